Context: an optimization exercise on an open-source flow, tuned for small area and few clock cycles. The choices shown serve that exercise and are no tape-out recipe.
Where RTL was checked, it was by simulation tests only, not by an equivalence proof against the original.
Runs are listed by start time; runs that overlapped did not see each other's results, and the first one shown may already differ from the original design.
Not every run is shown, and edits may drop behaviour that the tests do not exercise.
Only the layout flow was run in run 4; the RTL was not checked for function there.

### flow/config.mk
export PLATFORM = sky130hd
export DESIGN_NAME = frame_codec
export DESIGN_NICKNAME = frame_codec
export VERILOG_FILES = /design/flow/design.v
export SDC_FILE = /design/flow/constraint.sdc
export NUM_CORES = 4
export LEC_CHECK = 0
export CAP_MARGIN = 20
export CORE_MARGIN = 2
export CORE_UTILIZATION = 40
export PLACE_DENSITY = 0.6
export SLEW_MARGIN = 20
### flow/constraint.sdc
create_clock -name core_clock -period 7.0 [get_ports {clk}]
set_input_delay 1.4000 -clock core_clock [delete_from_list [all_inputs] [get_ports {clk}]]
set_output_delay 1.4000 -clock core_clock [all_outputs]
set_load 0.01 [all_outputs]
### flow/design.v
module frame_codec (
    input  wire        clk,
    input  wire        rst,
    input  wire        in_valid,
    input  wire [7:0]  in_data,
    output reg         in_ready,
    output reg         tx_valid,
    output reg  [7:0]  tx_data,
    output reg         tx_last,
    input  wire        tx_ready,
    output reg         dsp_valid,
    output reg  [7:0]  dsp_data,
    output reg         dsp_last,
    input  wire        dsp_ready,
    output reg         rsp_valid,
    output wire [31:0] rsp_data,
    input  wire        rsp_ready
);
    localparam [7:0]  DEFAULT_FRAG_SIZE = 8'd16;
    localparam [16:0] ACC_CAPACITY      = 17'd256;
    localparam [1:0] CLASS_CTRL     = 2'd0;
    localparam [1:0] CLASS_DATA     = 2'd1;
    localparam [5:0] SUB_DATA_NEG   = 6'h00;
    localparam [5:0] SUB_DATA_ERROR = 6'h12;
    localparam       SECMODE_CTRL_CHECK = 4;
    localparam       SECMODE_DATA_CHECK = 0;
    localparam [7:0] TYPE_ACK       = 8'h00;
    localparam [7:0] TYPE_ERROR     = 8'h49;
    localparam [7:0] ERR_CODE_CHECKSUM = 8'h01;
    localparam [7:0] ST_OK          = 8'h00;
    localparam [7:0] ST_SEQ_MISMATCH = 8'h01;
    localparam [7:0] ST_CHECKSUM    = 8'h02;
    localparam [7:0] ST_FRAG_OVERRUN = 8'h03;
    localparam [7:0] ST_ALLOC_FAIL  = 8'h04;
    localparam [7:0] ST_MALFORMED   = 8'h05;
    localparam [7:0] ST_NOT_ENABLED = 8'h06;
    localparam [7:0] ST_BAD_PARAM   = 8'h07;
    localparam [7:0] ST_BAD_OP      = 8'h08;
    localparam [3:0] OP_ATTACH  = 4'h1;
    localparam [3:0] OP_DETACH  = 4'h2;
    localparam [3:0] OP_SETFRAG = 4'h3;
    localparam [3:0] OP_SETSEC  = 4'h4;
    localparam [3:0] OP_SEND    = 4'h5;
    localparam [3:0] OP_RECV    = 4'h6;
    localparam [3:0] OP_RDREG   = 4'h7;
    localparam [3:0] S_CMD     = 4'd0;   
    localparam [3:0] S_EXEC    = 4'd1;   
    localparam [3:0] S_DISCARD = 4'd2;   
    localparam [3:0] S_HDR     = 4'd3;   
    localparam [3:0] S_ENV     = 4'd4;   
    localparam [3:0] S_PAY     = 4'd5;   
    localparam [3:0] S_CRC     = 4'd6;   
    localparam [3:0] S_NEXT    = 4'd7;   
    localparam [3:0] S_RSP     = 4'd8;   
    localparam [3:0] S_RX      = 4'd9;   
    localparam [3:0] S_RX_END  = 4'd10;  
    localparam [3:0] S_RX_POST = 4'd11;  
    localparam [3:0] S_DSP     = 4'd12;  
    localparam [1:0] RET_RSP     = 2'd0;
    localparam [1:0] RET_RX_POST = 2'd1;
    function [15:0] crc16_byte;
        input [15:0] crc_in;
        input [7:0]  b;
        integer k;
        reg [15:0] c;
        begin
            c = crc_in ^ {b, 8'h00};
            for (k = 0; k < 8; k = k + 1)
                c = c[15] ? ((c << 1) ^ 16'h1021) : (c << 1);
            crc16_byte = c;
        end
    endfunction
    reg        enabled;
    reg [7:0]  send_seq;
    reg [7:0]  recv_seq;
    reg [7:0]  sec_mode;
    reg [7:0]  frag_size;
    reg        ctx_valid;
    reg [15:0] ctx_total;
    reg [15:0] ctx_offset;
    reg [7:0]  ctx_type;
    reg [7:0]  acc [0:255];
    reg [3:0]  state;
    reg [31:0] cmd;
    reg [1:0]  byte_idx;
    reg [15:0] cnt;         
    reg [7:0]  rsp_status;
    reg [15:0] rsp_value;
    reg [7:0]  msg_type;
    reg        msg_int;     
    reg [7:0]  msg_byte;
    reg [1:0]  msg_ret;
    reg [15:0] rem;         
    reg        frame_frag;
    reg        frame_chk;
    reg [7:0]  frame_len;
    reg [7:0]  frame_take;
    reg [15:0] crc;
    reg [15:0] rx_pos;
    reg [7:0]  rx_type;
    reg [7:0]  rx_fc;
    reg [7:0]  rx_seq;
    reg [7:0]  rx_len;
    reg [15:0] rx_t;        
    reg [15:0] rx_sum;      
    reg        rx_size_bad;
    reg        rx_seq_bad;
    reg [7:0]  dsp_type;
    reg [15:0] dsp_len;
    reg [7:0]  dsp_ptr;     
    reg [16:0] dsp_idx;     
    wire [3:0]  cmd_op    = cmd[3:0];
    wire [3:0]  cmd_rsvd  = cmd[7:4];
    wire [7:0]  cmd_arg   = cmd[15:8];
    wire [15:0] cmd_len   = cmd[31:16];
    assign rsp_data = {rsp_value, 8'h00, rsp_status};
    wire [1:0] type_cls = msg_type[1:0];
    wire [5:0] type_sub = msg_type[7:2];
    wire       chk_req  = (type_cls == CLASS_CTRL) ? sec_mode[SECMODE_CTRL_CHECK] :
                          (type_cls == CLASS_DATA && type_sub != SUB_DATA_NEG &&
                           type_sub != SUB_DATA_ERROR) ? sec_mode[SECMODE_DATA_CHECK] :
                          1'b0;
    wire       next_frag = rem > {8'h00, frag_size};
    wire [7:0] next_take = next_frag ? frag_size : rem[7:0];
    wire [7:0] next_len  = next_frag ? frag_size + 8'd2 : rem[7:0];
    wire [7:0] frame_fc = {3'b000, frame_frag, 1'b0, 1'b1, frame_chk, 1'b0};
    wire        rx_frag      = rx_fc[4];
    wire        rx_chk       = rx_fc[1];
    wire [15:0] rx_k         = rx_pos - 16'd4;           
    wire        rx_in_pay    = rx_pos >= 16'd4 && rx_pos < 16'd4 + {8'h00, rx_len};
    wire [16:0] rx_content_n = {9'h000, rx_len} - 17'd2;  
    wire [15:0] rx_base      = ctx_valid ? ctx_offset : 16'h0000;
    wire        rx_hdr_ok    = !rx_size_bad && !rx_seq_bad;
    wire rx_frag_ok = (rx_len >= 8'd2) &&
                      (ctx_valid ? ({1'b0, ctx_offset} + rx_content_n <= {1'b0, ctx_total})
                                 : ({1'b0, rx_t} <= ACC_CAPACITY && rx_content_n <= {1'b0, rx_t}));
    wire rx_final_ok = ctx_valid ? ({1'b0, ctx_offset} + {9'h000, rx_len} <= {1'b0, ctx_total})
                                 : 1'b1;
    wire [15:0] rx_wr_addr = rx_frag ? rx_base + rx_k - 16'd2 : rx_base + rx_k;
    wire        rx_wr_en   = rx_hdr_ok && rx_in_pay &&
                             (rx_frag ? (rx_k >= 16'd2 && rx_frag_ok) : rx_final_ok);
    reg [7:0] gen_byte;
    always @(*) begin
        gen_byte = 8'h00;
        case (state)
            S_HDR: case (byte_idx)
                2'd0: gen_byte = msg_type;
                2'd1: gen_byte = frame_fc;
                2'd2: gen_byte = send_seq;
                default: gen_byte = frame_len;
            endcase
            S_ENV: gen_byte = byte_idx[0] ? rem[15:8] : rem[7:0];
            S_CRC: gen_byte = byte_idx[0] ? crc[15:8] : crc[7:0];
            default: gen_byte = 8'h00;
        endcase
    end
    always @(*) begin
        in_ready  = 1'b0;
        tx_valid  = 1'b0;
        tx_data   = 8'h00;
        tx_last   = 1'b0;
        dsp_valid = 1'b0;
        dsp_data  = 8'h00;
        dsp_last  = 1'b0;
        rsp_valid = 1'b0;
        case (state)
            S_CMD:     in_ready = 1'b1;
            S_DISCARD: in_ready = 1'b1;
            S_RX:      in_ready = 1'b1;
            S_HDR: begin
                tx_valid = 1'b1;
                tx_data  = gen_byte;
                tx_last  = (byte_idx == 2'd3) && (frame_len == 8'd0) && !frame_chk;
            end
            S_ENV: begin
                tx_valid = 1'b1;
                tx_data  = gen_byte;
            end
            S_PAY: begin
                if (msg_int) begin
                    tx_valid = 1'b1;
                    tx_data  = msg_byte;
                end else begin
                    in_ready = tx_ready;
                    tx_valid = in_valid;
                    tx_data  = in_data;
                end
                tx_last = (cnt == 16'd1) && !frame_chk;
            end
            S_CRC: begin
                tx_valid = 1'b1;
                tx_data  = gen_byte;
                tx_last  = byte_idx[0];
            end
            S_DSP: begin
                dsp_valid = 1'b1;
                case (dsp_idx)
                    17'd0: dsp_data = dsp_type;
                    17'd1: dsp_data = dsp_len[7:0];
                    17'd2: dsp_data = dsp_len[15:8];
                    default: dsp_data = acc[dsp_ptr];
                endcase
                dsp_last = (dsp_idx == {1'b0, dsp_len} + 17'd2);
            end
            S_RSP:     rsp_valid = 1'b1;
            default: ;
        endcase
    end
    wire in_fire  = in_valid && in_ready;
    wire tx_fire  = tx_valid && tx_ready;
    wire dsp_fire = dsp_valid && dsp_ready;
    always @(posedge clk) begin
        if (state == S_RX && in_fire && rx_wr_en)
            acc[rx_wr_addr[7:0]] <= in_data;
    end
    always @(posedge clk) begin
        if (rst) begin
            enabled     <= 1'b0;
            send_seq    <= 8'h00;
            recv_seq    <= 8'h00;
            sec_mode    <= 8'h00;
            frag_size   <= DEFAULT_FRAG_SIZE;
            ctx_valid   <= 1'b0;
            ctx_total   <= 16'h0;
            ctx_offset  <= 16'h0;
            ctx_type    <= 8'h00;
            state       <= S_CMD;
            cmd         <= 32'h0;
            byte_idx    <= 2'd0;
            cnt         <= 16'h0;
            rsp_status  <= 8'h00;
            rsp_value   <= 16'h0;
            msg_type    <= 8'h00;
            msg_int     <= 1'b0;
            msg_byte    <= 8'h00;
            msg_ret     <= RET_RSP;
            rem         <= 16'h0;
            frame_frag  <= 1'b0;
            frame_chk   <= 1'b0;
            frame_len   <= 8'h00;
            frame_take  <= 8'h00;
            crc         <= 16'h0;
            rx_pos      <= 16'h0;
            rx_type     <= 8'h00;
            rx_fc       <= 8'h00;
            rx_seq      <= 8'h00;
            rx_len      <= 8'h00;
            rx_t        <= 16'h0;
            rx_sum      <= 16'h0;
            rx_size_bad <= 1'b0;
            rx_seq_bad  <= 1'b0;
            dsp_type    <= 8'h00;
            dsp_len     <= 16'h0;
            dsp_idx     <= 17'h0;
            dsp_ptr     <= 8'h00;
        end else begin
            case (state)
                S_CMD: if (in_fire) begin
                    cmd      <= {in_data, cmd[31:8]};
                    byte_idx <= byte_idx + 2'd1;
                    if (byte_idx == 2'd3)
                        state <= S_EXEC;
                end
                S_EXEC: begin
                    rsp_status <= ST_OK;
                    rsp_value  <= 16'h0;
                    state      <= S_RSP;
                    if (cmd_rsvd != 4'h0 || cmd_op == 4'h0 || cmd_op[3]) begin
                        rsp_status <= ST_BAD_OP;
                        if (cmd_op == OP_SEND || cmd_op == OP_RECV) begin
                            cnt   <= cmd_len;
                            state <= (cmd_len != 16'h0) ? S_DISCARD : S_RSP;
                        end
                    end else begin
                        case (cmd_op)
                            OP_ATTACH: begin
                                enabled    <= 1'b1;
                                send_seq   <= 8'h00;
                                recv_seq   <= 8'h00;
                                sec_mode   <= 8'h00;
                                frag_size  <= DEFAULT_FRAG_SIZE;
                                ctx_valid  <= 1'b0;
                                ctx_total  <= 16'h0;
                                ctx_offset <= 16'h0;
                                ctx_type   <= 8'h00;
                            end
                            OP_DETACH: begin
                                if (!enabled) begin
                                    rsp_status <= ST_NOT_ENABLED;
                                end else begin
                                    enabled    <= 1'b0;
                                    send_seq   <= 8'h00;
                                    recv_seq   <= 8'h00;
                                    sec_mode   <= 8'h00;
                                    frag_size  <= DEFAULT_FRAG_SIZE;
                                    ctx_valid  <= 1'b0;
                                    ctx_total  <= 16'h0;
                                    ctx_offset <= 16'h0;
                                    ctx_type   <= 8'h00;
                                end
                            end
                            OP_SETFRAG: begin
                                if (!enabled)
                                    rsp_status <= ST_NOT_ENABLED;
                                else if (cmd_arg == 8'd0 || cmd_arg > 8'd250)
                                    rsp_status <= ST_BAD_PARAM;
                                else
                                    frag_size <= cmd_arg;
                            end
                            OP_SETSEC: begin
                                if (!enabled)
                                    rsp_status <= ST_NOT_ENABLED;
                                else
                                    sec_mode <= cmd_arg;
                            end
                            OP_SEND: begin
                                if (!enabled) begin
                                    rsp_status <= ST_NOT_ENABLED;
                                    cnt        <= cmd_len;
                                    state      <= (cmd_len != 16'h0) ? S_DISCARD : S_RSP;
                                end else begin
                                    msg_type <= cmd_arg;
                                    msg_int  <= 1'b0;
                                    msg_ret  <= RET_RSP;
                                    rem      <= cmd_len;
                                    state    <= S_NEXT;
                                end
                            end
                            OP_RECV: begin
                                if (!enabled) begin
                                    rsp_status <= ST_NOT_ENABLED;
                                    cnt        <= cmd_len;
                                    state      <= (cmd_len != 16'h0) ? S_DISCARD : S_RSP;
                                end else if (cmd_len < 16'd4) begin
                                    rsp_status <= ST_MALFORMED;
                                    cnt        <= cmd_len;
                                    state      <= (cmd_len != 16'h0) ? S_DISCARD : S_RSP;
                                end else begin
                                    rx_pos      <= 16'h0;
                                    rx_size_bad <= 1'b0;
                                    rx_seq_bad  <= 1'b0;
                                    state       <= S_RX;
                                end
                            end
                            OP_RDREG: begin
                                case (cmd_arg)
                                    8'h00: rsp_value <= {14'h0, ctx_valid, enabled};
                                    8'h01: rsp_value <= {8'h00, send_seq};
                                    8'h02: rsp_value <= {8'h00, recv_seq};
                                    8'h03: rsp_value <= {8'h00, sec_mode};
                                    8'h04: rsp_value <= {8'h00, frag_size};
                                    8'h05: rsp_value <= ctx_total;
                                    8'h06: rsp_value <= ctx_offset;
                                    8'h07: rsp_value <= {8'h00, ctx_type};
                                    default: rsp_status <= ST_BAD_PARAM;
                                endcase
                            end
                            default: rsp_status <= ST_BAD_OP;
                        endcase
                    end
                end
                S_DISCARD: if (in_fire) begin
                    cnt <= cnt - 16'd1;
                    if (cnt == 16'd1)
                        state <= S_RSP;
                end
                S_RX: if (in_fire) begin
                    rx_pos <= rx_pos + 16'd1;
                    case (rx_pos)
                        16'd0: rx_type <= in_data;
                        16'd1: rx_fc   <= in_data;
                        16'd2: begin
                            rx_seq <= in_data;
                            crc    <= crc16_byte({8'h00, in_data}, in_data);
                        end
                        16'd3: begin
                            rx_len      <= in_data;
                            crc         <= crc16_byte(crc, in_data);
                            rx_size_bad <= {1'b0, cmd_len} <
                                           17'd4 + {9'h000, in_data} + (rx_fc[1] ? 17'd2 : 17'd0);
                            rx_seq_bad  <= rx_seq != recv_seq;
                        end
                        default: begin
                            if (rx_in_pay) begin
                                crc <= crc16_byte(crc, in_data);
                                if (rx_k == 16'd0) rx_t[7:0]  <= in_data;
                                if (rx_k == 16'd1) rx_t[15:8] <= in_data;
                            end
                            if (rx_pos == 16'd4 + {8'h00, rx_len})
                                rx_sum[7:0] <= in_data;
                            if (rx_pos == 16'd5 + {8'h00, rx_len})
                                rx_sum[15:8] <= in_data;
                        end
                    endcase
                    if (rx_pos == cmd_len - 16'd1)
                        state <= S_RX_END;
                end
                S_RX_END: begin
                    state <= S_RSP;
                    if (rx_size_bad) begin
                        rsp_status <= ST_MALFORMED;
                    end else if (rx_seq_bad) begin
                        rsp_status <= ST_SEQ_MISMATCH;
                    end else begin
                        recv_seq <= recv_seq + 8'd1;
                        if (rx_chk && crc != rx_sum) begin
                            rsp_status <= ST_CHECKSUM;
                            msg_type   <= TYPE_ERROR;
                            msg_int    <= 1'b1;
                            msg_byte   <= ERR_CODE_CHECKSUM;
                            msg_ret    <= RET_RSP;
                            rem        <= 16'd1;
                            state      <= S_NEXT;
                        end else if (rx_fc[3]) begin
                            msg_type   <= TYPE_ACK;
                            msg_int    <= 1'b1;
                            msg_byte   <= rx_seq;
                            msg_ret    <= RET_RX_POST;
                            rem        <= 16'd1;
                            state      <= S_NEXT;
                        end else begin
                            state      <= S_RX_POST;
                        end
                    end
                end
                S_RX_POST: begin
                    state      <= S_RSP;
                    rsp_status <= ST_OK;
                    if (rx_frag) begin
                        if (rx_len < 8'd2) begin
                            rsp_status <= ST_MALFORMED;
                        end else if (!ctx_valid) begin
                            if ({1'b0, rx_t} > ACC_CAPACITY)
                                rsp_status <= ST_ALLOC_FAIL;
                            else if (rx_content_n > {1'b0, rx_t})
                                rsp_status <= ST_FRAG_OVERRUN;
                            else begin
                                ctx_valid  <= 1'b1;
                                ctx_total  <= rx_t;
                                ctx_offset <= rx_content_n[15:0];
                                ctx_type   <= rx_type;
                            end
                        end else begin
                            if (!rx_frag_ok)
                                rsp_status <= ST_FRAG_OVERRUN;
                            else
                                ctx_offset <= ctx_offset + rx_content_n[15:0];
                        end
                    end else begin
                        if (!rx_final_ok) begin
                            rsp_status <= ST_FRAG_OVERRUN;
                        end else begin
                            dsp_idx <= 17'h0;
                    dsp_ptr <= 8'h00;
                            state   <= S_DSP;
                            if (ctx_valid) begin
                                dsp_type   <= ctx_type;
                                dsp_len    <= ctx_total;
                                ctx_valid  <= 1'b0;
                                ctx_total  <= 16'h0;
                                ctx_offset <= 16'h0;
                                ctx_type   <= 8'h00;
                            end else begin
                                dsp_type <= rx_type;
                                dsp_len  <= {8'h00, rx_len};
                            end
                        end
                    end
                end
                S_DSP: if (dsp_fire) begin
                    dsp_idx <= dsp_idx + 17'd1;
                    if (dsp_idx >= 17'd3)
                        dsp_ptr <= dsp_ptr + 8'd1;
                    if (dsp_last)
                        state <= S_RSP;
                end
                S_NEXT: begin
                    frame_frag <= next_frag;
                    frame_chk  <= chk_req;
                    frame_len  <= next_len;
                    frame_take <= next_take;
                    crc        <= {8'h00, send_seq};
                    byte_idx   <= 2'd0;
                    state      <= S_HDR;
                end
                S_HDR: if (tx_fire) begin
                    byte_idx <= byte_idx + 2'd1;
                    if (byte_idx == 2'd2 || byte_idx == 2'd3)
                        crc <= crc16_byte(crc, gen_byte);
                    if (byte_idx == 2'd3) begin
                        byte_idx <= 2'd0;
                        cnt      <= {8'h00, frame_take};
                        if (frame_frag)
                            state <= S_ENV;
                        else if (frame_take != 8'd0)
                            state <= S_PAY;
                        else if (frame_chk)
                            state <= S_CRC;
                        else begin
                            send_seq <= send_seq + 8'd1;
                            state    <= (msg_ret == RET_RX_POST) ? S_RX_POST : S_RSP;
                        end
                    end
                end
                S_ENV: if (tx_fire) begin
                    crc      <= crc16_byte(crc, gen_byte);
                    byte_idx <= byte_idx + 2'd1;
                    if (byte_idx[0]) begin
                        byte_idx <= 2'd0;
                        state    <= S_PAY;
                    end
                end
                S_PAY: if (tx_fire) begin
                    crc <= crc16_byte(crc, tx_data);
                    cnt <= cnt - 16'd1;
                    if (cnt == 16'd1) begin
                        if (frame_chk) begin
                            byte_idx <= 2'd0;
                            state    <= S_CRC;
                        end else begin
                            send_seq <= send_seq + 8'd1;
                            rem      <= rem - {8'h00, frame_take};
                            state    <= frame_frag ? S_NEXT :
                                        (msg_ret == RET_RX_POST) ? S_RX_POST : S_RSP;
                        end
                    end
                end
                S_CRC: if (tx_fire) begin
                    byte_idx <= byte_idx + 2'd1;
                    if (byte_idx[0]) begin
                        byte_idx <= 2'd0;
                        send_seq <= send_seq + 8'd1;
                        rem      <= rem - {8'h00, frame_take};
                        state    <= frame_frag ? S_NEXT :
                                    (msg_ret == RET_RX_POST) ? S_RX_POST : S_RSP;
                    end
                end
                S_RSP: if (rsp_ready) begin
                    byte_idx <= 2'd0;
                    state    <= S_CMD;
                end
                default: state <= S_CMD;
            endcase
        end
    end
endmodule
### flow/run.sh
#!/bin/bash
# synth_recipe.tcl (not shown) runs the flow's synth.tcl, then flattens the netlist and writes it again
# the make line also repeats each setting of config.mk as NAME=value (left out here)
make -C /OpenROAD-flow-scripts/flow DESIGN_CONFIG=/design/flow/config.mk WORK_HOME=/design/flow/orfs CLKGATE_MAP_FILE= SYNTH_SCRIPT=/design/flow/synth_recipe.tcl finish
==> out/results.txt, run 1 <==
status: complete, no violations
asr flop ratio synth: 0
Setup violations, final: 0
vias per inst: 5.913
Req. time, crit path: 5.60 ns
crit end category: output port
multiplexer share of the synthesized area: 0.1589
Final Skew: 0.08834 ns
via count: 61,840
wire per inst: 28.92 um
TritonCTS Buffers: 267
Final Critical Period: 6.723 ns
vias in the first global route: 60,410
area of the multi-input gates: 0.03407 sq mm
synth cell count leaders: 2,048 x edfxtp_1, 658 x mux4_2, 574 x nor2_1
Placement Setup Slack: 0.1655 ns
GRT overflow: 0
GP Congestion: 0.9232
dpl cells: 9,990
endpoints failing hold: 0
top-count cell post-synth: edfxtp_1
Fmax achieved: 0.1487 GHz
Top FF cell, synth: edfxtp_1
relative slew slack: 0.1970
critical path class: flip-flop to output port
Layout area overhead: 14.94%
Post-synth EDFFs: 2,048
Die X-Extent: 514.6 um
Post-Route Setup TNS: 0 ns
simple-gate share of the synthesized area: 0.07169
Worst Max-Slew Pin Slew: 1.205 ns
Synth top area share: 0.5897
layout cell share with drive strength beyond 1: 0.2276
drt total wl: 302.5 mm
Port Buffers: 55
hold_buf cts: 0
DRC Markers: 0
xor/xnor cell area share of the yosys netlist: 0.02228
First DRT Iteration DRCs: 7,803
FF+latch count, synth: 2,397
register area: 0.06850 sq mm
Cell Rows: 187
maximum root-to-sink buffer count: 4
Total Routing Usage GR: 0.2254
post-route setup slack: 0.2771 ns
initial core utilization: 0.4019
DRT antenna net count: 0
Adder-Cell Fraction of Synth Area: 0.01840
Die Y: 514.6 um
post-synthesis sequential area ratio: 0.6567
final cell count without fillers: 10,460
fin crit share: 0.9604
Post-Syn Area: 0.1043 sq mm
io pins: 68
Sink Count: 2,397
worst reg-to-reg path cell count: 23
largest area contributor in the netlist: edfxtp_1
Hold Crit Depth: 2
layout net count: 7,023
fin. max-slew vios: 0
clock tree from TritonCTS: done
largest cells by area after synthesis: edfxtp_1 59%, mux4_2 14%, dfxtp_1 6.7%
Clock Latency Late Sink: 0.87 ns
max cap viols: 0
Reg clk slew, reported paths: 0.05 ns
FILL cells: 21,960
number of synthesis warnings: 1
first-pass GRT wire length: 438.0 mm
Avg Cell Area, Syn: 15.92 sq um
Compound-Gate Fraction of Synth Area: 0.05103
Critical Path AT: 5.32 ns
cells after synthesis: 6,552
Yosys cell types: 97
RSZ-0062 raised after global routing: false
CORE AREA: 0.2595 sq mm
main combinational cell family by area after synthesis: multiplexers
H-tree levels: 5
startpoint class of the critical path: flip-flop
Clock Root Buffer: clkbuf_16
Hold Crit Class: flip-flop to flip-flop
DRT Pass-1 Iters: 6
pin count of the biggest net entering global routing: 149
initial antenna violation count: 13
Critical Path Fanout Max: 46
Final HPWL DP: 204.2 mm
Die Area: 0.2648 sq mm
[layer usage]
metal  global-route usage  wire length, um
met1               0.3187           126700
met2               0.3484           138900
met3              0.04098            24610
met4              0.08296            12210
met5                    0               73
[metrics by stage]
| stage | utilization | hold WS, ns | area (sq um) |
|---|---|---|---|
| final | 0.4620 | 0.4504 | 119900 |
| after global routing | 0.4620 | 0.4823 | 119900 |
| after CTS | 0.4618 | 0.4534 | 119800 |
| after detailed placement | 0.4283 | 0.4462 | 111100 |
| after global placement | 0.4283 | 0.4365 | 111100 |
| after floorplan | - | 0.4308 | 104300 |
[kinds of logic after synthesis]
kind of cell               Yosys count
adders and majority gates          151
muxes                              831
other                                1
buffers and inverters              554
DFF                               2397
and+or+nand+nor                   1571
xor gates and xnor gates           259
AOI/OAI and AO/OA                  788
[sequential cells by signal, indices dropped and copies added, names as in the netlist, 16 cells and up, named ones only]
register and count:
ctx_total 16, rsp_value 16, rx_t 16, crc 16
ctx_offset 16, rx_sum 16, dsp_len 16, dsp_idx 17
acc 2048, rx_pos 16, cmd 32, cnt 16
rem 16
[cell type report]
type,count,share of cell area
flip-flops and latches,2397,0.5715
multi-input cells,3612,0.2843
clock buffers,322,0.05955
well taps,3402,0.03551
repair buffers,454,0.03234
clock inverters,145,0.01283
inverters,126,0.003977
diodes,1,0.00002088
[worst paths after layout]
| kind | startpoint | end | slack [ns] |
|---|---|---|---|
| min | cmd[4]$_SDFFE_PP0P_ | cmd[4]$_SDFFE_PP0P_ | 0.45 |
| max reg2reg | rx_len[2]$_SDFFE_PP0P_ | acc[95][7]$_DFFE_PP_ | 0.42 |
| min reg2reg | cmd[4]$_SDFFE_PP0P_ | cmd[4]$_SDFFE_PP0P_ | 0.45 |
| max | flip-flop | dsp_data[0] | 0.28 |
[worst max-delay path, stage by stage (launching register included)]
cell and delay, ns:
dfxtp_4 0.85, buf_4 0.68, mux4_2 0.45, mux4_2 0.51, mux2_2 0.27, nand2_1 0.06
o21ai_0 0.27, a22o_1 0.32, or3_1 0.52, clkdlybuf4s50_1 0.54
[repair_timing]
item / CTS / global route
setup buffers: 0 / 1
resized for setup: 0 / 14
endpoints found under the setup margin: 0 / 1216
[placed cells by master, fill, tap and decap left out, types with 73 or more instances in the layout]
| cell | count |
|---|---|
| edfxtp_1 | 2048 |
| clkbuf_16 | 275 |
| xor2_1 | 105 |
| nor2_1 | 560 |
| nand2_1 | 378 |
| xnor2_1 | 150 |
| buf_4 | 375 |
| nand3_1 | 94 |
| ha_1 | 147 |
| mux2i_1 | 154 |
| inv_1 | 123 |
| nor3_1 | 73 |
| a21oi_1 | 238 |
| nand2b_1 | 81 |
| o21ai_0 | 125 |
| mux4_2 | 658 |
| dfxtp_1 | 342 |
Testbench counts, summed over its fixed seeds: cycles 64,146.
Power of run 1 is not shown: the default activity estimate is doubtful for this run.
==> run 2, diff against run 1 <==
==> flow/design.v (replaced) <==
module frame_codec (
    input  wire        clk,
    input  wire        rst,
    input  wire        in_valid,
    input  wire [7:0]  in_data,
    output reg         in_ready,
    output reg         tx_valid,
    output reg  [7:0]  tx_data,
    output reg         tx_last,
    input  wire        tx_ready,
    output reg         dsp_valid,
    output reg  [7:0]  dsp_data,
    output reg         dsp_last,
    input  wire        dsp_ready,
    output reg         rsp_valid,
    output wire [31:0] rsp_data,
    input  wire        rsp_ready
);
    localparam PW = 8;                  
    localparam PR = 8;                  
    localparam LW = 3;                  
    localparam LR = 3;                  
    localparam [7:0]  DEFAULT_FRAG_SIZE = 8'd16;
    localparam [3:0] ST_OK           = 4'h0;
    localparam [3:0] ST_SEQ_MISMATCH = 4'h1;
    localparam [3:0] ST_CHECKSUM     = 4'h2;
    localparam [3:0] ST_FRAG_OVERRUN = 4'h3;
    localparam [3:0] ST_ALLOC_FAIL   = 4'h4;
    localparam [3:0] ST_MALFORMED    = 4'h5;
    localparam [3:0] ST_NOT_ENABLED  = 4'h6;
    localparam [3:0] ST_BAD_PARAM    = 4'h7;
    localparam [3:0] ST_BAD_OP       = 4'h8;
    localparam [3:0] OP_ATTACH  = 4'h1;
    localparam [3:0] OP_DETACH  = 4'h2;
    localparam [3:0] OP_SETFRAG = 4'h3;
    localparam [3:0] OP_SETSEC  = 4'h4;
    localparam [3:0] OP_SEND    = 4'h5;
    localparam [3:0] OP_RECV    = 4'h6;
    localparam [3:0] OP_RDREG   = 4'h7;
    localparam [2:0] F_CMD  = 3'd0;    
    localparam [2:0] F_WAIT = 3'd1;    
    localparam [2:0] F_DISC = 3'd2;    
    localparam [2:0] F_RX   = 3'd3;    
    localparam [2:0] F_SEND = 3'd4;    
    localparam [2:0] B_IDLE = 3'd0;
    localparam [2:0] B_HDR  = 3'd1;    
    localparam [2:0] B_ENV  = 3'd2;    
    localparam [2:0] B_PAY  = 3'd3;    
    localparam [2:0] B_CRC  = 3'd4;    
    localparam [2:0] B_DSPH = 3'd5;    
    localparam [2:0] B_DSPP = 3'd6;    
    localparam [2:0] B_RSP  = 3'd7;    
    function [15:0] crc16_byte;
        input [15:0] crc_in;
        input [7:0]  b;
        integer k;
        reg [15:0] c;
        begin
            c = crc_in ^ {b, 8'h00};
            for (k = 0; k < 8; k = k + 1)
                c = c[15] ? ((c << 1) ^ 16'h1021) : (c << 1);
            crc16_byte = c;
        end
    endfunction
    reg        enabled;
    reg [7:0]  send_seq;
    reg [7:0]  recv_seq;
    reg [7:0]  sec_mode;
    reg [7:0]  frag_size;
    reg        ctx_valid;
    reg [8:0]  ctx_total;       
    reg [8:0]  ctx_offset;      
    reg [7:0]  ctx_type;
    reg [2047:0] ring;          
    reg [2:0]  f_state;
    reg [31:0] cmd;
    reg [1:0]  bidx;
    reg [15:0] cnt;             
    reg [3:0]  f_status;        
    reg        f_rsp;           
    reg [8:0]  pos;             
    reg [7:0]  rx_type;
    reg        rx_chk;
    reg        rx_ack;
    reg        rx_frag;
    reg [7:0]  rx_len;
    reg [7:0]  rx_tlo;
    reg [8:0]  rx_t;            
    reg        rx_tbig;         
    reg [15:0] rx_crc;
    reg        rx_lo_ok;
    reg        rx_hi_ok;
    reg        rx_size_bad;
    reg        rx_seq_bad;
    reg [8:0]  wp;              
    reg        rx_done;         
    reg [7:0]  beta;            
    reg [2:0]  b_state;
    reg [1:0]  hidx;
    reg        msg_int;         
    reg [7:0]  msg_type;
    reg [7:0]  msg_byte;
    reg [15:0] rem;             
    reg [7:0]  pcnt;            
    reg [15:0] tx_crc;
    reg        dsp_busy;        
    reg [7:0]  dsp_type;
    reg [8:0]  dsp_len;
    reg [7:0]  dbeta;           
    reg [8:0]  rd_ptr;
    reg [3:0]  b_status;
    reg        b_rd;            
    reg [2:0]  b_rsel;
    wire in_fire  = in_valid && in_ready;
    wire tx_fire  = tx_valid && tx_ready;
    wire dsp_fire = dsp_valid && dsp_ready;
    wire be_free = (b_state == B_IDLE) || (b_state == B_RSP && rsp_ready);
    wire       chk_req   = (msg_type[1:0] == 2'd0) ? sec_mode[4] :
                           (msg_type[1:0] == 2'd1 && msg_type[7:2] != 6'h00 &&
                            msg_type[7:2] != 6'h12) ? sec_mode[0] : 1'b0;
    wire       fr_frag   = rem > {8'h00, frag_size};
    wire [7:0] fr_take   = fr_frag ? frag_size : rem[7:0];
    wire [7:0] fr_len    = fr_frag ? frag_size + 8'd2 : rem[7:0];
    wire [7:0] fr_fc     = {3'b000, fr_frag, 1'b0, 1'b1, chk_req, 1'b0};
    wire [15:0] rem_next = rem - {8'h00, fr_take};
    wire [8:0] k9       = pos - 9'd4;
    wire       in_pay   = (pos >= 9'd4) && (k9 < {1'b0, rx_len});
    wire       is_data  = (f_state == F_RX) && in_pay && (!rx_frag || pos >= 9'd6);
    wire       need_wr  = is_data && !wp[8];
    wire       first_wr = !ctx_valid && (wp == 9'd0);
    wire [7:0] bx       = dsp_busy ? dbeta - dsp_len[7:0] : beta;
    wire [7:0] beta_new = (bx[LW-1:0] == {LW{1'b1}}) ? bx :
                          {bx[7:LW] - 1'b1, {LW{1'b1}}};
    wire [7:0] beta_eff = first_wr ? beta_new : beta;
    wire [7:0] wpos     = beta_eff - wp[7:0];           
    wire [7:0] wtap_pos = wpos + 8'd1;                  
    wire       w_align  = (wtap_pos[LW-1:0] == {LW{1'b0}});
    wire [7:0] w_other  = dbeta - wpos;                 
    wire       w_block  = dsp_busy && ({1'b0, w_other} >= rd_ptr) && ({1'b0, w_other} < dsp_len);
    wire       can_wr   = w_align && !w_block;
    wire       wr_en    = in_valid && need_wr && can_wr;
    wire [7:0] rpos     = dbeta - rd_ptr[7:0];
    wire       r_align  = (rpos[LR-1:0] == {LR{1'b0}});
    wire [7:0] rd_byte  = ring[{rpos[7:LR], {LR{1'b0}}, 3'b000} +: 8];
    genvar gp;
    generate
        for (gp = 0; gp < 256; gp = gp + 1) begin : g_ring
            if (gp % PW == 0) begin : g_tap
                always @(posedge clk)
                    ring[8*gp +: 8] <= (wr_en && wtap_pos == gp) ? in_data
                                                                  : ring[8*((gp + 255) % 256) +: 8];
            end else begin : g_pass
                always @(posedge clk)
                    ring[8*gp +: 8] <= ring[8*((gp + 255) % 256) +: 8];
            end
        end
    endgenerate
    wire        dec_now = (f_state == F_CMD) && (bidx == 2'd3) && in_fire;
    wire [31:0] cw      = (f_state == F_CMD) ? {in_data, cmd[31:8]} : cmd;
    wire [3:0]  c_op    = cw[3:0];
    wire [7:0]  c_arg   = cw[15:8];
    wire [15:0] c_len   = cw[31:16];
    wire        c_bad   = (cw[7:4] != 4'h0) || (c_op == 4'h0) || c_op[3];
    wire        c_data  = (c_op == OP_SEND) || (c_op == OP_RECV);
    wire        c_rxok  = !c_bad && (c_op == OP_RECV) && enabled && (c_len >= 16'd4);
    wire        c_refuse = c_data && !c_rxok && (c_bad || !enabled || c_op == OP_RECV);
    wire [3:0]  c_rstat = c_bad ? ST_BAD_OP : !enabled ? ST_NOT_ENABLED : ST_MALFORMED;
    wire        fe_go   = dec_now || (f_state == F_WAIT && !f_rsp);
    wire [7:0]  rx_n      = rx_len - 8'd2;
    wire [9:0]  ctx_end_f = {1'b0, ctx_offset} + {2'b00, rx_n};
    wire [9:0]  ctx_end_l = {1'b0, ctx_offset} + {2'b00, rx_len};
    wire        commit    = rx_done && be_free;
    assign rsp_data[31:16] = !b_rd ? 16'h0000 :
                             (b_rsel == 3'd0) ? {14'h0, ctx_valid, enabled} :
                             (b_rsel == 3'd1) ? {8'h00, send_seq} :
                             (b_rsel == 3'd2) ? {8'h00, recv_seq} :
                             (b_rsel == 3'd3) ? {8'h00, sec_mode} :
                             (b_rsel == 3'd4) ? {8'h00, frag_size} :
                             (b_rsel == 3'd5) ? {7'h00, ctx_total} :
                             (b_rsel == 3'd6) ? {7'h00, ctx_offset} :
                                                {8'h00, ctx_type};
    assign rsp_data[15:0] = {12'h000, b_status};
    always @(*) begin
        in_ready  = 1'b0;
        tx_valid  = 1'b0;
        tx_data   = 8'h00;
        tx_last   = 1'b0;
        dsp_valid = 1'b0;
        dsp_data  = 8'h00;
        dsp_last  = 1'b0;
        rsp_valid = 1'b0;
        case (f_state)
            F_CMD, F_DISC: in_ready = 1'b1;
            F_RX:          in_ready = !need_wr || can_wr;
            F_SEND:        in_ready = (b_state == B_PAY) && !msg_int && tx_ready;
            default: ;
        endcase
        case (b_state)
            B_HDR: begin
                tx_valid = 1'b1;
                case (hidx)
                    2'd0: tx_data = msg_type;
                    2'd1: tx_data = fr_fc;
                    2'd2: tx_data = send_seq;
                    default: tx_data = fr_len;
                endcase
                tx_last = (hidx == 2'd3) && (fr_len == 8'd0) && !chk_req;
            end
            B_ENV: begin
                tx_valid = 1'b1;
                tx_data  = hidx[0] ? rem[15:8] : rem[7:0];
            end
            B_PAY: begin
                if (msg_int) begin
                    tx_valid = 1'b1;
                    tx_data  = msg_byte;
                end else begin
                    tx_valid = in_valid;
                    tx_data  = in_data;
                end
                tx_last = (pcnt == 8'd1) && !chk_req;
            end
            B_CRC: begin
                tx_valid = 1'b1;
                tx_data  = hidx[0] ? tx_crc[15:8] : tx_crc[7:0];
                tx_last  = hidx[0];
            end
            B_DSPH: begin
                dsp_valid = 1'b1;
                case (hidx)
                    2'd0: dsp_data = dsp_type;
                    2'd1: dsp_data = dsp_len[7:0];
                    default: dsp_data = {7'h00, dsp_len[8]};
                endcase
                dsp_last = (hidx == 2'd2) && (dsp_len == 9'd0);
            end
            B_DSPP: begin
                dsp_valid = r_align;
                dsp_data  = rd_byte;
                dsp_last  = (rd_ptr == dsp_len - 9'd1);
            end
            B_RSP: rsp_valid = 1'b1;
            default: ;
        endcase
    end
    always @(posedge clk) begin
        if (rst) begin
            enabled     <= 1'b0;
            send_seq    <= 8'h00;
            recv_seq    <= 8'h00;
            sec_mode    <= 8'h00;
            frag_size   <= DEFAULT_FRAG_SIZE;
            ctx_valid   <= 1'b0;
            ctx_total   <= 9'h0;
            ctx_offset  <= 9'h0;
            ctx_type    <= 8'h00;
            f_state     <= F_CMD;
            cmd         <= 32'h0;
            bidx        <= 2'd0;
            cnt         <= 16'h0;
            f_status    <= 4'h0;
            f_rsp       <= 1'b0;
            pos         <= 9'h0;
            rx_type     <= 8'h00;
            rx_chk      <= 1'b0;
            rx_ack      <= 1'b0;
            rx_frag     <= 1'b0;
            rx_len      <= 8'h00;
            rx_tlo      <= 8'h00;
            rx_t        <= 9'h0;
            rx_tbig     <= 1'b0;
            rx_crc      <= 16'h0;
            rx_lo_ok    <= 1'b0;
            rx_hi_ok    <= 1'b0;
            rx_size_bad <= 1'b0;
            rx_seq_bad  <= 1'b0;
            wp          <= 9'h0;
            rx_done     <= 1'b0;
            beta        <= 8'h00;
            b_state     <= B_IDLE;
            hidx        <= 2'd0;
            msg_int     <= 1'b0;
            msg_type    <= 8'h00;
            msg_byte    <= 8'h00;
            rem         <= 16'h0;
            pcnt        <= 8'h00;
            tx_crc      <= 16'h0;
            dsp_busy    <= 1'b0;
            dsp_type    <= 8'h00;
            dsp_len     <= 9'h0;
            dbeta       <= 8'h00;
            rd_ptr      <= 9'h0;
            b_status    <= 4'h0;
            b_rd        <= 1'b0;
            b_rsel      <= 3'd0;
        end else begin
            beta  <= ((wr_en && first_wr) ? beta_new : beta) + 8'd1;
            dbeta <= dbeta + 8'd1;
            case (b_state)
                B_HDR: if (tx_fire) begin
                    hidx <= hidx + 2'd1;
                    if (hidx == 2'd2)
                        tx_crc <= crc16_byte({8'h00, send_seq}, send_seq);
                    if (hidx == 2'd3) begin
                        tx_crc <= crc16_byte(tx_crc, fr_len);
                        hidx   <= 2'd0;
                        pcnt   <= fr_take;
                        if (fr_frag)
                            b_state <= B_ENV;
                        else if (fr_take != 8'd0)
                            b_state <= B_PAY;
                        else if (chk_req)
                            b_state <= B_CRC;
                        else begin
                            send_seq <= send_seq + 8'd1;
                            b_state  <= dsp_busy ? B_DSPH : B_RSP;
                        end
                    end
                end
                B_ENV: if (tx_fire) begin
                    tx_crc <= crc16_byte(tx_crc, tx_data);
                    hidx   <= hidx + 2'd1;
                    if (hidx[0]) begin
                        hidx    <= 2'd0;
                        b_state <= B_PAY;
                    end
                end
                B_PAY: if (tx_fire) begin
                    tx_crc <= crc16_byte(tx_crc, tx_data);
                    pcnt   <= pcnt - 8'd1;
                    if (pcnt == 8'd1) begin
                        if (chk_req) begin
                            b_state <= B_CRC;
                        end else begin
                            send_seq <= send_seq + 8'd1;
                            rem      <= rem_next;
                            b_state  <= (rem_next != 16'h0) ? B_HDR :
                                        dsp_busy ? B_DSPH : B_RSP;
                        end
                    end
                end
                B_CRC: if (tx_fire) begin
                    hidx <= hidx + 2'd1;
                    if (hidx[0]) begin
                        hidx     <= 2'd0;
                        send_seq <= send_seq + 8'd1;
                        rem      <= rem_next;
                        b_state  <= (rem_next != 16'h0) ? B_HDR :
                                    dsp_busy ? B_DSPH : B_RSP;
                    end
                end
                B_DSPH: if (dsp_fire) begin
                    hidx <= hidx + 2'd1;
                    if (hidx == 2'd2) begin
                        hidx   <= 2'd0;
                        rd_ptr <= 9'h0;
                        if (dsp_len == 9'd0) begin
                            dsp_busy <= 1'b0;
                            b_state  <= B_RSP;
                        end else
                            b_state  <= B_DSPP;
                    end
                end
                B_DSPP: if (dsp_fire) begin
                    rd_ptr <= rd_ptr + 9'd1;
                    if (dsp_last) begin
                        dsp_busy <= 1'b0;
                        b_state  <= B_RSP;
                    end
                end
                B_RSP: if (rsp_ready) begin
                    b_state <= B_IDLE;
                    b_rd    <= 1'b0;
                end
                default: ;
            endcase
            case (f_state)
                F_CMD: if (in_fire) begin
                    cmd  <= {in_data, cmd[31:8]};
                    bidx <= bidx + 2'd1;
                    if (bidx == 2'd3)
                        f_state <= F_WAIT;    
                end
                F_DISC: if (in_fire) begin
                    cnt <= cnt - 16'd1;
                    if (cnt == 16'd1) begin
                        f_rsp   <= 1'b1;
                        f_state <= F_WAIT;
                    end
                end
                F_SEND: if (in_fire) begin
                    cnt <= cnt - 16'd1;
                    if (cnt == 16'd1)
                        f_state <= F_CMD;
                end
                F_RX: if (in_fire) begin
                    if (pos != 9'h1ff)
                        pos <= pos + 9'd1;
                    cnt <= cnt - 16'd1;
                    case (pos)
                        9'd0: rx_type <= in_data;
                        9'd1: begin
                            rx_chk  <= in_data[1];
                            rx_ack  <= in_data[3];
                            rx_frag <= in_data[4];
                        end
                        9'd2: begin
                            rx_crc     <= crc16_byte({8'h00, in_data}, in_data);
                            rx_seq_bad <= in_data != recv_seq;
                        end
                        9'd3: begin
                            rx_len      <= in_data;
                            rx_crc      <= crc16_byte(rx_crc, in_data);
                            rx_size_bad <= {1'b0, cmd[31:16]} <
                                           17'd4 + {9'h000, in_data} + (rx_chk ? 17'd2 : 17'd0);
                            wp          <= ctx_valid ? ctx_offset : 9'h0;
                        end
                        default: begin
                            if (in_pay) begin
                                rx_crc <= crc16_byte(rx_crc, in_data);
                                if (k9 == 9'd0) rx_tlo <= in_data;
                                if (k9 == 9'd1) begin
                                    rx_t    <= {in_data[0], rx_tlo};
                                    rx_tbig <= (in_data > 8'd1) || (in_data == 8'd1 && rx_tlo != 8'd0);
                                end
                            end
                            if (k9 == {1'b0, rx_len})
                                rx_lo_ok <= in_data == rx_crc[7:0];
                            if (k9 == {1'b0, rx_len} + 9'd1)
                                rx_hi_ok <= in_data == rx_crc[15:8];
                        end
                    endcase
                    if (is_data)
                        wp <= wp + 9'd1;
                    if (cnt == 16'd1) begin
                        rx_done <= 1'b1;
                        bidx    <= 2'd0;
                        f_state <= F_CMD;
                    end
                end
                default: ;
            endcase
            if (dec_now && c_refuse) begin
                f_status <= c_rstat;
                if (c_len != 16'h0) begin
                    cnt     <= c_len;
                    f_state <= F_DISC;
                end else begin
                    f_rsp   <= 1'b1;
                    f_state <= F_WAIT;
                end
            end else if (fe_go && c_rxok) begin
                if (!rx_done) begin
                    pos         <= 9'h0;
                    cnt         <= c_len;
                    rx_lo_ok    <= 1'b0;
                    rx_hi_ok    <= 1'b0;
                    rx_size_bad <= 1'b0;
                    rx_seq_bad  <= 1'b0;
                    f_state     <= F_RX;
                end
            end else if ((fe_go && !c_refuse) || (f_state == F_WAIT && f_rsp)) begin
                if (be_free && !rx_done) begin
                    f_rsp    <= 1'b0;
                    bidx     <= 2'd0;
                    f_state  <= F_CMD;
                    b_state  <= B_RSP;
                    b_status <= ST_OK;
                    b_rd     <= 1'b0;
                    if (f_rsp) begin
                        b_status <= f_status;
                    end else if (c_bad) begin
                        b_status <= ST_BAD_OP;
                    end else begin
                        case (c_op)
                            OP_ATTACH, OP_DETACH: begin
                                if (c_op == OP_DETACH && !enabled) begin
                                    b_status <= ST_NOT_ENABLED;
                                end else begin
                                    enabled    <= (c_op == OP_ATTACH);
                                    send_seq   <= 8'h00;
                                    recv_seq   <= 8'h00;
                                    sec_mode   <= 8'h00;
                                    frag_size  <= DEFAULT_FRAG_SIZE;
                                    ctx_valid  <= 1'b0;
                                    ctx_total  <= 9'h0;
                                    ctx_offset <= 9'h0;
                                    ctx_type   <= 8'h00;
                                end
                            end
                            OP_SETFRAG: begin
                                if (!enabled)
                                    b_status <= ST_NOT_ENABLED;
                                else if (c_arg == 8'd0 || c_arg > 8'd250)
                                    b_status <= ST_BAD_PARAM;
                                else
                                    frag_size <= c_arg;
                            end
                            OP_SETSEC: begin
                                if (!enabled)
                                    b_status <= ST_NOT_ENABLED;
                                else
                                    sec_mode <= c_arg;
                            end
                            OP_SEND: begin
                                msg_type <= c_arg;
                                msg_int  <= 1'b0;
                                rem      <= c_len;
                                hidx     <= 2'd0;
                                b_state  <= B_HDR;
                                if (c_len != 16'h0) begin
                                    cnt     <= c_len;
                                    f_state <= F_SEND;
                                end
                            end
                            OP_RDREG: begin
                                if (c_arg >= 8'd8)
                                    b_status <= ST_BAD_PARAM;
                                else begin
                                    b_rd   <= 1'b1;
                                    b_rsel <= c_arg[2:0];
                                end
                            end
                            default: b_status <= ST_BAD_OP;    
                        endcase
                    end
                end
            end
            if (commit) begin
                rx_done  <= 1'b0;
                b_state  <= B_RSP;
                b_status <= ST_OK;
                b_rd     <= 1'b0;
                hidx     <= 2'd0;
                if (rx_size_bad) begin
                    b_status <= ST_MALFORMED;
                end else if (rx_seq_bad) begin
                    b_status <= ST_SEQ_MISMATCH;
                end else begin
                    recv_seq <= recv_seq + 8'd1;
                    if (rx_chk && !(rx_lo_ok && rx_hi_ok)) begin
                        b_status <= ST_CHECKSUM;
                        msg_type <= 8'h49;
                        msg_int  <= 1'b1;
                        msg_byte <= 8'h01;
                        rem      <= 16'd1;
                        b_state  <= B_HDR;
                    end else begin
                        if (rx_ack) begin
                            msg_type <= 8'h00;
                            msg_int  <= 1'b1;
                            msg_byte <= recv_seq;
                            rem      <= 16'd1;
                            b_state  <= B_HDR;
                        end
                        if (rx_frag) begin
                            if (rx_len < 8'd2) begin
                                b_status <= ST_MALFORMED;
                            end else if (!ctx_valid) begin
                                if (rx_tbig)
                                    b_status <= ST_ALLOC_FAIL;
                                else if ({1'b0, rx_n} > rx_t)
                                    b_status <= ST_FRAG_OVERRUN;
                                else begin
                                    ctx_valid  <= 1'b1;
                                    ctx_total  <= rx_t;
                                    ctx_offset <= {1'b0, rx_n};
                                    ctx_type   <= rx_type;
                                end
                            end else begin
                                if (ctx_end_f > {1'b0, ctx_total})
                                    b_status <= ST_FRAG_OVERRUN;
                                else
                                    ctx_offset <= ctx_end_f[8:0];
                            end
                        end else begin
                            if (ctx_valid && ctx_end_l > {1'b0, ctx_total}) begin
                                b_status <= ST_FRAG_OVERRUN;
                            end else begin
                                dsp_busy <= 1'b1;
                                dbeta    <= beta + 8'd1;
                                rd_ptr   <= 9'h0;
                                if (!rx_ack) b_state <= B_DSPH;
                                if (ctx_valid) begin
                                    dsp_type   <= ctx_type;
                                    dsp_len    <= ctx_total;
                                    ctx_valid  <= 1'b0;
                                    ctx_total  <= 9'h0;
                                    ctx_offset <= 9'h0;
                                    ctx_type   <= 8'h00;
                                end else begin
                                    dsp_type <= rx_type;
                                    dsp_len  <= {1'b0, rx_len};
                                end
                            end
                        end
                    end
                end
            end
        end
    end
endmodule
==> out/results.txt, run 2 <==
Clock Latency Late Sink: 0.84 ns
Yosys cell types: 92
Post-synth EDFFs: 0
Top FF cell, synth: dfxtp_1
crit end category: output port
Port Buffers: 48
relative slew slack: 0.2739
Total Routing Usage GR: 0.1840
Crit path largest cell delay: 0.45 ns
vias per inst: 4.858
post-synthesis sequential area ratio: 0.6835
CORE AREA: 0.1715 sq mm
Die X-Extent: 419.3 um
Compound-Gate Fraction of Synth Area: 0.07156
Avg Cell Area, Syn: 12.70 sq um
max cap viols: 0
Worst Max-Slew Pin Slew: 1.082 ns
Die Y: 419.3 um
Layout Check Fails: setup timing
First DRT Iteration DRCs: 2,815
drt total wl: 162.6 mm
simple-gate share of the synthesized area: 0.07480
top-count cell post-synth: dfxtp_1
first-pass GRT wire length: 245.2 mm
cell family with most CP delay: compound AO/OA/AOI/OAI gates
maximum root-to-sink buffer count: 3
via count: 39,590
Die Area: 0.1758 sq mm
asr flop ratio synth: 0
number of synthesis warnings: 1
Final Critical Period: 7.451 ns
fin crit share: 1.064
fin. max-slew vios: 0
Critical Path AT: 6.05 ns
Cell Rows: 152
hold_buf cts: 0
leading cell types in the layout, fill and taps excluded: 2,351 x dfxtp_1, 316 x nor2_1, 291 x nand2_1
initial core utilization: 0.4021
Fmax achieved: 0.1342 GHz
r2r startpoint: dbeta[0]$_SDFF_PP0_
FF-to-FF setup slack: 0.03 ns
RSZ-0062 raised after global routing: true
largest area contributor in the netlist: dfxtp_1
Reg clk slew, reported paths: 0.06 ns
post-route setup slack: -0.4510 ns
TritonCTS Buffers: 206
vias in the first global route: 39,250
DRT antenna net count: 0
CP Buf/Inv Count: 6
most common cell after layout, fill and taps aside: dfxtp_1
io pins: 68
multiplexer share of the synthesized area: 0.08659
Post-Syn Area: 0.06898 sq mm
DRC Markers: 0
critical path class: flip-flop to output port
Synth top area share: 0.6835
Clock Root Buffer: clkbuf_16
FILL cells: 15,180
Critical Path Fanout Max: 3
wire per inst: 19.96 um
startpoint class of the critical path: flip-flop
Worst path slowest cell: fa_2
layout cell share with drive strength beyond 1: 0.1751
Layout area overhead: 17.28%
cells after synthesis: 5,431
clock tree from TritonCTS: done
pin count of the biggest net entering global routing: 75
Final Skew: 0.07568 ns
status: finished with violations
Adder-Cell Fraction of Synth Area: 0.02924
endpoints failing hold: 0
Setup violations, final: 1
DRT Pass-1 Iters: 5
layout net count: 5,839
Hold Crit Class: flip-flop to flip-flop
GRT overflow: 0
xor/xnor cell area share of the yosys netlist: 0.03274
Sink Count: 2,355
FF+latch count, synth: 2,355
Post-Route Setup TNS: -0.4510 ns
Critical Path Start: dbeta[0]$_SDFF_PP0_
initial antenna violation count: 5
main combinational cell family by area after synthesis: multiplexers
H-tree levels: 4
synth cell count leaders: 2,355 x dfxtp_1, 320 x nor2_1, 293 x nand2_1
max FFs per register: 2,048
largest cells by area after synthesis: dfxtp_1 68%, mux2_2 4.4%, ha_1 2.7%
Final HPWL DP: 112.0 mm
Req. time, crit path: 5.60 ns
Hold Crit Start: ring[1078]$_DFF_P_
GP Congestion: 0.9300
run 2: changes by cell type after synthesis, moves of 52 or more:
cell / previous run / this run
buf_1: 77 / 14
nand2b_1: 82 / 30
clkbuf_1: 302 / 191
dfxtp_1: 349 / 2355
nor2_1: 574 / 320
mux2_2: 19 / 268
nor4_1: 101 / 31
nand2_1: 381 / 293
mux4_2: 658 / 74
edfxtp_1: 2048 / 0
run 2: worst paths after layout:
path | endpoint | depth (start not counted)
max | in_ready | 27
min | ring[1086]$_DFF_P_ | 0
max reg2reg | beta[4]$_SDFF_PP0_ | 36
min reg2reg | ring[1086]$_DFF_P_ | 0
run 2: layout make-up:
| class | instances | area (sq um) | area share |
|---|---|---|---|
| diodes | 3 | 7.507 | 0.00009280 |
| repair buffers | 253 | 2233 | 0.02761 |
| flip-flops and latches | 2355 | 47150 | 0.5828 |
| clock buffers | 296 | 6033 | 0.07458 |
| inverters | 127 | 476.7 | 0.005893 |
| clock inverters | 79 | 1162 | 0.01437 |
| well taps | 2310 | 2890 | 0.03573 |
| multi-input cells | 2725 | 20950 | 0.2589 |
run 2: cells by family (layout without fill, tap and decap cells):
family          count (synthesis)  count (layout)
compound gates                764             764
mux                           470             470
simple gates                 1063            1063
other cells                     1              22
xor+xnor                      252             252
fa+ha+maj                     157             157
buf+inv                       369             755
flops                        2355            2355
run 2: what timing repair did:
action	4_1_cts	5_1_grt
gates resized for setup	44	47
pin swaps	29	39
gates cloned	0	0
endpoints found under the setup margin	2	158
hold endpoints to repair	0	0
setup buffers	17	10
run 2: metrics by stage:
stage                 util  setup slack [ns]  instances  cell area, sq um  hold slack (ns)
global route        0.4716           -0.7245       8146             80890           0.2656
global placement    0.4257           -0.7719       7744             73030           0.3096
CTS                 0.4695           -0.6382       8135             80540           0.2658
floorplan                -            0.1755       5449             69050           0.3096
detailed placement  0.4258           -0.7222       7744             73040           0.3121
finish              0.4716           -0.4510       8148             80900           0.2764
run 2: layer usage:
metal / vias up / wire length (um) / global-route usage
li1: 19090 / - / -
met1: 19310 / 76090 / 0.2508
met2: 874 / 73690 / 0.2935
met3: 315 / 7028 / 0.02815
met4: 0 / 5849 / 0.07213
met5: - / 0 / 0
run 2: worst register-to-register path, delay by kind of cell, from the launching register on:
family | cells | cell delay [ns]
AND/OR/NAND/NOR | 5 | 1.00
AO/OA/AOI/OAI | 8 | 1.67
adder cells (fa/ha/maj) | 6 | 1.53
flip-flops | 1 | 0.32
multiplexers | 1 | 0.28
XOR/XNOR | 5 | 0.63
buffers and inverters | 11 | 1.36
Testbench counts for the RTL of run 2, summed over its fixed seeds: cycles 57,919.
Power of run 2 is not shown: the default activity estimate is doubtful for this run.
==> run 3, diff against run 2 <==
==> flow/design.v (replaced) <==
module frame_codec (
    input  wire        clk,
    input  wire        rst,
    input  wire        in_valid,
    input  wire [7:0]  in_data,
    output reg         in_ready,
    output reg         tx_valid,
    output reg  [7:0]  tx_data,
    output reg         tx_last,
    input  wire        tx_ready,
    output reg         dsp_valid,
    output reg  [7:0]  dsp_data,
    output reg         dsp_last,
    input  wire        dsp_ready,
    output reg         rsp_valid,
    output wire [31:0] rsp_data,
    input  wire        rsp_ready
);
    localparam PW = 16;                 
    localparam LW = 4;                  
    localparam PR = 4;                  
    localparam LR = 2;                  
    localparam JQ_DEPTH = 6;            
    localparam DQ_DEPTH = 3;            
    localparam SQ_DEPTH = 3;            
    localparam [7:0]  DEFAULT_FRAG_SIZE = 8'd16;
    localparam [3:0] ST_OK           = 4'h0;
    localparam [3:0] ST_SEQ_MISMATCH = 4'h1;
    localparam [3:0] ST_CHECKSUM     = 4'h2;
    localparam [3:0] ST_FRAG_OVERRUN = 4'h3;
    localparam [3:0] ST_ALLOC_FAIL   = 4'h4;
    localparam [3:0] ST_MALFORMED    = 4'h5;
    localparam [3:0] ST_NOT_ENABLED  = 4'h6;
    localparam [3:0] ST_BAD_PARAM    = 4'h7;
    localparam [3:0] ST_BAD_OP       = 4'h8;
    localparam [3:0] OP_ATTACH  = 4'h1;
    localparam [3:0] OP_DETACH  = 4'h2;
    localparam [3:0] OP_SETFRAG = 4'h3;
    localparam [3:0] OP_SETSEC  = 4'h4;
    localparam [3:0] OP_SEND    = 4'h5;
    localparam [3:0] OP_RECV    = 4'h6;
    localparam [3:0] OP_RDREG   = 4'h7;
    localparam [2:0] F_CMD  = 3'd0;    
    localparam [2:0] F_WAIT = 3'd1;    
    localparam [2:0] F_DISC = 3'd2;    
    localparam [2:0] F_RX   = 3'd3;    
    localparam [2:0] F_SEND = 3'd4;    
    localparam [2:0] F_SDIR = 3'd5;    
    localparam [2:0] B_IDLE = 3'd0;
    localparam [2:0] B_HDR  = 3'd1;    
    localparam [2:0] B_ENV  = 3'd2;    
    localparam [2:0] B_PAY  = 3'd3;    
    localparam [2:0] B_CRC  = 3'd4;    
    localparam [2:0] B_DSPH = 3'd5;    
    localparam [2:0] B_DSPP = 3'd6;    
    localparam [2:0] B_RSP  = 3'd7;    
    localparam [1:0] J_RSP  = 2'd0;    
    localparam [1:0] J_RECV = 2'd1;    
    localparam [1:0] J_SEND = 2'd2;    
    localparam [1:0] J_RUN  = 2'd3;    
    localparam [1:0] SRC_INT = 2'd0;   
    localparam [1:0] SRC_RNG = 2'd1;   
    localparam [1:0] SRC_IN  = 2'd2;   
    localparam JW = 19;
    function [15:0] crc16_byte;
        input [15:0] crc_in;
        input [7:0]  b;
        integer k;
        reg [15:0] c;
        begin
            c = crc_in ^ {b, 8'h00};
            for (k = 0; k < 8; k = k + 1)
                c = c[15] ? ((c << 1) ^ 16'h1021) : (c << 1);
            crc16_byte = c;
        end
    endfunction
    reg        enabled;
    reg [7:0]  send_seq;
    reg [7:0]  recv_seq;
    reg [7:0]  sec_mode;
    reg [7:0]  frag_size;
    reg        ctx_valid;
    reg [8:0]  ctx_total;       
    reg [8:0]  ctx_offset;      
    reg [7:0]  ctx_type;
    reg [2047:0] ring;          
    reg [7:0]  tcnt;
    reg [2:0]  f_state;
    reg [23:0] cmd;             
    reg [1:0]  bidx;
    reg [15:0] cnt;             
    reg [3:0]  f_status;        
    reg        f_rsp;           
    reg [2:0]  rx_ph;           
    reg [7:0]  prem;            
    reg [1:0]  ek;              
    reg [7:0]  rx_type;
    reg        rx_chk;
    reg        rx_ack;
    reg        rx_frag;
    reg        rx_short;        
    reg [8:0]  rx_t;            
    reg        rx_tbig;         
    reg [15:0] rx_crc;
    reg        rx_lo_ok;
    reg        rx_hi_ok;
    reg        rx_size_bad;
    reg        rx_seq_bad;
    reg [8:0]  wa;              
    reg [8:0]  wv;              
    reg        rx_done;         
    reg [8:0]  vh;              
    reg [8:0]  vn;              
    reg        w_room;          
    reg [JW-1:0] jq [0:JQ_DEPTH-1];
    reg [3:0]  jq_n;
    reg [16:0] dq [0:DQ_DEPTH-1];    
    reg [1:0]  dq_n;
    reg [23:0] sq [0:SQ_DEPTH-1];    
    reg [1:0]  sq_n;
    reg [2:0]  b_state;
    reg [1:0]  hidx;
    reg [1:0]  src;
    reg [7:0]  msg_type;
    reg [15:0] rem;             
    reg [7:0]  pcnt;            
    reg [15:0] tx_crc;
    reg        dsp_pend;        
    reg [7:0]  dsp_type;
    reg [8:0]  dsp_len;
    reg [8:0]  rv;              
    reg [3:0]  b_status;
    reg [8:0]  b_value;
    reg [7:0]  b_rseq;          
    wire in_fire  = in_valid && in_ready;
    wire tx_fire  = tx_valid && tx_ready;
    wire dsp_fire = dsp_valid && dsp_ready;
    wire be_free  = (b_state == B_IDLE) || (b_state == B_RSP && rsp_ready);
    wire       chk_req   = (msg_type[1:0] == 2'd0) ? sec_mode[4] :
                           (msg_type[1:0] == 2'd1 && msg_type[7:2] != 6'h00 &&
                            msg_type[7:2] != 6'h12) ? sec_mode[0] : 1'b0;
    wire       fr_frag   = rem > {8'h00, frag_size};
    wire [7:0] fr_take   = fr_frag ? frag_size : rem[7:0];
    wire [7:0] fr_len    = fr_frag ? frag_size + 8'd2 : rem[7:0];
    wire [7:0] fr_fc     = {3'b000, fr_frag, 1'b0, 1'b1, chk_req, 1'b0};
    wire [15:0] rem_next = rem - {8'h00, fr_take};
    wire [7:0] wtap_pos = tcnt - wv[7:0] + 8'd1;
    wire       can_wr   = (wtap_pos[LW-1:0] == {LW{1'b0}}) && w_room;
    wire [7:0] rpos     = tcnt - rv[7:0];
    wire       r_align  = (rpos[LR-1:0] == {LR{1'b0}});
    wire [7:0] rd_byte  = ring[{rpos[7:LR], {LR{1'b0}}, 3'b000} +: 8];
    wire       rd_avail = r_align && (src != SRC_RNG || f_state != F_SEND || wv != rv);
    localparam [2:0] RP_HDR = 3'd0, RP_PAY = 3'd1, RP_CLO = 3'd2, RP_CHI = 3'd3, RP_END = 3'd4;
    wire       rx_hdr3  = (f_state == F_RX) && (rx_ph == RP_HDR) && (bidx == 2'd3);
    wire       in_pay   = (f_state == F_RX) && (rx_ph == RP_PAY);
    wire       is_data  = in_pay && (!rx_frag || ek == 2'd2);
    wire [2:0] pay_end  = rx_chk ? RP_CLO : RP_END;
    reg  [2:0] rx_ph_nx;            
    always @(*) begin
        case (rx_ph)
            RP_HDR:  rx_ph_nx = (bidx != 2'd3) ? RP_HDR : (in_data == 8'd0) ? pay_end : RP_PAY;
            RP_PAY:  rx_ph_nx = (prem == 8'd1) ? pay_end : RP_PAY;
            RP_CLO:  rx_ph_nx = RP_CHI;
            default: rx_ph_nx = RP_END;
        endcase
    end
    wire       need_wr  = (is_data && !wa[8]) || (f_state == F_SEND);
    wire       wr_en    = in_valid && need_wr && can_wr;
    function [8:0] place;
        input [8:0] head;
        input [7:0] t;
        input [2:0] d;
        reg [7:0] r;
        begin
            r = t + {5'h00, d} - head[7:0];
            place = head + {{(9-LW){1'b0}}, r[LW-1:0]};
        end
    endfunction
    genvar gp;
    generate
        for (gp = 0; gp < 256; gp = gp + 1) begin : g_ring
            if (gp % PW == 0) begin : g_tap
                always @(posedge clk)
                    ring[8*gp +: 8] <= (wr_en && wtap_pos == gp) ? in_data
                                                                  : ring[8*((gp + 255) % 256) +: 8];
            end else begin : g_pass
                always @(posedge clk)
                    ring[8*gp +: 8] <= ring[8*((gp + 255) % 256) +: 8];
            end
        end
    endgenerate
    wire        dec_now  = (f_state == F_CMD) && (bidx == 2'd3) && in_fire;
    wire [31:0] cw       = {(f_state == F_CMD) ? {in_data, cmd[23:16]} : cnt, cmd[15:0]};
    wire [3:0]  c_op     = cw[3:0];
    wire [7:0]  c_arg    = cw[15:8];
    wire [15:0] c_len    = cw[31:16];
    wire        c_bad    = (cw[7:4] != 4'h0) || (c_op == 4'h0) || c_op[3];
    wire        c_data   = (c_op == OP_SEND) || (c_op == OP_RECV);
    wire        c_rxok   = !c_bad && (c_op == OP_RECV) && enabled && (c_len >= 16'd4);
    wire        c_sendok = !c_bad && (c_op == OP_SEND) && enabled;
    wire        c_refuse = c_data && !c_rxok && !c_sendok;
    wire [3:0]  c_rstat  = c_bad ? ST_BAD_OP : !enabled ? ST_NOT_ENABLED : ST_MALFORMED;
    wire        fe_go    = dec_now || (f_state == F_WAIT && !f_rsp);
    wire        jq_full  = (jq_n == JQ_DEPTH);
    wire        jq_empty = (jq_n == 4'd0);
    wire        be_idle  = be_free && jq_empty;
    wire        commit    = rx_done && !jq_full && !(o_dsp && dq_n == DQ_DEPTH);
    reg  [3:0]  o_status;
    reg         o_msg, o_err, o_dsp, o_open, o_adv, o_close;
    always @(*) begin
        o_status = ST_OK;
        o_msg = 1'b0; o_err = 1'b0; o_dsp = 1'b0;
        o_open = 1'b0; o_adv = 1'b0; o_close = 1'b0;
        if (rx_size_bad) begin
            o_status = ST_MALFORMED;
        end else if (rx_seq_bad) begin
            o_status = ST_SEQ_MISMATCH;
        end else if (rx_chk && !(rx_lo_ok && rx_hi_ok)) begin
            o_status = ST_CHECKSUM;
            o_msg = 1'b1;
            o_err = 1'b1;
        end else begin
            o_msg = rx_ack;
            if (rx_frag) begin
                if (rx_short)
                    o_status = ST_MALFORMED;
                else if (!ctx_valid) begin
                    if (rx_tbig)
                        o_status = ST_ALLOC_FAIL;
                    else if (wa > rx_t)
                        o_status = ST_FRAG_OVERRUN;
                    else
                        o_open = 1'b1;
                end else begin
                    if (wa > ctx_total)
                        o_status = ST_FRAG_OVERRUN;
                    else
                        o_adv = 1'b1;
                end
            end else begin
                if (ctx_valid && wa > ctx_total)
                    o_status = ST_FRAG_OVERRUN;
                else begin
                    o_dsp   = 1'b1;
                    o_close = ctx_valid;
                end
            end
        end
    end
    wire [8:0] o_vb  = vn;
    wire [8:0] o_len = ctx_valid ? ctx_total : wa;
    wire       send_ring = !ctx_valid;
    wire       p_send    = fe_go && c_sendok && !rx_done &&
                           (send_ring ? !jq_full && sq_n != SQ_DEPTH : be_idle);
    wire       p_resp    = (f_state == F_WAIT) && f_rsp && !rx_done && !jq_full;
    wire       p_small   = fe_go && !c_data && !rx_done && !jq_full;
    wire       push      = commit || p_send || p_resp || p_small;
    reg  [3:0] sm_status;
    reg        sm_frag, sm_sec, sm_reset, sm_rd;
    reg  [8:0] sm_val;
    always @(*) begin
        sm_status = ST_OK;
        sm_frag = 1'b0; sm_sec = 1'b0; sm_reset = 1'b0; sm_rd = 1'b0;
        sm_val = 9'h0;
        if (c_bad)
            sm_status = ST_BAD_OP;
        else case (c_op)
            OP_ATTACH: sm_reset = 1'b1;
            OP_DETACH: if (!enabled) sm_status = ST_NOT_ENABLED; else sm_reset = 1'b1;
            OP_SETFRAG: begin
                if (!enabled)
                    sm_status = ST_NOT_ENABLED;
                else if (c_arg == 8'd0 || c_arg > 8'd250)
                    sm_status = ST_BAD_PARAM;
                else
                    sm_frag = 1'b1;
            end
            OP_SETSEC: if (!enabled) sm_status = ST_NOT_ENABLED; else sm_sec = 1'b1;
            default: begin    
                if (c_arg >= 8'd8)
                    sm_status = ST_BAD_PARAM;
                else
                    sm_rd = 1'b1;
                case (c_arg[2:0])
                    3'd0: sm_val = {7'h00, ctx_valid, enabled};
                    3'd2: sm_val = {1'b0, recv_seq};
                    3'd5: sm_val = ctx_total;
                    3'd6: sm_val = ctx_offset;
                    3'd7: sm_val = {1'b0, ctx_type};
                    default: sm_val = 9'h0;
                endcase
            end
        endcase
    end
    wire       alloc_rx   = rx_hdr3 && in_fire && !ctx_valid;
    wire       alloc_send = p_send && send_ring && (c_len != 16'h0);
    wire [8:0] a_vb       = place(vh, tcnt, (f_state == F_RX && rx_frag) ? 3'd4 : 3'd2);
    wire [8:0] s_vb       = a_vb;
    wire [8:0] wv_nx = (p_send && c_len != 16'h0) ? s_vb :
                       (rx_hdr3 && in_fire) ?
                           (ctx_valid ? vn + ctx_offset : a_vb) :
                       (in_fire && (f_state == F_SEND || is_data)) ? wv + 9'd1 : wv;
    wire [8:0] w_dist_nx = wv_nx - ((rv == vh) ? vn : rv);
    reg [JW-1:0] pj;
    always @(*) begin
        pj = {JW{1'b0}};
        if (commit) begin
            pj[1:0]   = J_RECV;
            pj[5:2]   = o_status;
            pj[6]     = o_msg;
            pj[7]     = o_err;
            pj[8]     = !rx_size_bad && !rx_seq_bad;
            pj[9]     = o_dsp;
            pj[18:10] = o_vb;
        end else if (p_send) begin
            pj[1:0]   = J_SEND;
            pj[18:10] = s_vb;
        end else if (p_small) begin
            pj[1:0]   = J_RSP;
            pj[5:2]   = sm_status;
            pj[6]     = sm_frag || (sm_rd && c_arg[2:0] == 3'd4);
            pj[7]     = sm_sec || (sm_rd && c_arg[2:0] == 3'd3);
            pj[8]     = sm_reset || (sm_rd && c_arg[2:0] == 3'd1);
            pj[9]     = sm_rd;
            pj[18:10] = (sm_frag || sm_sec) ? {1'b0, c_arg} : sm_val;
        end else begin
            pj[1:0]   = J_RSP;
            pj[5:2]   = f_status;
        end
    end
    wire          h_run  = (jq[0][1:0] == J_RUN);
    wire          h_more = !jq_empty && h_run && (jq[0][4:2] != 3'd0);
    wire [JW-1:0] tj     = jq_empty ? pj :
                           h_run ? {9'h000, 1'b0, 1'b1, 1'b0, jq[0][10], ST_OK, J_RECV} : jq[0];
    wire          take   = be_free && (!jq_empty || push);
    wire [1:0]    t_kind = tj[1:0];
    wire          t_msg  = tj[6];
    wire          t_err  = tj[7];
    wire          t_acc  = tj[8];
    wire          t_dsp  = tj[9];
    wire          t_rd   = tj[9];
    wire [8:0]    t_val  = tj[18:10];
    wire [16:0]   p_dd    = {o_len, ctx_valid ? ctx_type : rx_type};
    wire [23:0]   p_sd    = {c_len, c_arg};
    wire [16:0]   t_dd    = jq_empty ? p_dd : dq[0];
    wire [23:0]   t_sd    = jq_empty ? p_sd : sq[0];
    wire [7:0]    t_dtype = t_dd[7:0];
    wire [8:0]    t_dlen  = t_dd[16:8];
    wire          t_sring = !jq_empty || send_ring;
    wire [7:0]    t_stype = t_sd[7:0];
    wire [15:0]   t_slen  = t_sd[23:8];
    wire [3:0]    jq_tl   = jq_n - 4'd1;
    wire          h_pop   = take && !jq_empty && !h_more;
    wire          h_dec   = take && h_more;
    wire          simple  = commit && (o_status == ST_OK) && !o_dsp;
    wire          merge   = simple && !jq_empty && (jq[jq_tl][1:0] == J_RUN) &&
                            (jq[jq_tl][4:2] != 3'd7) && !(h_pop && jq_n == 4'd1);
    wire          q_push  = push && !merge && !(take && jq_empty);
    wire [JW-1:0] q_new   = simple ? {1'b0, 7'h00, o_msg, 5'h00, 3'd0, J_RUN} : pj;
    wire [2:0]    tl_cnt  = jq[jq_tl][4:2];
    wire [7:0]    tl_bit  = 8'd1 << ((h_dec && jq_n == 4'd1) ? tl_cnt : tl_cnt + 3'd1);
    wire          dq_push = commit && o_dsp && !(take && jq_empty);
    wire          dq_pop  = take && !jq_empty && t_kind == J_RECV && t_dsp;
    wire          sq_push = p_send && !(take && jq_empty);
    wire          sq_pop  = take && !jq_empty && t_kind == J_SEND;
    assign rsp_data = {7'h00, b_value, 12'h000, b_status};
    always @(*) begin
        in_ready  = 1'b0;
        tx_valid  = 1'b0;
        tx_data   = 8'h00;
        tx_last   = 1'b0;
        dsp_valid = 1'b0;
        dsp_data  = 8'h00;
        dsp_last  = 1'b0;
        rsp_valid = 1'b0;
        case (f_state)
            F_CMD, F_DISC: in_ready = 1'b1;
            F_RX:          in_ready = !need_wr || can_wr;
            F_SEND:        in_ready = can_wr;
            F_SDIR:        in_ready = (b_state == B_PAY) && (src == SRC_IN) && tx_ready;
            default: ;
        endcase
        case (b_state)
            B_HDR: begin
                tx_valid = 1'b1;
                case (hidx)
                    2'd0: tx_data = msg_type;
                    2'd1: tx_data = fr_fc;
                    2'd2: tx_data = send_seq;
                    default: tx_data = fr_len;
                endcase
                tx_last = (hidx == 2'd3) && (fr_len == 8'd0) && !chk_req;
            end
            B_ENV: begin
                tx_valid = 1'b1;
                tx_data  = hidx[0] ? rem[15:8] : rem[7:0];
            end
            B_PAY: begin
                case (src)
                    SRC_INT: begin
                        tx_valid = 1'b1;
                        tx_data  = msg_type[6] ? 8'h01 : b_rseq - 8'd1;    
                    end
                    SRC_RNG: begin
                        tx_valid = rd_avail;
                        tx_data  = rd_byte;
                    end
                    default: begin
                        tx_valid = in_valid;
                        tx_data  = in_data;
                    end
                endcase
                tx_last = (pcnt == 8'd1) && !chk_req;
            end
            B_CRC: begin
                tx_valid = 1'b1;
                tx_data  = hidx[0] ? tx_crc[15:8] : tx_crc[7:0];
                tx_last  = hidx[0];
            end
            B_DSPH: begin
                dsp_valid = 1'b1;
                case (hidx)
                    2'd0: dsp_data = dsp_type;
                    2'd1: dsp_data = dsp_len[7:0];
                    default: dsp_data = {7'h00, dsp_len[8]};
                endcase
                dsp_last = (hidx == 2'd2) && (dsp_len == 9'd0);
            end
            B_DSPP: begin
                dsp_valid = r_align;
                dsp_data  = rd_byte;
                dsp_last  = (dsp_len == 9'd1);
            end
            B_RSP: rsp_valid = 1'b1;
            default: ;
        endcase
    end
    integer q;
    always @(posedge clk) begin
        if (rst) begin
            enabled     <= 1'b0;
            send_seq    <= 8'h00;
            recv_seq    <= 8'h00;
            sec_mode    <= 8'h00;
            frag_size   <= DEFAULT_FRAG_SIZE;
            ctx_valid   <= 1'b0;
            ctx_total   <= 9'h0;
            ctx_offset  <= 9'h0;
            ctx_type    <= 8'h00;
            tcnt        <= 8'h00;
            f_state     <= F_CMD;
            bidx        <= 2'd0;
            f_rsp       <= 1'b0;
            rx_done     <= 1'b0;
            vh          <= 9'h0;
            vn          <= 9'h0;
            jq_n        <= 4'd0;
            dq_n        <= 2'd0;
            sq_n        <= 2'd0;
            b_rseq      <= 8'h00;
            b_state     <= B_IDLE;
            rv          <= 9'h0;
        end else begin
            tcnt   <= tcnt + 8'd1;
            wv     <= wv_nx;
            w_room <= !w_dist_nx[8];
            if (alloc_rx || alloc_send)
                vn <= a_vb;
            case (b_state)
                B_HDR: if (tx_fire) begin
                    hidx <= hidx + 2'd1;
                    if (hidx == 2'd2)
                        tx_crc <= crc16_byte({8'h00, send_seq}, send_seq);
                    if (hidx == 2'd3) begin
                        tx_crc <= crc16_byte(tx_crc, fr_len);
                        hidx   <= 2'd0;
                        pcnt   <= fr_take;
                        if (fr_frag)
                            b_state <= B_ENV;
                        else if (fr_take != 8'd0)
                            b_state <= B_PAY;
                        else if (chk_req)
                            b_state <= B_CRC;
                        else begin
                            send_seq <= send_seq + 8'd1;
                            b_state  <= dsp_pend ? B_DSPH : B_RSP;
                        end
                    end
                end
                B_ENV: if (tx_fire) begin
                    tx_crc <= crc16_byte(tx_crc, tx_data);
                    hidx   <= hidx + 2'd1;
                    if (hidx[0]) begin
                        hidx    <= 2'd0;
                        b_state <= B_PAY;
                    end
                end
                B_PAY: if (tx_fire) begin
                    tx_crc <= crc16_byte(tx_crc, tx_data);
                    pcnt   <= pcnt - 8'd1;
                    if (src == SRC_RNG)
                        rv <= rv + 9'd1;
                    if (pcnt == 8'd1) begin
                        if (chk_req) begin
                            b_state <= B_CRC;
                        end else begin
                            send_seq <= send_seq + 8'd1;
                            rem      <= rem_next;
                            b_state  <= (rem_next != 16'h0) ? B_HDR :
                                        dsp_pend ? B_DSPH : B_RSP;
                        end
                    end
                end
                B_CRC: if (tx_fire) begin
                    hidx <= hidx + 2'd1;
                    if (hidx[0]) begin
                        hidx     <= 2'd0;
                        send_seq <= send_seq + 8'd1;
                        rem      <= rem_next;
                        b_state  <= (rem_next != 16'h0) ? B_HDR :
                                    dsp_pend ? B_DSPH : B_RSP;
                    end
                end
                B_DSPH: if (dsp_fire) begin
                    hidx <= hidx + 2'd1;
                    if (hidx == 2'd2) begin
                        hidx     <= 2'd0;
                        dsp_pend <= 1'b0;
                        b_state  <= (dsp_len == 9'd0) ? B_RSP : B_DSPP;
                    end
                end
                B_DSPP: if (dsp_fire) begin
                    rv      <= rv + 9'd1;
                    dsp_len <= dsp_len - 9'd1;      
                    if (dsp_last)
                        b_state <= B_RSP;
                end
                B_RSP: if (rsp_ready) begin
                    b_state <= B_IDLE;
                    b_value <= 9'h0;
                end
                default: ;
            endcase
            if (take) begin
                hidx     <= 2'd0;
                b_status <= tj[5:2];
                b_value  <= 9'h0;
                msg_type <= (t_kind == J_RECV) ? (t_err ? 8'h49 : 8'h00) : t_stype;
                src      <= (t_kind != J_SEND) ? SRC_INT : t_sring ? SRC_RNG : SRC_IN;
                rem      <= (t_kind == J_SEND) ? t_slen : 16'd1;
                dsp_pend <= (t_kind == J_RECV) && t_dsp;
                dsp_type <= t_dtype;
                dsp_len  <= t_dlen;
                if ((t_kind == J_SEND && t_sring && t_slen != 16'h0) || (t_kind == J_RECV && t_dsp))
                    rv <= t_val;
                if (t_kind == J_RECV && t_acc)
                    b_rseq <= b_rseq + 8'd1;
                if (t_kind == J_RSP) begin
                    if (t_rd) begin
                        b_value <= t_msg ? {1'b0, frag_size} :
                                   t_err ? {1'b0, sec_mode} :
                                   t_acc ? {1'b0, send_seq} : t_val;
                    end else begin
                        if (t_msg)
                            frag_size <= t_val[7:0];
                        if (t_err)
                            sec_mode <= t_val[7:0];
                        if (t_acc) begin
                            send_seq  <= 8'h00;
                            sec_mode  <= 8'h00;
                            frag_size <= DEFAULT_FRAG_SIZE;
                            b_rseq    <= 8'h00;
                        end
                    end
                end
                if (t_kind == J_SEND || (t_kind == J_RECV && t_msg))
                    b_state <= B_HDR;
                else if (t_kind == J_RECV && t_dsp)
                    b_state <= B_DSPH;
                else
                    b_state <= B_RSP;
            end
            for (q = 0; q < DQ_DEPTH - 1; q = q + 1)
                if (dq_pop)
                    dq[q] <= dq[q + 1];
            if (dq_push)
                dq[dq_pop ? dq_n - 2'd1 : dq_n] <= p_dd;
            if (dq_push && !dq_pop)
                dq_n <= dq_n + 2'd1;
            else if (!dq_push && dq_pop)
                dq_n <= dq_n - 2'd1;
            for (q = 0; q < SQ_DEPTH - 1; q = q + 1)
                if (sq_pop)
                    sq[q] <= sq[q + 1];
            if (sq_push)
                sq[sq_pop ? sq_n - 2'd1 : sq_n] <= p_sd;
            if (sq_push && !sq_pop)
                sq_n <= sq_n + 2'd1;
            else if (!sq_push && sq_pop)
                sq_n <= sq_n - 2'd1;
            for (q = 0; q < JQ_DEPTH - 1; q = q + 1)
                if (h_pop)
                    jq[q] <= jq[q + 1];
            if (h_dec) begin
                jq[0][17:10] <= {1'b0, jq[0][17:11]} | ((merge && jq_n == 4'd1 && o_msg) ? tl_bit : 8'h00);
                if (!(merge && jq_n == 4'd1))
                    jq[0][4:2] <= jq[0][4:2] - 3'd1;
            end
            if (merge && !(h_dec && jq_n == 4'd1)) begin
                jq[h_pop ? jq_tl - 4'd1 : jq_tl][17:10] <= jq[jq_tl][17:10] | (o_msg ? tl_bit : 8'h00);
                jq[h_pop ? jq_tl - 4'd1 : jq_tl][4:2]   <= tl_cnt + 3'd1;
            end
            if (q_push)
                jq[h_pop ? jq_tl : jq_n] <= q_new;
            if (q_push && !h_pop)
                jq_n <= jq_n + 4'd1;
            else if (!q_push && h_pop)
                jq_n <= jq_n - 4'd1;
            case (f_state)
                F_CMD: if (in_fire) begin
                    bidx <= bidx + 2'd1;
                    if (bidx == 2'd3) begin
                        cnt     <= {in_data, cmd[23:16]};
                        f_state <= F_WAIT;    
                    end else
                        cmd <= {in_data, cmd[23:8]};
                end
                F_DISC: if (in_fire) begin
                    cnt <= cnt - 16'd1;
                    if (cnt == 16'd1) begin
                        f_rsp   <= 1'b1;
                        f_state <= F_WAIT;
                    end
                end
                F_SDIR: if (in_fire) begin
                    cnt <= cnt - 16'd1;
                    if (cnt == 16'd1)
                        f_state <= F_CMD;
                end
                F_SEND: if (in_fire) begin
                    cnt    <= cnt - 16'd1;
                    if (cnt == 16'd1) begin
                        vh      <= wv + 9'd1;
                        f_state <= F_CMD;
                    end
                end
                F_RX: if (in_fire) begin
                    cnt   <= cnt - 16'd1;
                    rx_ph <= rx_ph_nx;
                    case (rx_ph)
                        RP_HDR: begin
                            bidx <= bidx + 2'd1;
                            case (bidx)
                                2'd0: rx_type <= in_data;
                                2'd1: begin
                                    rx_chk  <= in_data[1];
                                    rx_ack  <= in_data[3];
                                    rx_frag <= in_data[4];
                                end
                                2'd2: begin
                                    rx_crc     <= crc16_byte({8'h00, in_data}, in_data);
                                    rx_seq_bad <= in_data != recv_seq;
                                end
                                default: begin
                                    rx_short <= in_data < 8'd2;
                                    rx_crc <= crc16_byte(rx_crc, in_data);
                                    wa     <= ctx_valid ? ctx_offset : 9'h0;
                                    prem   <= in_data;
                                    ek     <= 2'd0;
                                end
                            endcase
                        end
                        RP_PAY: begin
                            rx_crc <= crc16_byte(rx_crc, in_data);
                            prem   <= prem - 8'd1;
                            if (ek != 2'd2) ek <= ek + 2'd1;
                            if (ek == 2'd0) rx_t[7:0] <= in_data;
                            if (ek == 2'd1) begin
                                rx_t[8] <= in_data[0];
                                rx_tbig <= (in_data > 8'd1) || (in_data == 8'd1 && rx_t[7:0] != 8'd0);
                            end
                        end
                        RP_CLO: rx_lo_ok <= in_data == rx_crc[7:0];
                        RP_CHI: rx_hi_ok <= in_data == rx_crc[15:8];
                        default: ;
                    endcase
                    if (is_data)
                        wa <= wa + 9'd1;
                    if (cnt == 16'd1) begin
                        rx_done     <= 1'b1;
                        rx_size_bad <= rx_ph_nx != RP_END;
                        bidx        <= 2'd0;
                        f_state     <= F_CMD;
                    end
                end
                default: ;
            endcase
            if (dec_now && c_refuse) begin
                f_status <= c_rstat;
                if (c_len != 16'h0) begin
                    cnt     <= c_len;
                    f_state <= F_DISC;
                end else begin
                    f_rsp   <= 1'b1;
                    f_state <= F_WAIT;
                end
            end else if (fe_go && c_rxok) begin
                if (!rx_done) begin
                    rx_ph       <= RP_HDR;
                    bidx        <= 2'd0;
                    cnt         <= c_len;
                    f_state     <= F_RX;
                end
            end else if (p_send) begin
                bidx <= 2'd0;
                if (c_len == 16'h0)
                    f_state <= F_CMD;
                else begin
                    cnt     <= c_len;
                    f_state <= send_ring ? F_SEND : F_SDIR;
                end
            end else if (p_resp) begin
                f_rsp   <= 1'b0;
                bidx    <= 2'd0;
                f_state <= F_CMD;
            end else if (p_small) begin
                bidx    <= 2'd0;
                f_state <= F_CMD;
                if (sm_reset) begin
                    enabled    <= (c_op == OP_ATTACH);
                    recv_seq   <= 8'h00;
                    ctx_valid  <= 1'b0;
                    ctx_total  <= 9'h0;
                    ctx_offset <= 9'h0;
                    ctx_type   <= 8'h00;
                end
            end
            if (commit) begin
                rx_done <= 1'b0;
                if (!rx_size_bad && !rx_seq_bad)
                    recv_seq <= recv_seq + 8'd1;
                if (o_open) begin
                    ctx_valid  <= 1'b1;
                    ctx_total  <= rx_t;
                    ctx_offset <= wa;
                    ctx_type   <= rx_type;
                end
                if (o_adv)
                    ctx_offset <= wa;
                if (o_dsp)
                    vh <= o_vb + o_len;
                if (o_close) begin
                    ctx_valid  <= 1'b0;
                    ctx_total  <= 9'h0;
                    ctx_offset <= 9'h0;
                    ctx_type   <= 8'h00;
                end
            end
        end
    end
endmodule
--- a/flow/config.mk
+++ b/flow/config.mk
@@ -7,6 +7,9 @@
 export LEC_CHECK = 0
 export CAP_MARGIN = 20
 export CORE_MARGIN = 2
-export CORE_UTILIZATION = 40
-export PLACE_DENSITY = 0.6
+export CORE_UTILIZATION = 60
+export CTS_BUF_LIST = sky130_fd_sc_hd__clkbuf_16
+export CTS_CLUSTER_DIAMETER = 80
+export CTS_CLUSTER_SIZE = 24
+export PLACE_DENSITY = 0.75
 export SLEW_MARGIN = 20
==> out/results.txt, run 3 <==
Sink Count: 2,633
crit end category: output port
Hold Crit Class: flip-flop to flip-flop
Final HPWL DP: 156.7 mm
io pins: 68
Layout area overhead: 8.367%
Die Area: 0.1429 sq mm
leading cell types in the layout, fill and taps excluded: 2,167 x dfxtp_1, 498 x nand2_1, 464 x edfxtp_1
max cap viols: 0
Min-Delay Endpoint: ring[1434]$_DFF_P_
vias in the first global route: 49,870
first-pass GRT wire length: 327.4 mm
startpoint class of the critical path: flip-flop
wire per inst: 26.10 um
layout cell share with drive strength beyond 1: 0.1070
Setup violations, final: 0
Reg clk slew, reported paths: 0.09 ns
Post-Layout Inst Area: 0.09098 sq mm
cells after synthesis: 6,631
critical path class: flip-flop to output port
Clock Root Buffer: clkbuf_16
Post-synth EDFFs: 464
synth cell count leaders: 2,169 x dfxtp_1, 501 x nand2_1, 464 x edfxtp_1
First DRT Iteration DRCs: 4,976
number of synthesis warnings: 1
fin crit share: 0.9793
FF-to-FF setup slack: 1.04 ns
Total Routing Usage GR: 0.3119
fin. max-slew vios: 0
reg-to-reg endpoint: w_room$_DFFE_PN_
r2r startpoint: f_state[1]$_SDFF_PP0_
Yosys cell types: 117
largest area contributor in the netlist: dfxtp_1
GP Congestion: 0.9765
DRT antenna net count: 0
Synth top area share: 0.5172
largest cells by area after synthesis: dfxtp_1 52%, edfxtp_1 17%, mux2_2 3.0%
status: complete, no violations
Worst Max-Slew Pin Slew: 1.216 ns
H-tree levels: 4
DRC Markers: 0
Hold Crit Depth: 0
Cell Rows: 137
pin count of the biggest net entering global routing: 71
Die X-Extent: 378.1 um
initial core utilization: 0.6032
placed instance area: 0.08660 sq mm
Port Buffers: 48
post-synthesis sequential area ratio: 0.6832
Post-Syn Area: 0.08395 sq mm
asr flop ratio synth: 0
DRT Pass-1 Iters: 6
Avg Cell Area, Syn: 12.66 sq um
GRT overflow: 0
Hold Crit Start: ring[1426]$_DFF_P_
vias per inst: 5.942
Top FF cell, synth: dfxtp_1
FF+latch count, synth: 2,633
worst reg-to-reg path cell count: 20
layout net count: 6,823
drt total wl: 224.6 mm
Clock Latency Late Sink: 0.83 ns
Fmax achieved: 0.1459 GHz
CORE AREA: 0.1392 sq mm
Final Critical Period: 6.855 ns
initial antenna violation count: 10
most common cell after layout, fill and taps aside: dfxtp_1
max FFs per register: 2,048
Req. time, crit path: 5.60 ns
top-count cell post-synth: dfxtp_1
Critical Path Fanout Max: 13
endpoints failing hold: 0
Final Skew: 0.07776 ns
TritonCTS Buffers: 135
maximum root-to-sink buffer count: 3
relative slew slack: 0.1824
via count: 51,120
Critical Path AT: 5.46 ns
Die Y: 378.1 um
clock tree from TritonCTS: done
## run 3: cell types whose count changed after synthesis, moves of 34 or more
cell,previous run,this run
a21oi_1,243,317
mux2i_1,122,156
nand2_1,293,501
dfxtp_1,2355,2169
and3_1,27,66
nand3_1,91,133
o21ai_0,126,267
nor2_1,320,400
mux2_2,268,223
edfxtp_1,0,464
inv_1,125,174
## run 3: logic make-up (layout without fill, tap and decap cells)
| logic type | after synthesis | after routing | synth area share |
|---|---|---|---|
| adder cells (fa/ha/maj) | 136 | 136 | 0.02107 |
| other | 1 | 24 | 0.00004467 |
| AND/OR/NAND/NOR | 1481 | 1481 | 0.08258 |
| buffers and inverters | 499 | 570 | 0.02580 |
| multiplexers | 443 | 443 | 0.06582 |
| flip-flops | 2633 | 2633 | 0.6832 |
| AO/OA/AOI/OAI | 1149 | 1151 | 0.08923 |
| XOR/XNOR | 289 | 289 | 0.03227 |
## run 3: layout make-up
cell class,count,area [sq um]
inverter,178,669.4
multi-input combinational,3519,24730
timing repair buffer,206,1778
clock buffer,137,3428
fill,10190,48210
sequential,2633,57360
tap,1876,2347
antenna,5,12.51
clock inverter,49,658.1
## run 3: worst max path at each step
stage	endpoint	slack [ns]	from	cells after the start
final	tx_data[2]	0.14	rv[3]$_SDFF_PP0_	13
after global routing	dsp_data[6]	-0.01	rv[2]$_SDFF_PP0_	16
after CTS	tx_data[3]	0.0009	rv[3]$_SDFF_PP0_	14
after detailed placement	tx_data[6]	0.60	rv[3]$_SDFF_PP0_	16
after global placement	dsp_data[2]	0.70	rv[4]$_SDFF_PP0_	12
after floorplan	cmd[0]$_DFFE_PP_	1.67	tcnt[1]$_SDFF_PP0_	12
## run 3: layer usage
metal	wire (um)	up-vias	track usage
met3	15820	623	0.05396
met4	15200	6	0.1882
met2	103900	2311	0.5004
met5	41	-	0
li1	-	23280	-
met1	89580	24900	0.3966
## run 3: per-stage QoR
stage | setup slack [ns] | util | hold slack, ns | cells | TNS (ns)
after detailed placement | 0.6019 | 0.6222 | 0.3121 | 8401 | 0
final | 0.1447 | 0.6536 | 0.2956 | 8603 | 0
after global routing | -0.01069 | 0.6535 | 0.3000 | 8598 | -0.01069
after CTS | 0.0008673 | 0.6527 | 0.2964 | 8593 | 0
after global placement | 0.6978 | 0.6222 | 0.3095 | 8401 | 0
after floorplan | 1.668 | - | 0.3096 | 6649 | 0
## run 3: what timing repair did
action / 4_1_cts / 5_1_grt
endpoints found under the setup margin: 13 / 15
hold buffers: 0 / 0
resized for setup: 13 / 19
pin swaps: 2 / 5
cloned: 2 / 2
setup buffers: 4 / 3
## run 3: critical path, cell delays in order, from the launching register on
cell and delay (ns):
dfxtp_1 0.44, inv_1 0.14, ha_2 0.39, buf_4 0.23
o2111a_1 0.24, or3_1 0.46, and2_0 0.32, nor3_1 0.73
a22oi_1 0.22, nand3_1 0.29, o21ai_1 0.17, nand2b_1 0.13
a21o_1 0.29, clkdlybuf4s50_1 0.60
Testbench counts for the RTL of run 3, summed over its fixed seeds: cycles 43,210.
Power of run 3 is not shown: the default activity estimate is doubtful for this run.
==> run 4, diff against run 3 <==
--- a/flow/design.v
+++ b/flow/design.v
@@ -18,11 +18,10 @@
 );
     localparam PW = 16;                 
     localparam LW = 4;                  
-    localparam PR = 4;                  
-    localparam LR = 2;                  
+    localparam PR = 8;                  
+    localparam LR = 3;                  
     localparam JQ_DEPTH = 6;            
     localparam DQ_DEPTH = 3;            
-    localparam SQ_DEPTH = 3;            
     localparam [7:0]  DEFAULT_FRAG_SIZE = 8'd16;
     localparam [3:0] ST_OK           = 4'h0;
     localparam [3:0] ST_SEQ_MISMATCH = 4'h1;
@@ -116,10 +115,10 @@
     reg [3:0]  jq_n;
     reg [16:0] dq [0:DQ_DEPTH-1];    
     reg [1:0]  dq_n;
-    reg [23:0] sq [0:SQ_DEPTH-1];    
-    reg [1:0]  sq_n;
+    reg        s_hdr;           
     reg [2:0]  b_state;
     reg [1:0]  hidx;
+    reg        shdr;            
     reg [1:0]  src;
     reg [7:0]  msg_type;
     reg [15:0] rem;             
@@ -164,7 +163,7 @@
             default: rx_ph_nx = RP_END;
         endcase
     end
-    wire       need_wr  = (is_data && !wa[8]) || (f_state == F_SEND);
+    wire       need_wr  = (is_data && !wa[8]) || (f_state == F_SEND) || hdr_wr;
     wire       wr_en    = in_valid && need_wr && can_wr;
     function [8:0] place;
         input [8:0] head;
@@ -249,9 +248,9 @@
     end
     wire [8:0] o_vb  = vn;
     wire [8:0] o_len = ctx_valid ? ctx_total : wa;
-    wire       send_ring = !ctx_valid;
+    wire       send_ring = s_hdr;
     wire       p_send    = fe_go && c_sendok && !rx_done &&
-                           (send_ring ? !jq_full && sq_n != SQ_DEPTH : be_idle);
+                           (send_ring ? !jq_full : be_idle);
     wire       p_resp    = (f_state == F_WAIT) && f_rsp && !rx_done && !jq_full;
     wire       p_small   = fe_go && !c_data && !rx_done && !jq_full;
     wire       push      = commit || p_send || p_resp || p_small;
@@ -293,13 +292,15 @@
         endcase
     end
     wire       alloc_rx   = rx_hdr3 && in_fire && !ctx_valid;
-    wire       alloc_send = p_send && send_ring && (c_len != 16'h0);
+    wire       c0_is_send = (f_state == F_CMD) && (bidx == 2'd0) && (in_data == {4'h0, OP_SEND});
+    wire       c0_send    = c0_is_send && enabled && !ctx_valid;
+    wire       alloc_send = c0_send && in_fire;
+    wire       hdr_wr     = (f_state == F_CMD) && s_hdr;
     wire [8:0] a_vb       = place(vh, tcnt, (f_state == F_RX && rx_frag) ? 3'd4 : 3'd2);
-    wire [8:0] s_vb       = a_vb;
-    wire [8:0] wv_nx = (p_send && c_len != 16'h0) ? s_vb :
+    wire [8:0] wv_nx = alloc_send ? a_vb :
                        (rx_hdr3 && in_fire) ?
                            (ctx_valid ? vn + ctx_offset : a_vb) :
-                       (in_fire && (f_state == F_SEND || is_data)) ? wv + 9'd1 : wv;
+                       (in_fire && (f_state == F_SEND || is_data || hdr_wr)) ? wv + 9'd1 : wv;
     wire [8:0] w_dist_nx = wv_nx - ((rv == vh) ? vn : rv);
     reg [JW-1:0] pj;
     always @(*) begin
@@ -314,7 +315,7 @@
             pj[18:10] = o_vb;
         end else if (p_send) begin
             pj[1:0]   = J_SEND;
-            pj[18:10] = s_vb;
+            pj[18:10] = vn;
         end else if (p_small) begin
             pj[1:0]   = J_RSP;
             pj[5:2]   = sm_status;
@@ -341,14 +342,10 @@
     wire          t_rd   = tj[9];
     wire [8:0]    t_val  = tj[18:10];
     wire [16:0]   p_dd    = {o_len, ctx_valid ? ctx_type : rx_type};
-    wire [23:0]   p_sd    = {c_len, c_arg};
     wire [16:0]   t_dd    = jq_empty ? p_dd : dq[0];
-    wire [23:0]   t_sd    = jq_empty ? p_sd : sq[0];
     wire [7:0]    t_dtype = t_dd[7:0];
     wire [8:0]    t_dlen  = t_dd[16:8];
-    wire          t_sring = !jq_empty || send_ring;
-    wire [7:0]    t_stype = t_sd[7:0];
-    wire [15:0]   t_slen  = t_sd[23:8];
+    wire          t_sring = !jq_empty || send_ring;    
     wire [3:0]    jq_tl   = jq_n - 4'd1;
     wire          h_pop   = take && !jq_empty && !h_more;
     wire          h_dec   = take && h_more;
@@ -361,8 +358,6 @@
     wire [7:0]    tl_bit  = 8'd1 << ((h_dec && jq_n == 4'd1) ? tl_cnt : tl_cnt + 3'd1);
     wire          dq_push = commit && o_dsp && !(take && jq_empty);
     wire          dq_pop  = take && !jq_empty && t_kind == J_RECV && t_dsp;
-    wire          sq_push = p_send && !(take && jq_empty);
-    wire          sq_pop  = take && !jq_empty && t_kind == J_SEND;
     assign rsp_data = {7'h00, b_value, 12'h000, b_status};
     always @(*) begin
         in_ready  = 1'b0;
@@ -374,7 +369,8 @@
         dsp_last  = 1'b0;
         rsp_valid = 1'b0;
         case (f_state)
-            F_CMD, F_DISC: in_ready = 1'b1;
+            F_CMD:         in_ready = hdr_wr ? can_wr : !(c0_is_send && rx_done);
+            F_DISC:        in_ready = 1'b1;
             F_RX:          in_ready = !need_wr || can_wr;
             F_SEND:        in_ready = can_wr;
             F_SDIR:        in_ready = (b_state == B_PAY) && (src == SRC_IN) && tx_ready;
@@ -382,7 +378,7 @@
         endcase
         case (b_state)
             B_HDR: begin
-                tx_valid = 1'b1;
+                tx_valid = !shdr;
                 case (hidx)
                     2'd0: tx_data = msg_type;
                     2'd1: tx_data = fr_fc;
@@ -456,7 +452,7 @@
             vn          <= 9'h0;
             jq_n        <= 4'd0;
             dq_n        <= 2'd0;
-            sq_n        <= 2'd0;
+            s_hdr       <= 1'b0;
             b_rseq      <= 8'h00;
             b_state     <= B_IDLE;
             rv          <= 9'h0;
@@ -467,7 +463,21 @@
             if (alloc_rx || alloc_send)
                 vn <= a_vb;
             case (b_state)
-                B_HDR: if (tx_fire) begin
+                B_HDR: if (shdr) begin
+                    if (rd_avail) begin
+                        rv   <= rv + 9'd1;
+                        hidx <= hidx + 2'd1;
+                        case (hidx)
+                            2'd0: msg_type   <= rd_byte;
+                            2'd1: rem[7:0]   <= rd_byte;
+                            default: begin
+                                rem[15:8] <= rd_byte;
+                                shdr      <= 1'b0;
+                                hidx      <= 2'd0;
+                            end
+                        endcase
+                    end
+                end else if (tx_fire) begin
                     hidx <= hidx + 2'd1;
                     if (hidx == 2'd2)
                         tx_crc <= crc16_byte({8'h00, send_seq}, send_seq);
@@ -545,13 +555,14 @@
                 hidx     <= 2'd0;
                 b_status <= tj[5:2];
                 b_value  <= 9'h0;
-                msg_type <= (t_kind == J_RECV) ? (t_err ? 8'h49 : 8'h00) : t_stype;
+                msg_type <= (t_kind == J_RECV) ? (t_err ? 8'h49 : 8'h00) : c_arg;
                 src      <= (t_kind != J_SEND) ? SRC_INT : t_sring ? SRC_RNG : SRC_IN;
-                rem      <= (t_kind == J_SEND) ? t_slen : 16'd1;
+                rem      <= (t_kind == J_SEND) ? c_len : 16'd1;
+                shdr     <= (t_kind == J_SEND) && t_sring;
                 dsp_pend <= (t_kind == J_RECV) && t_dsp;
                 dsp_type <= t_dtype;
                 dsp_len  <= t_dlen;
-                if ((t_kind == J_SEND && t_sring && t_slen != 16'h0) || (t_kind == J_RECV && t_dsp))
+                if ((t_kind == J_SEND && t_sring) || (t_kind == J_RECV && t_dsp))
                     rv <= t_val;
                 if (t_kind == J_RECV && t_acc)
                     b_rseq <= b_rseq + 8'd1;
@@ -589,15 +600,6 @@
                 dq_n <= dq_n + 2'd1;
             else if (!dq_push && dq_pop)
                 dq_n <= dq_n - 2'd1;
-            for (q = 0; q < SQ_DEPTH - 1; q = q + 1)
-                if (sq_pop)
-                    sq[q] <= sq[q + 1];
-            if (sq_push)
-                sq[sq_pop ? sq_n - 2'd1 : sq_n] <= p_sd;
-            if (sq_push && !sq_pop)
-                sq_n <= sq_n + 2'd1;
-            else if (!sq_push && sq_pop)
-                sq_n <= sq_n - 2'd1;
             for (q = 0; q < JQ_DEPTH - 1; q = q + 1)
                 if (h_pop)
                     jq[q] <= jq[q + 1];
@@ -619,6 +621,8 @@
             case (f_state)
                 F_CMD: if (in_fire) begin
                     bidx <= bidx + 2'd1;
+                    if (bidx == 2'd0)
+                        s_hdr <= c0_send;
                     if (bidx == 2'd3) begin
                         cnt     <= {in_data, cmd[23:16]};
                         f_state <= F_WAIT;    
@@ -712,10 +716,13 @@
                     f_state     <= F_RX;
                 end
             end else if (p_send) begin
-                bidx <= 2'd0;
-                if (c_len == 16'h0)
+                bidx  <= 2'd0;
+                s_hdr <= 1'b0;
+                if (c_len == 16'h0) begin
                     f_state <= F_CMD;
-                else begin
+                    if (send_ring)
+                        vh <= wv_nx;         
+                end else begin
                     cnt     <= c_len;
                     f_state <= send_ring ? F_SEND : F_SDIR;
                 end
--- a/flow/config.mk
+++ b/flow/config.mk
@@ -9,7 +9,7 @@
 export CORE_MARGIN = 2
 export CORE_UTILIZATION = 60
 export CTS_BUF_LIST = sky130_fd_sc_hd__clkbuf_16
-export CTS_CLUSTER_DIAMETER = 80
-export CTS_CLUSTER_SIZE = 24
+export CTS_CLUSTER_DIAMETER = 90
+export CTS_CLUSTER_SIZE = 27
 export PLACE_DENSITY = 0.75
 export SLEW_MARGIN = 20
==> out/results.txt, run 4 <==
status: finished with violations
Layout Check Fails: setup timing
Die Area: 0.1338 sq mm
io pins: 68
GRT overflow: 0
RSZ-0062 raised after global routing: true
post-route setup slack: -0.03542 ns
Avg Cell Area, Syn: 13.06 sq um
fin crit share: 1.005
Layout area overhead: 7.335%
max FFs per register: 2,048
crit end category: output port
Die X-Extent: 365.8 um
Final Skew: 0.07135 ns
via count: 45,270
relative slew slack: 0.1872
Final Critical Period: 7.035 ns
largest cells by area after synthesis: dfxtp_1 55%, edfxtp_1 15%, mux2_2 2.8%
clock tree from TritonCTS: done
Cell Rows: 132
Total Routing Usage GR: 0.2746
Worst Max-Slew Pin Slew: 1.207 ns
initial core utilization: 0.6057
max cap viols: 0
Hold Slack: 0.2860 ns
TritonCTS Buffers: 108
Post-synth EDFFs: 393
leading cell types in the layout, fill and taps excluded: 2,167 x dfxtp_1, 393 x edfxtp_1, 386 x nor2_1
Clock Root Buffer: clkbuf_16
ANT cells: 0
startpoint class of the critical path: flip-flop
layout cell share with drive strength beyond 1: 0.1003
GP Congestion: 1.003
Port Buffers: 48
First DRT Iteration DRCs: 5,487
post-synthesis sequential area ratio: 0.7030
Clock Latency Late Sink: 0.80 ns
H-tree levels: 3
number of synthesis warnings: 1
Most Frequent Cell on Critical Path: a211oi_1
Sink Count: 2,561
asr flop ratio synth: 0
first-pass GRT wire length: 278.7 mm
cells after synthesis: 6,011
most common cell after layout, fill and taps aside: dfxtp_1
Critical Path Start: rv[5]$_SDFF_PP0_
critical path class: flip-flop to output port
Yosys cell types: 102
fin. max-slew vios: 0
Die Y: 365.8 um
DRT antenna net count: 0
Top FF cell, synth: dfxtp_1
top-count cell post-synth: dfxtp_1
maximum root-to-sink buffer count: 3
CORE AREA: 0.1296 sq mm
Synth top area share: 0.5527
endpoints failing hold: 0
initial antenna violation count: 4
Fmax achieved: 0.1421 GHz
Setup violations, final: 1
Hold Crit Start: ring[1245]$_DFF_P_
vias in the first global route: 43,430
Crit path largest cell delay: 0.75 ns
Post-Syn Area: 0.07853 sq mm
pin count of the biggest net entering global routing: 47
Critical Path AT: 5.64 ns
DRC Markers: 0
layout net count: 6,193
synth cell count leaders: 2,168 x dfxtp_1, 395 x nor2_1, 393 x edfxtp_1
drt total wl: 187.9 mm
Critical Path Fanout Max: 11
wire per inst: 24.02 um
Final HPWL DP: 130.5 mm
Worst path slowest cell: or4_1
largest area contributor in the netlist: dfxtp_1
Placement Setup Slack: 0.7626 ns
FF+latch count, synth: 2,561
Req. time, crit path: 5.60 ns
vias per inst: 5.788
r2r startpoint: tcnt[1]$_SDFF_PP0_
DRT Pass-1 Iters: 8
Hold Crit Class: flip-flop to flip-flop
CP Cell Sequence: inv_1 -> ha_1 -> or2_2 -> a211oi_1 -> a211oi_1 -> and3_1 -> buf_4 -> nand2_1 -> a211oi_1 -> or4_1 -> o22a_1 -> nor2_1 -> clkdlybuf4s50_1
Reg clk slew, reported paths: 0.11 ns
[run 4: changes by cell type in the layout (fill, tap and decap cells not counted), moves of 20 or more]
cell	delta
a22o_1	-32
nand2b_1	+20
and3_1	-32
edfxtp_1	-71
clkbuf_16	-26
nand2_1	-150
mux2_2	-25
a21oi_1	-52
buf_4	-31
o21ai_0	-43
[run 4: logic make-up after synthesis]
family | Yosys count | share of synthesized area
buf+inv | 428 | 0.02286
xor+xnor | 271 | 0.03129
mux | 421 | 0.06845
fa+ha+maj | 133 | 0.02205
compound gates | 905 | 0.07415
simple gates | 1291 | 0.07820
flops | 2561 | 0.7030
other cells | 1 | 0.00004775
[run 4: metrics by stage]
| stage | utilization | setup TNS (ns) | std cells | instance area [sq um] |
|---|---|---|---|---|
| final | 0.6501 | -0.03542 | 7821 | 84290 |
| after global routing | 0.6501 | -0.2927 | 7821 | 84290 |
| after CTS | 0.6498 | 0 | 7819 | 84240 |
| after detailed placement | 0.6255 | 0 | 7673 | 81090 |
| after global placement | 0.6254 | 0 | 7672 | 81080 |
| after floorplan | - | 0 | 6029 | 78600 |
[run 4: layout make-up]
class	instances	area, sq um
clock buffers	110	2753
flip-flops and latches	2561	55200
inverters	162	608.1
well taps	1742	2180
repair buffers	173	1471
multi-input cells	3040	21720
clock inverters	33	356.6
fillers	9359	45360
[run 4: metal layers]
metal,up-vias,track usage,share of wire
li1,20830,-,-
met1,22090,0.4038,0.45
met2,1968,0.4123,0.43
met3,375,0.04517,0.078
met4,2,0.09758,0.039
met5,-,0,0.00011
[run 4: repair_timing]
action                     CTS  global route
setup endpoints to repair    5             9
resized for setup            1             3
cloned                       0             1
pin swaps                    1             1
hold buffers                 0             0
setup buffers                3             1
[run 4: worst paths after layout]
check	endpoint	cells past startpoint	slack [ns]
worst min-delay path	ring[1253]$_DFF_P_	0	0.29
worst min register to register	ring[1253]$_DFF_P_	0	0.29
worst max register to register	jq[3][4]$_DFFE_PP_	19	0.82
worst max-delay path	dsp_data[4]	13	-0.04
[run 4: critical path: cells and delay by family, from the launching register on]
kind                       cells  cell delay [ns]
and+or+nand+nor                5             2.09
buffers and inverters          3             1.11
AOI/OAI and AO/OA              4             0.69
DFF                            1             0.55
adders and majority gates      1             0.43
Power of run 4 is not shown: the default activity estimate is doubtful for this run.
==> run 5, diff against run 4 <==
--- a/flow/design.v
+++ b/flow/design.v
@@ -128,6 +128,7 @@
     reg [7:0]  dsp_type;
     reg [8:0]  dsp_len;
     reg [8:0]  rv;              
+    reg [7:0]  rpos;            
     reg [3:0]  b_status;
     reg [8:0]  b_value;
     reg [7:0]  b_rseq;          
@@ -145,7 +146,6 @@
     wire [15:0] rem_next = rem - {8'h00, fr_take};
     wire [7:0] wtap_pos = tcnt - wv[7:0] + 8'd1;
     wire       can_wr   = (wtap_pos[LW-1:0] == {LW{1'b0}}) && w_room;
-    wire [7:0] rpos     = tcnt - rv[7:0];
     wire       r_align  = (rpos[LR-1:0] == {LR{1'b0}});
     wire [7:0] rd_byte  = ring[{rpos[7:LR], {LR{1'b0}}, 3'b000} +: 8];
     wire       rd_avail = r_align && (src != SRC_RNG || f_state != F_SEND || wv != rv);
@@ -301,7 +301,7 @@
                        (rx_hdr3 && in_fire) ?
                            (ctx_valid ? vn + ctx_offset : a_vb) :
                        (in_fire && (f_state == F_SEND || is_data || hdr_wr)) ? wv + 9'd1 : wv;
-    wire [8:0] w_dist_nx = wv_nx - ((rv == vh) ? vn : rv);
+    wire [8:0] w_dist_nx = wv_nx - ((rv == vh && vh != wv) ? vn : rv);
     reg [JW-1:0] pj;
     always @(*) begin
         pj = {JW{1'b0}};
@@ -356,6 +356,10 @@
     wire [JW-1:0] q_new   = simple ? {1'b0, 7'h00, o_msg, 5'h00, 3'd0, J_RUN} : pj;
     wire [2:0]    tl_cnt  = jq[jq_tl][4:2];
     wire [7:0]    tl_bit  = 8'd1 << ((h_dec && jq_n == 4'd1) ? tl_cnt : tl_cnt + 3'd1);
+    wire          rv_load = take && ((t_kind == J_SEND && t_sring) || (t_kind == J_RECV && t_dsp));
+    wire          rv_inc  = (b_state == B_HDR && shdr && rd_avail) ||
+                            (b_state == B_PAY && src == SRC_RNG && tx_fire) ||
+                            (b_state == B_DSPP && dsp_fire);
     wire          dq_push = commit && o_dsp && !(take && jq_empty);
     wire          dq_pop  = take && !jq_empty && t_kind == J_RECV && t_dsp;
     assign rsp_data = {7'h00, b_value, 12'h000, b_status};
@@ -456,8 +460,10 @@
             b_rseq      <= 8'h00;
             b_state     <= B_IDLE;
             rv          <= 9'h0;
+            rpos        <= 8'h00;
         end else begin
             tcnt   <= tcnt + 8'd1;
+            rpos   <= rv_load ? tcnt + 8'd1 - t_val[7:0] : rv_inc ? rpos : rpos + 8'd1;
             wv     <= wv_nx;
             w_room <= !w_dist_nx[8];
             if (alloc_rx || alloc_send)
@@ -623,6 +629,8 @@
                     bidx <= bidx + 2'd1;
                     if (bidx == 2'd0)
                         s_hdr <= c0_send;
+                    if (hdr_wr)
+                        vh <= wv + 9'd1;
                     if (bidx == 2'd3) begin
                         cnt     <= {in_data, cmd[23:16]};
                         f_state <= F_WAIT;    
@@ -642,11 +650,10 @@
                         f_state <= F_CMD;
                 end
                 F_SEND: if (in_fire) begin
-                    cnt    <= cnt - 16'd1;
-                    if (cnt == 16'd1) begin
-                        vh      <= wv + 9'd1;
+                    cnt <= cnt - 16'd1;
+                    vh  <= wv + 9'd1;
+                    if (cnt == 16'd1)
                         f_state <= F_CMD;
-                    end
                 end
                 F_RX: if (in_fire) begin
                     cnt   <= cnt - 16'd1;
--- a/flow/config.mk
+++ b/flow/config.mk
@@ -9,7 +9,7 @@
 export CORE_MARGIN = 2
 export CORE_UTILIZATION = 60
 export CTS_BUF_LIST = sky130_fd_sc_hd__clkbuf_16
-export CTS_CLUSTER_DIAMETER = 90
-export CTS_CLUSTER_SIZE = 27
+export CTS_CLUSTER_DIAMETER = 80
+export CTS_CLUSTER_SIZE = 24
 export PLACE_DENSITY = 0.75
 export SLEW_MARGIN = 20
==> out/results.txt, run 5 <==
largest cells by area after synthesis: dfxtp_1 55%, edfxtp_1 15%, mux2_2 3.0%
CORE AREA: 0.1300 sq mm
DRT antenna net count: 0
layout cell share with drive strength beyond 1: 0.1042
asr flop ratio synth: 0
io pins: 68
Post-Syn Area: 0.07877 sq mm
Worst Max-Slew Pin Slew: 1.243 ns
Hold Crit Class: flip-flop to flip-flop
RSZ-0062 raised after global routing: false
main combinational cell family by area after synthesis: compound AO/OA/AOI/OAI gates
drt total wl: 188.0 mm
worst reg-to-reg path cell count: 25
initial core utilization: 0.6060
first-pass GRT wire length: 279.3 mm
Layout area overhead: 7.991%
startpoint class of the critical path: flip-flop
xor/xnor cell area share of the yosys netlist: 0.03415
Die X-Extent: 366.3 um
Fmax achieved: 0.1622 GHz
reg-to-reg endpoint: rpos[7]$_SDFFE_PP0P_
status: complete, no violations
Die Area: 0.1342 sq mm
Hold Slack: 0.3020 ns
FF+latch count, synth: 2,569
Critical Path Start: rpos[3]$_SDFFE_PP0P_
wire per inst: 24.12 um
maximum root-to-sink buffer count: 3
Clock Root Buffer: clkbuf_16
Post-synth EDFFs: 393
Critical Path Fanout Max: 18
fin. max-slew vios: 0
TritonCTS Buffers: 132
DRC Markers: 0
Avg Cell Area, Syn: 13.18 sq um
Yosys cell types: 110
Reg clk slew, reported paths: 0.09 ns
via count: 44,840
r2r startpoint: tcnt[1]$_SDFF_PP0_
GP Congestion: 0.9982
fin crit share: 0.8807
Sink Count: 2,569
Synth top area share: 0.5530
endpoints failing hold: 0
cells after synthesis: 5,976
most common cell after layout, fill and taps aside: dfxtp_1
H-tree levels: 4
Req. time, crit path: 5.60 ns
First DRT Iteration DRCs: 4,589
Hold Crit Start: ring[97]$_DFF_P_
CTS resizes: 0
Top FF cell, synth: dfxtp_1
Critical Path AT: 4.77 ns
Post-Route Setup TNS: 0 ns
initial antenna violation count: 4
FF-to-FF setup slack: 1.13 ns
synth cell count leaders: 2,176 x dfxtp_1, 393 x edfxtp_1, 384 x nor2_1
FILL cells: 9,382
Port Buffers: 48
vias per inst: 5.755
multiplexer share of the synthesized area: 0.06762
Total Routing Usage GR: 0.2765
area of the multi-input gates: 0.02178 sq mm
Compound-Gate Fraction of Synth Area: 0.07574
Final HPWL DP: 128.5 mm
Setup violations, final: 0
critical path class: flip-flop to output port
max FFs per register: 2,048
vias in the first global route: 44,020
Setup Fix Bufs, Post-CTS: 0
Adder-Cell Fraction of Synth Area: 0.02243
top-count cell post-synth: dfxtp_1
register area: 0.05537 sq mm
Cell Rows: 132
GRT overflow: 0
largest area contributor in the netlist: dfxtp_1
max cap viols: 0
leading cell types in the layout, fill and taps excluded: 2,172 x dfxtp_1, 393 x edfxtp_1, 378 x nor2_1
Critical Path End: tx_data[7]
crit end category: output port
Clock Latency Late Sink: 0.81 ns
pin count of the biggest net entering global routing: 52
post-synthesis sequential area ratio: 0.7029
Die Y: 366.3 um
clock tree from TritonCTS: done
Final Critical Period: 6.165 ns
DRT Pass-1 Iters: 10
hold_buf cts: 0
relative slew slack: 0.1638
simple-gate share of the synthesized area: 0.07497
layout net count: 6,154
Final Skew: 0.05365 ns
number of synthesis warnings: 1
==> run 5: changes by cell type in the layout (fill, tap and decap cells not counted), moves of 20 or more <==
cell	delta
a21oi_1	-30
a22o_1	+28
mux2i_1	-38
clkbuf_16	+23
o21ai_0	-20
inv_1	-22
xnor2_1	+27
==> run 5: metrics by stage <==
step	utilization	instance area [sq um]	std cells	setup slack [ns]
floorplan	-	78840	5994	1.595
global placement	0.6239	81100	7613	0.8829
detailed placement	0.6239	81100	7613	0.8373
CTS	0.6543	85050	7790	0.8020
global route	0.6544	85060	7790	0.6375
finish	0.6544	85060	7792	0.8349
==> run 5: kinds of logic (layout without fill, tap and decap cells) <==
kind of cell	after synthesis	count (layout)
DFF	2569	2569
AOI/OAI and AO/OA	896	896
xor gates and xnor gates	304	304
muxes	406	406
buffers and inverters	417	471
other	1	21
adders and majority gates	136	136
and+or+nand+nor	1247	1247
==> run 5: per-layer routing <==
layer / global-route usage / vias to the layer above / wire [um]
met5: 0 / - / 14
met4: 0.1137 / 2 / 8243
met3: 0.04363 / 418 / 11650
met2: 0.4366 / 1595 / 85560
met1: 0.3833 / 22030 / 82500
li1: - / 20800 / -
==> run 5: cell type report <==
class / instances / area share
clock inverter: 43 / 0.007001
antenna: 2 / 0.00005884
timing repair buffer: 151 / 0.01453
inverter: 143 / 0.006310
clock buffer: 134 / 0.03942
tap: 1742 / 0.02562
multi-input combinational: 3008 / 0.2561
sequential: 2569 / 0.6510
==> run 5: worst min path at each step <==
stage	end	slack, ns	depth (start not counted)
floorplan	ring[1000]$_DFF_P_	0.31	0
global placement	ring[489]$_DFF_P_	0.31	0
finish	ring[105]$_DFF_P_	0.30	0
global route	ring[39]$_DFF_P_	0.30	0
CTS	ring[1089]$_DFF_P_	0.30	0
detailed placement	ring[1662]$_DFF_P_	0.31	0
==> run 5: worst max-delay path: stages (launching register included) <==
cell and delay (ns):
dfxtp_4 0.72, buf_4 0.47, nor2b_1 0.20, buf_4 0.22, a22oi_1 0.12, nor2_1 0.12, a2111oi_0 0.07, nor2_1 0.14
nand3_1 0.64, a211oi_1 0.49, buf_4 0.22, inv_1 0.05, clkdlybuf4s50_1 0.47
Testbench counts for the RTL of run 5, summed over its fixed seeds: cycles 44,031.
Power of run 5 is not shown: the default activity estimate is doubtful for this run.
==> run 6, diff against run 5 <==
--- a/flow/config.mk
+++ b/flow/config.mk
@@ -9,7 +9,7 @@
 export CORE_MARGIN = 2
 export CORE_UTILIZATION = 60
 export CTS_BUF_LIST = sky130_fd_sc_hd__clkbuf_16
-export CTS_CLUSTER_DIAMETER = 80
-export CTS_CLUSTER_SIZE = 24
+export CTS_CLUSTER_DIAMETER = 90
+export CTS_CLUSTER_SIZE = 27
 export PLACE_DENSITY = 0.75
 export SLEW_MARGIN = 20
==> out/results.txt, run 6 <==
status: complete, no violations
largest cells by area after synthesis: dfxtp_1 55%, edfxtp_1 15%, mux2_2 3.0%
Critical Path Fanout Max: 18
Final Skew: 0.05012 ns
Total Routing Usage GR: 0.2728
FF+latch count, synth: 2,569
post-synthesis sequential area ratio: 0.7029
Layout area overhead: 6.900%
maximum root-to-sink buffer count: 3
initial antenna violation count: 6
Fmax achieved: 0.1590 GHz
wire per inst: 23.94 um
via count: 44,610
vias per inst: 5.748
DRT antenna net count: 0
Cell Rows: 132
Worst Max-Slew Pin Slew: 1.186 ns
Most Frequent Cell on Critical Path: buf_4
relative slew slack: 0.2022
FF-to-FF setup slack: 1.05 ns
Post-Route Setup TNS: 0 ns
crit end category: output port
GRT overflow: 0
Clock Latency Late Sink: 0.79 ns
critical path class: flip-flop to output port
Crit path largest cell delay: 0.70 ns
max FFs per register: 2,048
startpoint class of the critical path: flip-flop
endpoints failing hold: 0
GP Congestion: 0.9982
Port Buffers: 48
register area: 0.05537 sq mm
fin. max-slew vios: 0
Final HPWL DP: 128.5 mm
cell family with most CP delay: buffers and inverters
hold_buf cts: 0
top-count cell post-synth: dfxtp_1
CP Depth: 12
Yosys cell types: 110
CORE AREA: 0.1300 sq mm
pin count of the biggest net entering global routing: 52
max cap viols: 0
DRT Pass-1 Iters: 8
largest area contributor in the netlist: dfxtp_1
Final Util: 0.6478
Die X-Extent: 366.3 um
Placement Setup Slack: 0.8373 ns
synth cell count leaders: 2,176 x dfxtp_1, 393 x edfxtp_1, 384 x nor2_1
post-route setup slack: 0.7090 ns
CTS resizes: 0
TritonCTS Buffers: 109
Synth top area share: 0.5530
reg-to-reg endpoint: rpos[7]$_SDFFE_PP0P_
FILL cells: 9,508
asr flop ratio synth: 0
r2r startpoint: tcnt[1]$_SDFF_PP0_
Clock Root Buffer: clkbuf_16
Hold Slack: 0.3083 ns
Req. time, crit path: 5.60 ns
worst reg-to-reg path cell count: 25
number of synthesis warnings: 1
Hold Crit Class: flip-flop to flip-flop
Die Area: 0.1342 sq mm
Top FF cell, synth: dfxtp_1
Post-Syn Area: 0.07877 sq mm
first-pass GRT wire length: 276.1 mm
Critical Path Start: rpos[3]$_SDFFE_PP0P_
DRC Markers: 0
io pins: 68
Worst path slowest cell: dfxtp_4
CP Cell Sequence: buf_4 -> nor2b_1 -> buf_4 -> a22oi_1 -> nor2_1 -> a2111oi_0 -> nor2_1 -> nand3_1 -> a211oi_1 -> buf_4 -> inv_1 -> clkdlybuf4s50_1
Final Critical Period: 6.291 ns
vias in the first global route: 43,670
Post-synth EDFFs: 393
Setup Fix Bufs, Post-CTS: 0
Die Y: 366.3 um
Critical Path AT: 4.89 ns
Setup violations, final: 0
most common cell after layout, fill and taps aside: dfxtp_1
RSZ-0062 raised after global routing: false
H-tree levels: 3
area of the multi-input gates: 0.02178 sq mm
leading cell types in the layout, fill and taps excluded: 2,172 x dfxtp_1, 393 x edfxtp_1, 378 x nor2_1
Sink Count: 2,569
drt total wl: 185.8 mm
CP Buf/Inv Count: 5
First DRT Iteration DRCs: 4,472
Reg clk slew, reported paths: 0.11 ns
layout net count: 6,131
layout cell share with drive strength beyond 1: 0.09857
Avg Cell Area, Syn: 13.18 sq um
Critical Path End: tx_data[7]
clock tree from TritonCTS: done
fin crit share: 0.8987
cells after synthesis: 5,976
initial core utilization: 0.6060
-- run 6: cell counts after synthesis --
No cell type changed its count.
-- run 6: layer usage --
metal / wire (um) / global-route usage
met5: 34 / 0
met4: 8356 / 0.1157
met3: 11920 / 0.04028
met2: 83800 / 0.4291
met1: 81650 / 0.3798
-- run 6: logic make-up (layout without fill, tap and decap cells) --
| logic type | Yosys count | count (layout) | share of synthesized area |
|---|---|---|---|
| compound gates | 896 | 896 | 0.07574 |
| xor+xnor | 304 | 304 | 0.03415 |
| fa+ha+maj | 136 | 136 | 0.02243 |
| buf+inv | 417 | 439 | 0.02219 |
| flops | 2569 | 2569 | 0.7029 |
| mux | 406 | 406 | 0.06762 |
| other cells | 1 | 21 | 0.00004761 |
| simple gates | 1247 | 1247 | 0.07497 |
-- run 6: area by class of cell --
class                      count  share of cell area
antenna                        2          0.00005944
clock buffer                 110             0.03269
clock inverter                35            0.003997
inverter                     143            0.006375
multi-input combinational   3008              0.2587
sequential                  2569              0.6576
tap                         1742             0.02588
timing repair buffer         151             0.01468
-- run 6: worst register-to-register path, delay by kind of cell (launching register included) --
family                     cells  cell delay, ns
adders and majority gates      4            1.13
AOI/OAI and AO/OA             12            3.06
xor gates and xnor gates       3            0.62
DFF                            1            0.48
buffers and inverters          4            0.31
and+or+nand+nor                2            0.24
-- run 6: worst min-delay path by stage --
stage	startpoint	endpoint	slack [ns]	depth (start not counted)
6_report	ring[375]$_DFF_P_	ring[383]$_DFF_P_	0.31	0
5_1_grt	ring[375]$_DFF_P_	ring[383]$_DFF_P_	0.31	0
4_1_cts	ring[375]$_DFF_P_	ring[383]$_DFF_P_	0.31	0
3_5_place_dp	ring[1654]$_DFF_P_	ring[1662]$_DFF_P_	0.31	0
3_3_place_gp	ring[481]$_DFF_P_	ring[489]$_DFF_P_	0.31	0
2_1_floorplan	ring[992]$_DFF_P_	ring[1000]$_DFF_P_	0.31	0
-- run 6: through the flow --
step                      cell area, sq um  std cells
after floorplan                      78840       5994
after global placement               81100       7613
after detailed placement             81100       7613
after CTS                            84190       7758
after global routing                 84200       7758
final                                84200       7760
Power of run 6 is not shown: the default activity estimate is doubtful for this run.
==> run 7, diff against run 6 <==
--- a/flow/config.mk
+++ b/flow/config.mk
@@ -9,7 +9,7 @@
 export CORE_MARGIN = 2
 export CORE_UTILIZATION = 60
 export CTS_BUF_LIST = sky130_fd_sc_hd__clkbuf_16
-export CTS_CLUSTER_DIAMETER = 90
-export CTS_CLUSTER_SIZE = 27
+export CTS_CLUSTER_DIAMETER = 85
+export CTS_CLUSTER_SIZE = 26
 export PLACE_DENSITY = 0.75
 export SLEW_MARGIN = 20
==> out/results.txt, run 7 <==
fin. max-slew vios: 0
Worst path slowest cell: dfxtp_4
Die Area: 0.1342 sq mm
largest area contributor in the netlist: dfxtp_1
asr flop ratio synth: 0
hold_buf cts: 0
Sink Count: 2,569
pin count of the biggest net entering global routing: 52
Layout area overhead: 7.113%
endpoints failing hold: 0
GRT overflow: 0
Critical Path Fanout Max: 18
vias per inst: 5.757
post-synthesis sequential area ratio: 0.7029
drt total wl: 186.5 mm
Yosys cell types: 110
maximum root-to-sink buffer count: 3
synth cell count leaders: 2,176 x dfxtp_1, 393 x edfxtp_1, 384 x nor2_1
Fmax achieved: 0.1599 GHz
FF-to-FF setup slack: 1.09 ns
via count: 44,690
cells after synthesis: 5,976
RSZ-0062 raised after global routing: false
Post-Route Setup TNS: 0 ns
xor/xnor cell area share of the yosys netlist: 0.03415
Final HPWL DP: 128.5 mm
multiplexer share of the synthesized area: 0.06762
Final Skew: 0.04136 ns
Hold Crit Class: flip-flop to flip-flop
worst reg-to-reg path cell count: 24
DRT antenna net count: 0
io pins: 68
clock tree from TritonCTS: done
Clock Root Buffer: clkbuf_16
H-tree levels: 3
layout net count: 6,136
First DRT Iteration DRCs: 4,569
crit end category: output port
FF+latch count, synth: 2,569
ANT cells: 0
number of synthesis warnings: 1
Avg Cell Area, Syn: 13.18 sq um
Worst Max-Slew Pin Slew: 1.150 ns
largest cells by area after synthesis: dfxtp_1 55%, edfxtp_1 15%, mux2_2 3.0%
Critical Path AT: 4.85 ns
Adder-Cell Fraction of Synth Area: 0.02243
Req. time, crit path: 5.60 ns
most common cell after layout, fill and taps aside: dfxtp_1
Reg clk slew, reported paths: 0.11 ns
Cell Rows: 132
initial core utilization: 0.6060
Final Critical Period: 6.254 ns
Synth top area share: 0.5530
main combinational cell family by area after synthesis: compound AO/OA/AOI/OAI gates
simple-gate share of the synthesized area: 0.07497
Clock Latency Late Sink: 0.78 ns
Setup Fix Bufs, Post-CTS: 0
Most Frequent Cell on Critical Path: buf_4
wire per inst: 24.02 um
DRC Markers: 0
Crit path largest cell delay: 0.70 ns
max cap viols: 0
Final Util: 0.6491
leading cell types in the layout, fill and taps excluded: 2,172 x dfxtp_1, 393 x edfxtp_1, 378 x nor2_1
Port Buffers: 48
CORE AREA: 0.1300 sq mm
CP Cell Sequence: buf_4 -> nor2b_1 -> buf_4 -> a22oi_1 -> nor2_1 -> a2111oi_0 -> nor2_1 -> nand3_1 -> a211oi_1 -> buf_4 -> inv_1 -> clkdlybuf4s50_1
first-pass GRT wire length: 277.1 mm
startpoint class of the critical path: flip-flop
Post-synth EDFFs: 393
Hold Crit Depth: 0
status: complete, no violations
Die X-Extent: 366.3 um
critical path class: flip-flop to output port
relative slew slack: 0.2265
vias in the first global route: 43,720
Setup violations, final: 0
layout cell share with drive strength beyond 1: 0.09965
FILL cells: 9,491
Top FF cell, synth: dfxtp_1
DRT Pass-1 Iters: 6
Total Routing Usage GR: 0.2736
Die Y: 366.3 um
initial antenna violation count: 6
GP Congestion: 0.9982
Compound-Gate Fraction of Synth Area: 0.07574
fin crit share: 0.8935
CTS resizes: 0
max FFs per register: 2,048
top-count cell post-synth: dfxtp_1
Post-Syn Area: 0.07877 sq mm
TritonCTS Buffers: 114
run 7: cell counts after synthesis:
No cell type changed its count.
run 7: final cells by class:
cell class	instances	area [sq um]	area share
Sequential cell	2569	55370	0.6563
Tap cell	1742	2180	0.02583
Inverter	143	536.8	0.006362
Timing Repair Buffer	151	1236	0.01465
Clock buffer	116	2903	0.03440
Multi-Input combinational cell	3008	21780	0.2582
Clock inverter	34	359.1	0.004256
run 7: worst paths after layout:
check	start	to
worst max-delay path	rpos[3]$_SDFFE_PP0P_	tx_data[7]
worst min-delay path	ring[1903]$_DFF_P_	ring[1911]$_DFF_P_
worst max register to register	wv[1]$_DFFE_PN_	rpos[7]$_SDFFE_PP0P_
worst min register to register	ring[1903]$_DFF_P_	ring[1911]$_DFF_P_
run 7: stage by stage:
| stage | cell area, sq um | hold WS (ns) | worst slack, ns | cells |
|---|---|---|---|---|
| final | 84370 | 0.3093 | 0.7458 | 7763 |
| after global routing | 84370 | 0.3071 | 0.6303 | 7763 |
| after CTS | 84360 | 0.2956 | 0.7477 | 7763 |
| after detailed placement | 81100 | 0.3121 | 0.8373 | 7613 |
| after global placement | 81100 | 0.3096 | 0.8829 | 7613 |
| after floorplan | 78840 | 0.3096 | 1.595 | 5994 |
run 7: kinds of logic (layout without fill, tap and decap cells):
family | Yosys count | after routing
fa+ha+maj | 136 | 136
buf+inv | 417 | 444
mux | 406 | 406
xor+xnor | 304 | 304
other cells | 1 | 19
flops | 2569 | 2569
compound gates | 896 | 896
simple gates | 1247 | 1247
run 7: metal layers:
metal / vias up / global-route usage / share of wire
met3: 374 / 0.03894 / 0.063
li1: 20740 / - / -
met5: - / 0 / 0.00020
met1: 21950 / 0.3799 / 0.44
met2: 1622 / 0.4355 / 0.46
met4: 4 / 0.1100 / 0.042
run 7: critical path: cells and delay by family (launching register included):
family / cells / cell delay (ns)
buffers and inverters: 5 / 1.45
AOI/OAI and AO/OA: 3 / 0.69
DFF: 1 / 0.70
and+or+nand+nor: 4 / 1.11
Power of run 7 is not shown: the default activity estimate is doubtful for this run.

## what the ideal ports hide
Ports are ideal in the flow. The routed layouts listed here were re-timed in OpenROAD.
Step 1 sets driving cells, clkbuf_16 on the clock port and buf_2 on the other inputs (assumed; they add their load-dependent delay and slew).
Step 2 also shifts input and output timing later by t, the mid clock arrival at the registers, as if the neighbouring blocks saw the same clock.
Slacks: ideal / step 1 / step 2; pairs: ideal / step 1.
run	t (ns)	setup slack, ns	worst hold slack (ns)	pins driven straight from the clock port
run 1	0.916	0.277 / 0.184 / 0.422	0.450 / 0.450 / 0.450	1
run 2	0.879	-0.451 / -0.526 / 0.034	0.276 / 0.276 / 0.276	1
run 3	0.875	0.145 / 0.062 / 0.937	0.296 / 0.296 / 0.296	1
run 4	0.845	-0.035 / -0.114 / 0.615	0.286 / 0.286 / 0.286	1
run 5	0.861	0.835 / 0.760 / 0.709	0.302 / 0.302 / 0.302	1
run 6	0.838	0.709 / 0.636 / 0.690	0.308 / 0.308 / 0.308	1
run 7	0.828	0.746 / 0.673 / 0.739	0.309 / 0.309 / 0.309	1
The setup slack of run 5, which loses most, moves by -0.075 ns with the drivers and by -0.126 ns with both steps.
